Background: an optimization exercise with open tools, aiming at small area, a short achievable clock period and few clock cycles. Do not read the settings as production practice.
The RTL was checked by simulation tests, not by an equivalence proof against the original design.
The runs stand in the order in which they began. Some may have run side by side, so a run need not build on the results above it, and the first need not be the original design.
The series may have gaps, and a smaller design here may also do less where the tests do not look.

===== design.v =====
module fe_perm #(
    parameter NIN  = 64,
    parameter NOUT = 64,
    parameter [NOUT*7-1:0] TBL = {NOUT*7{1'b0}}
) (
    input  wire [NIN-1:0]  din,
    output wire [NOUT-1:0] dout
);
    genvar i;
    generate
        for (i = 0; i < NOUT; i = i + 1) begin : g_bit
            localparam integer SRC = {25'd0, TBL[(NOUT-1-i)*7 +: 7]};
            assign dout[NOUT-1-i] = din[NIN-SRC];
        end
    endgenerate
endmodule
module fe_sbox #(
    parameter [255:0] TBL = 256'd0
) (
    input  wire [5:0] din,
    output wire [3:0] dout
);
    wire [1:0] row = {din[5], din[0]};
    wire [3:0] col = din[4:1];
    wire [5:0] idx = {row, col};
    assign dout = TBL[(63 - idx)*4 +: 4];
endmodule
module fe_subst (
    input  wire [47:0] din,
    output wire [31:0] dout
);
    localparam [255:0] SBOX0 = {4'd14, 4'd4, 4'd13, 4'd1, 4'd2, 4'd15, 4'd11, 4'd8, 4'd3, 4'd10, 4'd6, 4'd12, 4'd5, 4'd9,
        4'd0, 4'd7, 4'd0, 4'd15, 4'd7, 4'd4, 4'd14, 4'd2, 4'd13, 4'd1, 4'd10, 4'd6, 4'd12,
        4'd11, 4'd9, 4'd5, 4'd3, 4'd8, 4'd4, 4'd1, 4'd14, 4'd8, 4'd13, 4'd6, 4'd2, 4'd11,
        4'd15, 4'd12, 4'd9, 4'd7, 4'd3, 4'd10, 4'd5, 4'd0, 4'd15, 4'd12, 4'd8, 4'd2, 4'd4,
        4'd9, 4'd1, 4'd7, 4'd5, 4'd11, 4'd3, 4'd14, 4'd10, 4'd0, 4'd6, 4'd13};
    localparam [255:0] SBOX1 = {4'd15, 4'd1, 4'd8, 4'd14, 4'd6, 4'd11, 4'd3, 4'd4, 4'd9, 4'd7, 4'd2, 4'd13, 4'd12, 4'd0,
        4'd5, 4'd10, 4'd3, 4'd13, 4'd4, 4'd7, 4'd15, 4'd2, 4'd8, 4'd14, 4'd12, 4'd0, 4'd1,
        4'd10, 4'd6, 4'd9, 4'd11, 4'd5, 4'd0, 4'd14, 4'd7, 4'd11, 4'd10, 4'd4, 4'd13, 4'd1,
        4'd5, 4'd8, 4'd12, 4'd6, 4'd9, 4'd3, 4'd2, 4'd15, 4'd13, 4'd8, 4'd10, 4'd1, 4'd3,
        4'd15, 4'd4, 4'd2, 4'd11, 4'd6, 4'd7, 4'd12, 4'd0, 4'd5, 4'd14, 4'd9};
    localparam [255:0] SBOX2 = {4'd10, 4'd0, 4'd9, 4'd14, 4'd6, 4'd3, 4'd15, 4'd5, 4'd1, 4'd13, 4'd12, 4'd7, 4'd11, 4'd4,
        4'd2, 4'd8, 4'd13, 4'd7, 4'd0, 4'd9, 4'd3, 4'd4, 4'd6, 4'd10, 4'd2, 4'd8, 4'd5,
        4'd14, 4'd12, 4'd11, 4'd15, 4'd1, 4'd13, 4'd6, 4'd4, 4'd9, 4'd8, 4'd15, 4'd3, 4'd0,
        4'd11, 4'd1, 4'd2, 4'd12, 4'd5, 4'd10, 4'd14, 4'd7, 4'd1, 4'd10, 4'd13, 4'd0, 4'd6,
        4'd9, 4'd8, 4'd7, 4'd4, 4'd15, 4'd14, 4'd3, 4'd11, 4'd5, 4'd2, 4'd12};
    localparam [255:0] SBOX3 = {4'd7, 4'd13, 4'd14, 4'd3, 4'd0, 4'd6, 4'd9, 4'd10, 4'd1, 4'd2, 4'd8, 4'd5, 4'd11, 4'd12,
        4'd4, 4'd15, 4'd13, 4'd8, 4'd11, 4'd5, 4'd6, 4'd15, 4'd0, 4'd3, 4'd4, 4'd7, 4'd2,
        4'd12, 4'd1, 4'd10, 4'd14, 4'd9, 4'd10, 4'd6, 4'd9, 4'd0, 4'd12, 4'd11, 4'd7, 4'd13,
        4'd15, 4'd1, 4'd3, 4'd14, 4'd5, 4'd2, 4'd8, 4'd4, 4'd3, 4'd15, 4'd0, 4'd6, 4'd10,
        4'd1, 4'd13, 4'd8, 4'd9, 4'd4, 4'd5, 4'd11, 4'd12, 4'd7, 4'd2, 4'd14};
    localparam [255:0] SBOX4 = {4'd2, 4'd12, 4'd4, 4'd1, 4'd7, 4'd10, 4'd11, 4'd6, 4'd8, 4'd5, 4'd3, 4'd15, 4'd13, 4'd0,
        4'd14, 4'd9, 4'd14, 4'd11, 4'd2, 4'd12, 4'd4, 4'd7, 4'd13, 4'd1, 4'd5, 4'd0, 4'd15,
        4'd10, 4'd3, 4'd9, 4'd8, 4'd6, 4'd4, 4'd2, 4'd1, 4'd11, 4'd10, 4'd13, 4'd7, 4'd8,
        4'd15, 4'd9, 4'd12, 4'd5, 4'd6, 4'd3, 4'd0, 4'd14, 4'd11, 4'd8, 4'd12, 4'd7, 4'd1,
        4'd14, 4'd2, 4'd13, 4'd6, 4'd15, 4'd0, 4'd9, 4'd10, 4'd4, 4'd5, 4'd3};
    localparam [255:0] SBOX5 = {4'd12, 4'd1, 4'd10, 4'd15, 4'd9, 4'd2, 4'd6, 4'd8, 4'd0, 4'd13, 4'd3, 4'd4, 4'd14, 4'd7,
        4'd5, 4'd11, 4'd10, 4'd15, 4'd4, 4'd2, 4'd7, 4'd12, 4'd9, 4'd5, 4'd6, 4'd1, 4'd13,
        4'd14, 4'd0, 4'd11, 4'd3, 4'd8, 4'd9, 4'd14, 4'd15, 4'd5, 4'd2, 4'd8, 4'd12, 4'd3,
        4'd7, 4'd0, 4'd4, 4'd10, 4'd1, 4'd13, 4'd11, 4'd6, 4'd4, 4'd3, 4'd2, 4'd12, 4'd9,
        4'd5, 4'd15, 4'd10, 4'd11, 4'd14, 4'd1, 4'd7, 4'd6, 4'd0, 4'd8, 4'd13};
    localparam [255:0] SBOX6 = {4'd4, 4'd11, 4'd2, 4'd14, 4'd15, 4'd0, 4'd8, 4'd13, 4'd3, 4'd12, 4'd9, 4'd7, 4'd5, 4'd10,
        4'd6, 4'd1, 4'd13, 4'd0, 4'd11, 4'd7, 4'd4, 4'd9, 4'd1, 4'd10, 4'd14, 4'd3, 4'd5,
        4'd12, 4'd2, 4'd15, 4'd8, 4'd6, 4'd1, 4'd4, 4'd11, 4'd13, 4'd12, 4'd3, 4'd7, 4'd14,
        4'd10, 4'd15, 4'd6, 4'd8, 4'd0, 4'd5, 4'd9, 4'd2, 4'd6, 4'd11, 4'd13, 4'd8, 4'd1,
        4'd4, 4'd10, 4'd7, 4'd9, 4'd5, 4'd0, 4'd15, 4'd14, 4'd2, 4'd3, 4'd12};
    localparam [255:0] SBOX7 = {4'd13, 4'd2, 4'd8, 4'd4, 4'd6, 4'd15, 4'd11, 4'd1, 4'd10, 4'd9, 4'd3, 4'd14, 4'd5, 4'd0,
        4'd12, 4'd7, 4'd1, 4'd15, 4'd13, 4'd8, 4'd10, 4'd3, 4'd7, 4'd4, 4'd12, 4'd5, 4'd6,
        4'd11, 4'd0, 4'd14, 4'd9, 4'd2, 4'd7, 4'd11, 4'd4, 4'd1, 4'd9, 4'd12, 4'd14, 4'd2,
        4'd0, 4'd6, 4'd10, 4'd13, 4'd15, 4'd3, 4'd5, 4'd8, 4'd2, 4'd1, 4'd14, 4'd7, 4'd4,
        4'd10, 4'd8, 4'd13, 4'd15, 4'd12, 4'd9, 4'd0, 4'd3, 4'd5, 4'd6, 4'd11};
    fe_sbox #(.TBL(SBOX0)) u_s0 (.din(din[47:42]), .dout(dout[31:28]));
    fe_sbox #(.TBL(SBOX1)) u_s1 (.din(din[41:36]), .dout(dout[27:24]));
    fe_sbox #(.TBL(SBOX2)) u_s2 (.din(din[35:30]), .dout(dout[23:20]));
    fe_sbox #(.TBL(SBOX3)) u_s3 (.din(din[29:24]), .dout(dout[19:16]));
    fe_sbox #(.TBL(SBOX4)) u_s4 (.din(din[23:18]), .dout(dout[15:12]));
    fe_sbox #(.TBL(SBOX5)) u_s5 (.din(din[17:12]), .dout(dout[11:8]));
    fe_sbox #(.TBL(SBOX6)) u_s6 (.din(din[11:6]),  .dout(dout[7:4]));
    fe_sbox #(.TBL(SBOX7)) u_s7 (.din(din[5:0]),   .dout(dout[3:0]));
endmodule
module fe_round #(
    parameter [48*7-1:0] T_E = {48*7{1'b0}},
    parameter [32*7-1:0] T_P = {32*7{1'b0}}
) (
    input  wire [63:0] din,
    input  wire [47:0] subkey,
    output wire [63:0] dout
);
    wire [31:0] l = din[63:32];
    wire [31:0] r = din[31:0];
    wire [47:0] expanded;
    wire [31:0] substituted;
    wire [31:0] permuted;
    fe_perm #(.NIN(32), .NOUT(48), .TBL(T_E)) u_e (.din(r), .dout(expanded));
    fe_subst u_s (.din(expanded ^ subkey), .dout(substituted));
    fe_perm #(.NIN(32), .NOUT(32), .TBL(T_P)) u_p (.din(substituted), .dout(permuted));
    assign dout = {r, permuted ^ ~l};
endmodule
module feistel_engine (
    input  wire        clk,
    input  wire        rst,         
    input  wire        cmd_valid,
    input  wire [71:0] cmd,
    output wire        cmd_ready,
    output wire [63:0] blk,
    output wire [7:0]  status
);
    localparam [64*7-1:0] T_IP = {7'd58, 7'd50, 7'd42, 7'd34, 7'd26, 7'd18, 7'd10, 7'd2, 7'd60, 7'd52, 7'd44, 7'd36, 7'd28,
        7'd20, 7'd12, 7'd4, 7'd62, 7'd54, 7'd46, 7'd38, 7'd30, 7'd22, 7'd14, 7'd6, 7'd64,
        7'd56, 7'd48, 7'd40, 7'd32, 7'd24, 7'd16, 7'd8, 7'd57, 7'd49, 7'd41, 7'd33, 7'd25,
        7'd17, 7'd9, 7'd1, 7'd59, 7'd51, 7'd43, 7'd35, 7'd27, 7'd19, 7'd11, 7'd3, 7'd61,
        7'd53, 7'd45, 7'd37, 7'd29, 7'd21, 7'd13, 7'd5, 7'd63, 7'd55, 7'd47, 7'd39, 7'd31,
        7'd23, 7'd15, 7'd7};
    localparam [64*7-1:0] T_IPINV = {7'd40, 7'd8, 7'd48, 7'd16, 7'd56, 7'd24, 7'd64, 7'd32, 7'd39, 7'd7, 7'd47, 7'd15, 7'd55,
        7'd23, 7'd63, 7'd31, 7'd38, 7'd6, 7'd46, 7'd14, 7'd54, 7'd22, 7'd62, 7'd30, 7'd37,
        7'd5, 7'd45, 7'd13, 7'd53, 7'd21, 7'd61, 7'd29, 7'd36, 7'd4, 7'd44, 7'd12, 7'd52,
        7'd20, 7'd60, 7'd28, 7'd35, 7'd3, 7'd43, 7'd11, 7'd51, 7'd19, 7'd59, 7'd27, 7'd34,
        7'd2, 7'd42, 7'd10, 7'd50, 7'd18, 7'd58, 7'd26, 7'd33, 7'd1, 7'd41, 7'd9, 7'd49,
        7'd17, 7'd57, 7'd25};
    localparam [48*7-1:0] T_E = {7'd32, 7'd1, 7'd2, 7'd3, 7'd4, 7'd5, 7'd4, 7'd5, 7'd6, 7'd7, 7'd8, 7'd9, 7'd8, 7'd9, 7'd10,
        7'd11, 7'd12, 7'd13, 7'd12, 7'd13, 7'd14, 7'd15, 7'd16, 7'd17, 7'd16, 7'd17, 7'd18,
        7'd19, 7'd20, 7'd21, 7'd20, 7'd21, 7'd22, 7'd23, 7'd24, 7'd25, 7'd24, 7'd25, 7'd26,
        7'd27, 7'd28, 7'd29, 7'd28, 7'd29, 7'd30, 7'd31, 7'd32, 7'd1};
    localparam [32*7-1:0] T_P = {7'd16, 7'd7, 7'd20, 7'd21, 7'd29, 7'd12, 7'd28, 7'd17, 7'd1, 7'd15, 7'd23, 7'd26, 7'd5,
        7'd18, 7'd31, 7'd10, 7'd2, 7'd8, 7'd24, 7'd14, 7'd32, 7'd27, 7'd3, 7'd9, 7'd19,
        7'd13, 7'd30, 7'd6, 7'd22, 7'd11, 7'd4, 7'd25};
    localparam [56*7-1:0] T_PC1 = {7'd57, 7'd49, 7'd41, 7'd33, 7'd25, 7'd17, 7'd9, 7'd1, 7'd58, 7'd50, 7'd42, 7'd34, 7'd26,
        7'd18, 7'd10, 7'd2, 7'd59, 7'd51, 7'd43, 7'd35, 7'd27, 7'd19, 7'd11, 7'd3, 7'd60,
        7'd52, 7'd44, 7'd36, 7'd63, 7'd55, 7'd47, 7'd39, 7'd31, 7'd23, 7'd15, 7'd7, 7'd62,
        7'd54, 7'd46, 7'd38, 7'd30, 7'd22, 7'd14, 7'd6, 7'd61, 7'd53, 7'd45, 7'd37, 7'd29,
        7'd21, 7'd13, 7'd5, 7'd28, 7'd20, 7'd12, 7'd4};
    localparam [48*7-1:0] T_PC2 = {7'd14, 7'd17, 7'd11, 7'd24, 7'd1, 7'd5, 7'd3, 7'd28, 7'd15, 7'd6, 7'd21, 7'd10, 7'd23,
        7'd19, 7'd12, 7'd4, 7'd26, 7'd8, 7'd16, 7'd7, 7'd27, 7'd20, 7'd13, 7'd2, 7'd41,
        7'd52, 7'd31, 7'd37, 7'd47, 7'd55, 7'd30, 7'd40, 7'd51, 7'd45, 7'd33, 7'd48, 7'd44,
        7'd49, 7'd39, 7'd56, 7'd34, 7'd53, 7'd46, 7'd42, 7'd50, 7'd36, 7'd29, 7'd32};
    localparam [15:0] SHIFT2 = 16'b0111111011111100;
    localparam [1:0] ST_IDLE = 2'd0;
    localparam [1:0] ST_KS   = 2'd1;    
    localparam [1:0] ST_CIPH = 2'd2;    
    localparam [1:0] CAUSE_ILLEGAL = 2'd1;
    localparam [1:0] CAUSE_NOKEYS  = 2'd2;
    reg  [1:0]  state;
    reg  [3:0]  cnt;
    reg         dec;
    reg  [63:0] key_r;
    reg  [63:0] blk_r;
    reg  [47:0] sk [0:15];
    reg  [55:0] cd;           
    reg         kvalid;
    reg         fault;
    reg  [1:0]  cause;
    assign cmd_ready = (state == ST_IDLE);
    assign blk       = blk_r;
    assign status    = {3'b000, 1'b0, cause, fault, kvalid};
    wire [7:0] op       = cmd[71:64];
    wire [3:0] fam      = op[7:4];
    wire [3:0] sel      = op[3:0];
    wire       imm_zero = (cmd[63:0] == 64'd0);
    wire is_nop   = (op == 8'h00) && imm_zero;
    wire is_ldkey = (op == 8'h10);
    wire is_ldblk = (op == 8'h11);
    wire is_ksgen = (op == 8'h20) && imm_zero;
    wire is_getsk = (fam == 4'h3) && imm_zero;
    wire is_perm  = (fam == 4'h4) && (sel <= 4'd5) && imm_zero;
    wire is_subst = (op == 8'h50) && imm_zero;
    wire is_round = (fam == 4'h6) && imm_zero;
    wire is_swap  = (op == 8'h70) && imm_zero;
    wire is_enc   = (op == 8'h80) && imm_zero;
    wire is_dec   = (op == 8'h81) && imm_zero;
    wire legal = is_nop | is_ldkey | is_ldblk | is_ksgen | is_getsk | is_perm |
                 is_subst | is_round | is_swap | is_enc | is_dec;
    wire needs_keys = is_getsk | is_round | is_enc | is_dec;
    wire accept = cmd_valid && cmd_ready;
    wire [3:0]  sk_idx = (state == ST_CIPH) ? (dec ? ~cnt : cnt) : sel;
    wire [47:0] sk_sel = sk[sk_idx];
    wire [63:0] round_out;
    fe_round #(.T_E(T_E), .T_P(T_P)) u_round (
        .din(blk_r), .subkey(sk_sel), .dout(round_out));
    wire [63:0] ip_out, ipinv_out, final_out, pc1_blk;
    wire [47:0] e_out, pc2_blk, pc2_ks;
    wire [31:0] p_out, subst_out;
    wire [55:0] pc1_key;
    fe_perm #(.NIN(64), .NOUT(64), .TBL(T_IP))    u_ip    (.din(blk_r), .dout(ip_out));
    fe_perm #(.NIN(64), .NOUT(64), .TBL(T_IPINV)) u_ipinv (.din(blk_r), .dout(ipinv_out));
    fe_perm #(.NIN(32), .NOUT(48), .TBL(T_E))     u_e     (.din(blk_r[63:32]), .dout(e_out));
    fe_perm #(.NIN(32), .NOUT(32), .TBL(T_P))     u_p     (.din(blk_r[63:32]), .dout(p_out));
    fe_perm #(.NIN(64), .NOUT(56), .TBL(T_PC1))   u_pc1b  (.din(blk_r), .dout(pc1_blk[63:8]));
    fe_perm #(.NIN(56), .NOUT(48), .TBL(T_PC2))   u_pc2b  (.din(blk_r[63:8]), .dout(pc2_blk));
    fe_subst u_subst (.din(blk_r[63:16]), .dout(subst_out));
    assign pc1_blk[7:0] = 8'd0;
    fe_perm #(.NIN(64), .NOUT(64), .TBL(T_IPINV)) u_fin (
        .din({round_out[31:0], round_out[63:32]}), .dout(final_out));
    fe_perm #(.NIN(64), .NOUT(56), .TBL(T_PC1)) u_pc1k (.din(key_r), .dout(pc1_key));
    wire [27:0] c_half = cd[55:28];
    wire [27:0] d_half = cd[27:0];
    wire [55:0] cd_next = SHIFT2[cnt] ?
        {c_half[25:0], c_half[27:26], d_half[25:0], d_half[27:26]} :
        {c_half[26:0], c_half[27],    d_half[26:0], d_half[27]};
    fe_perm #(.NIN(56), .NOUT(48), .TBL(T_PC2)) u_pc2k (.din(cd_next), .dout(pc2_ks));
    reg [63:0] blk_cmd;
    always @(*) begin
        blk_cmd = blk_r;
        if (is_ldblk)
            blk_cmd = cmd[63:0];
        else if (is_getsk)
            blk_cmd = {sk_sel, 16'd0};
        else if (is_perm) begin
            case (sel[2:0])
                3'd0:    blk_cmd = ip_out;
                3'd1:    blk_cmd = ipinv_out;
                3'd2:    blk_cmd = {e_out, 16'd0};
                3'd3:    blk_cmd = {p_out, 32'd0};
                3'd4:    blk_cmd = pc1_blk;
                default: blk_cmd = {pc2_blk, 16'd0};
            endcase
        end else if (is_subst)
            blk_cmd = {subst_out, 32'd0};
        else if (is_round)
            blk_cmd = round_out;
        else if (is_swap)
            blk_cmd = {blk_r[31:0], blk_r[63:32]};
        else if (is_enc || is_dec)
            blk_cmd = ip_out;
    end
    integer i;
    always @(posedge clk) begin
        if (rst) begin
            state  <= ST_IDLE;
            cnt    <= 4'd0;
            dec    <= 1'b0;
            key_r  <= 64'd0;
            blk_r  <= 64'd0;
            cd     <= 56'd0;
            kvalid <= 1'b0;
            fault  <= 1'b0;
            cause  <= 2'd0;
            for (i = 0; i < 16; i = i + 1)
                sk[i] <= 48'd0;
        end else begin
            case (state)
                ST_IDLE: begin
                    if (accept && !fault) begin
                        if (!legal) begin
                            fault <= 1'b1;
                            cause <= CAUSE_ILLEGAL;
                        end else if (needs_keys && !kvalid) begin
                            fault <= 1'b1;
                            cause <= CAUSE_NOKEYS;
                        end else begin
                            blk_r <= blk_cmd;
                            if (is_ldkey) begin
                                key_r  <= cmd[63:0];
                                kvalid <= 1'b0;
                            end
                            if (is_ksgen) begin
                                cd    <= pc1_key;
                                cnt   <= 4'd0;
                                state <= ST_KS;
                            end
                            if (is_enc || is_dec) begin
                                dec   <= is_dec;
                                cnt   <= 4'd0;
                                state <= ST_CIPH;
                            end
                        end
                    end
                end
                ST_KS: begin
                    cd      <= cd_next;
                    sk[cnt] <= pc2_ks;
                    cnt     <= cnt + 4'd1;
                    if (cnt == 4'd15) begin
                        kvalid <= 1'b1;
                        state  <= ST_IDLE;
                    end
                end
                ST_CIPH: begin
                    cnt <= cnt + 4'd1;
                    if (cnt == 4'd15) begin
                        blk_r <= final_out;
                        state <= ST_IDLE;
                    end else begin
                        blk_r <= round_out;
                    end
                end
                default: state <= ST_IDLE;
            endcase
        end
    end
endmodule

===== run.sh =====
#!/bin/bash
# synth_recipe.tcl (not shown) runs the flow's synth.tcl, then flattens the netlist and writes it again
# the make line also repeats each setting of config.mk as NAME=value (left out here)
make -C /OpenROAD-flow-scripts/flow DESIGN_CONFIG=/design/flow/config.mk WORK_HOME=/design/flow/orfs CLKGATE_MAP_FILE= SYNTH_SCRIPT=/design/flow/synth_recipe.tcl finish

===== config.mk =====
export PLATFORM = sky130hd
export DESIGN_NAME = feistel_engine
export DESIGN_NICKNAME = feistel_engine
export VERILOG_FILES = /design/flow/design.v
export SDC_FILE = /design/flow/constraint.sdc
export NUM_CORES = 4
export LEC_CHECK = 0
export CAP_MARGIN = 20
export CORE_MARGIN = 2
export CORE_UTILIZATION = 40
export SLEW_MARGIN = 20

===== constraint.sdc =====
create_clock -name core_clock -period 5.5 [get_ports {clk}]
set_input_delay 1.1000 -clock core_clock [delete_from_list [all_inputs] [get_ports {clk}]]
set_output_delay 1.1000 -clock core_clock [all_outputs]
set_load 0.01 [all_outputs]

==> results by group, run 1 <==
Routing
  • Detailed-route DRC error count: 0
  • Post-DRT Antenna Nets: 0
  • Initial detailed-routing violation count: between 7000 and 8000
  • Via count: 57540
  • Via density per instance: about 6.4
  • Routed length per instance: about 32 um
  • Router iterations before antenna repair: 8
  • Total Wirelength: 282700 um

Logic synthesis
  • Yosys warning total: 1
  • Mapped cell area: about 61000 um2
  • Top cells by area, synth: edfxtp_1 38%, nor2_1 7.2%, dfxtp_1 6.1%
  • Register area share after synthesis: 0.4372
  • Syn_area_per_cell: 9.358 um2
  • Synth area leader: edfxtp_1
  • Post-Syn Instances: around 6600
  • Main flop type after synthesis: edfxtp_1
  • Library cells used by synthesis: 107
  • EDFF count, synth: ~770
  • Ys async rst share: 0
  • Synth top area share: 0.3761
  • Yosys reg bits: 955

Placed design
  • Routability cong.: about 1
  • HPWL Detailed: between 150000 and 200000 um
  • Placement Cell Area: 68570 um2
  • Port bufs: between 100 and 150

GRT
  • First-pass GRT wire length: approximately 400000 um
  • Number of global-route vias before repair: approximately 54000
  • Overall global routing resource usage: 0.3489
  • Initial antenna violation count: 10
  • Total grt overflow: 0
  • Pin count of the biggest net entering global routing: approximately 140

CTS
  • H-tree levels: 3
  • Root Driver: clkbuf_16
  • Clock Path Buffers: 3
  • Clock-pin slew on the worst setup and hold paths: roughly 0.06 ns
  • Sink Count: roughly 960
  • CTS Buf Count: between 100 and 150
  • Clk latency of the worst-skew pair: ~0.74 ns
  • TritonCTS clock tree: done
  • CTS Hold Bufs: 0

Final layout
  • Commonest cells after routing, fill and taps aside: 1166 x nor2_1, 768 x edfxtp_1, 695 x buf_4, 511 x nand2_1, 400 x a21oi_1
  • Fin area: 71900 um2
  • Area grow syn2layout: 17.27%
  • Commonest non-fill, non-tap cell in the layout: nor2_1
  • Final net count: between 7000 and 8000
  • Fraction of layout cells with a size suffix above 1: 0.1701

Floorplanning
  • IO Count: between 100 and 150
  • Initial Utilization: 0.4032
  • Die width: ~400 um
  • Die area: between 150000 and 200000 um2
  • CORE AREA: 152100 um2
  • Die height: ~400 um
  • Row count: ~140

STA
  • RSZ-0062 raised after global routing: yes
  • FMAX: between 150 and 200 MHz
  • Headroom to the max-slew limit: 0.2159
  • Final min period: roughly 5.3 ns
  • Clk_skew: 0.02966 ns
  • Final setup fails: 0
  • Fin. max-slew vios: 0
  • Worst-Margin Slew: 1.176 ns
  • Final Hold Fails: 0
  • Final period util: 0.9713

Status
  • Status: complete, no violations

Setup path
  • Worst Path Arrival: approximately 6.0 ns
  • CP required: a little over 6 ns
  • CP Launch Type: flip-flop
  • Crit path max fanout: 140
  • Setup crit end kind: flip-flop
  • WS Path Type: flip-flop to flip-flop
  • Crit path launch: state[0]
  • Crit Reg-Reg Startpoint: state[0]

Hold path
  • Hold path startpoint: key_r[46]
  • Hold Path Class: flip-flop to flip-flop

Job
  • Max_cap viols: 0
-- through the flow --
stage | hold slack, ns | setup WS [ns] | std cells | util | TNS (ns)
2_1_floorplan | 0.4363 | 0.2510 | 6555 | - | 0
3_3_place_gp | 0.4419 | -0.6231 | 8742 | 0.4509 | -5.136
3_5_place_dp | 0.4505 | -0.7251 | 8742 | 0.4509 | -6.823
4_1_cts | 0.4594 | 0.04688 | 8932 | 0.4721 | 0
5_1_grt | 0.4722 | -0.002748 | 8933 | 0.4726 | -0.002748
6_report | 0.4571 | 0.1576 | 8940 | 0.4728 | 0
-- layout make-up --
cell class	instances	area (um2)
diodes	7	17.52
clock buffers	141	2814
clock inverters	49	411.6
fillers	14360	80180
inverters	98	375.4
multi-input cells	4768	31210
flip-flops and latches	955	26810
well taps	2030	2540
repair buffers	892	7721
-- per-layer routing --
metal	share of wire	track usage	routed length [um]
met5	0.000096	0	27
met4	0.079	0.2329	22370
met3	0.10	0.08313	29520
met2	0.44	0.5320	123700
met1	0.38	0.4394	107100
-- cell usage after synthesis (34+ instances only) --
library cell,n
edfxtp_1,768
o211a_1,64
dfxtp_1,187
a21oi_1,403
clkbuf_1,430
nand2_1,530
mux2_2,77
a211oi_1,168
mux4_2,37
nor2_1,1169
xor2_1,34
a31oi_1,40
a2111oi_0,61
o211ai_1,378
xnor2_1,71
o22ai_1,45
a22oi_1,191
o21ai_0,237
a221oi_1,94
nor3_1,95
mux2i_1,336
nand2b_1,50
nand3_1,67
inv_1,82
buf_2,155
ha_1,128
buf_4,62
buf_1,61
-- worst max-delay path, stage by stage (launching register included) --
cell	delay (ns)
dfxtp_1	0.40
inv_1	0.11
ha_4	0.23
inv_8	0.14
buf_16	0.43
o21ai_4	0.22
buf_12	0.20
mux2i_1	0.12
a2111oi_0	0.69
buf_4	0.23
mux2i_2	0.15
buf_4	0.23
xnor2_2	0.32
buf_4	0.19
nor3_1	0.04
o21ai_1	0.15
a31oi_1	0.12
or4_1	0.54
and3_1	0.21
o21a_1	0.17
a211o_1	0.25
-- path summary, 6_finish.rpt --
kind,end,slack [ns],cells past startpoint
max,blk_r[16],0.16,20
max reg2reg,blk_r[16],0.16,20
min,key_r[46],0.46,2
min reg2reg,key_r[46],0.46,2
-- timing repair --
action	CTS	global route
setup endpoints to repair	3	23
setup buffers	0	1
pin swaps	0	1
gates resized for setup	2	14
-- cells by family after synthesis --
family          Yosys count  synth area share
buf+inv                 832           0.06114
flops                   955            0.4372
xor+xnor                138           0.02394
mux                     470           0.08671
other cells               1        0.00006116
compound gates         1944            0.2236
simple gates           2083            0.1411
fa+ha+maj               129           0.02628
-- registers in the layout, indices dropped and copies added (netlist names), named ones only --
| register | flops |
|---|---|
| sk | 768 |
| blk_r | 62 |
| cd | 56 |
| key_r | 56 |
| cnt | 4 |
| cause | 2 |
| state | 2 |
| dec | 1 |
| fault | 1 |
| kvalid | 1 |
Testbench counts, summed over its fixed seeds: cycles 28,224.
Power of run 1 is not shown: the default activity estimate is doubtful for this run.
==> inputs of run 2 (changes only) <==
--- a/design.v
+++ b/design.v
@@ -22,6 +22,5 @@
 );
-    wire [1:0] row = {din[5], din[0]};
-    wire [3:0] col = din[4:1];
-    wire [5:0] idx = {row, col};
-    assign dout = TBL[(63 - idx)*4 +: 4];
+    wire [5:0] nidx = ~{din[5], din[0], din[4:1]};
+    wire [255:0] t = TBL;
+    assign dout = {t[{nidx, 2'd3}], t[{nidx, 2'd2}], t[{nidx, 2'd1}], t[{nidx, 2'd0}]};
 endmodule
@@ -86,3 +85,6 @@
     input  wire [47:0] subkey,
-    output wire [63:0] dout
+    input  wire        subst,
+    input  wire [47:0] sin,
+    output wire [63:0] dout,
+    output wire [31:0] sout
 );
@@ -91,7 +93,6 @@
     wire [47:0] expanded;
-    wire [31:0] substituted;
     wire [31:0] permuted;
-    fe_perm #(.NIN(32), .NOUT(48), .TBL(T_E)) u_e (.din(r), .dout(expanded));
-    fe_subst u_s (.din(expanded ^ subkey), .dout(substituted));
-    fe_perm #(.NIN(32), .NOUT(32), .TBL(T_P)) u_p (.din(substituted), .dout(permuted));
+    fe_perm #(.NIN(32), .NOUT(48), .TBL(T_E)) u_e (.din(r & {32{~subst}}), .dout(expanded));
+    fe_subst u_s (.din(expanded ^ (subst ? sin : subkey)), .dout(sout));
+    fe_perm #(.NIN(32), .NOUT(32), .TBL(T_P)) u_p (.din(sout), .dout(permuted));
     assign dout = {r, permuted ^ ~l};
@@ -136,14 +137,19 @@
     localparam [15:0] SHIFT2 = 16'b0111111011111100;
-    localparam [1:0] ST_IDLE = 2'd0;
-    localparam [1:0] ST_KS   = 2'd1;    
-    localparam [1:0] ST_CIPH = 2'd2;    
     localparam [1:0] CAUSE_ILLEGAL = 2'd1;
     localparam [1:0] CAUSE_NOKEYS  = 2'd2;
-    reg  [1:0]  state;
+    localparam [2:0] ST_IDLE = 3'd0;
+    localparam [2:0] ST_CIPH = 3'd1;    
+    localparam [2:0] ST_WALK = 3'd2;    
+    localparam [2:0] ST_IPN  = 3'd3;    
+    localparam [2:0] ST_ONE  = 3'd4;    
+    localparam [2:0] ST_IP1  = 3'd5;    
+    reg  [2:0]  state;
     reg  [3:0]  cnt;
+    reg  [3:0]  tgt;
     reg         dec;
-    reg  [63:0] key_r;
+    reg  [3:0]  kind;         
+    reg         is_rnd;       
+    reg         subst_mode;   
     reg  [63:0] blk_r;
-    reg  [47:0] sk [0:15];
-    reg  [55:0] cd;           
+    reg  [55:0] cd;
     reg         kvalid;
@@ -151,4 +157,6 @@
     reg  [1:0]  cause;
+    wire [63:0] blk_v;        
+    fe_perm #(.NIN(64), .NOUT(64), .TBL(T_IPINV)) u_out (.din(blk_r), .dout(blk_v));
     assign cmd_ready = (state == ST_IDLE);
-    assign blk       = blk_r;
+    assign blk       = blk_v;
     assign status    = {3'b000, 1'b0, cause, fault, kvalid};
@@ -172,55 +180,85 @@
     wire needs_keys = is_getsk | is_round | is_enc | is_dec;
-    wire accept = cmd_valid && cmd_ready;
-    wire [3:0]  sk_idx = (state == ST_CIPH) ? (dec ? ~cnt : cnt) : sel;
-    wire [47:0] sk_sel = sk[sk_idx];
+    wire take = cmd_valid && (state == ST_IDLE);
+    wire ok   = take && !fault;
+    wire run  = ok && legal && !(needs_keys && !kvalid);
+    function [55:0] rotl;
+        input [55:0] v;
+        input integer n;
+        integer b;
+        begin
+            for (b = 0; b < 28; b = b + 1) begin
+                rotl[28 + b] = v[28 + (b + 28 - n) % 28];
+                rotl[b]      = v[(b + 28 - n) % 28];
+            end
+        end
+    endfunction
+    wire [47:0] subkey;
+    fe_perm #(.NIN(56), .NOUT(48), .TBL(T_PC2)) u_pc2k (.din(cd), .dout(subkey));
+    wire [3:0]  nstep   = cnt + 4'd1;
+    wire        two_fwd = SHIFT2[nstep];
+    wire        two_bwd = SHIFT2[~cnt];
     wire [63:0] round_out;
+    wire [31:0] sbox_out;
     fe_round #(.T_E(T_E), .T_P(T_P)) u_round (
-        .din(blk_r), .subkey(sk_sel), .dout(round_out));
-    wire [63:0] ip_out, ipinv_out, final_out, pc1_blk;
-    wire [47:0] e_out, pc2_blk, pc2_ks;
-    wire [31:0] p_out, subst_out;
-    wire [55:0] pc1_key;
-    fe_perm #(.NIN(64), .NOUT(64), .TBL(T_IP))    u_ip    (.din(blk_r), .dout(ip_out));
-    fe_perm #(.NIN(64), .NOUT(64), .TBL(T_IPINV)) u_ipinv (.din(blk_r), .dout(ipinv_out));
-    fe_perm #(.NIN(32), .NOUT(48), .TBL(T_E))     u_e     (.din(blk_r[63:32]), .dout(e_out));
-    fe_perm #(.NIN(32), .NOUT(32), .TBL(T_P))     u_p     (.din(blk_r[63:32]), .dout(p_out));
-    fe_perm #(.NIN(64), .NOUT(56), .TBL(T_PC1))   u_pc1b  (.din(blk_r), .dout(pc1_blk[63:8]));
-    fe_perm #(.NIN(56), .NOUT(48), .TBL(T_PC2))   u_pc2b  (.din(blk_r[63:8]), .dout(pc2_blk));
-    fe_subst u_subst (.din(blk_r[63:16]), .dout(subst_out));
-    assign pc1_blk[7:0] = 8'd0;
-    fe_perm #(.NIN(64), .NOUT(64), .TBL(T_IPINV)) u_fin (
-        .din({round_out[31:0], round_out[63:32]}), .dout(final_out));
-    fe_perm #(.NIN(64), .NOUT(56), .TBL(T_PC1)) u_pc1k (.din(key_r), .dout(pc1_key));
-    wire [27:0] c_half = cd[55:28];
-    wire [27:0] d_half = cd[27:0];
-    wire [55:0] cd_next = SHIFT2[cnt] ?
-        {c_half[25:0], c_half[27:26], d_half[25:0], d_half[27:26]} :
-        {c_half[26:0], c_half[27],    d_half[26:0], d_half[27]};
-    fe_perm #(.NIN(56), .NOUT(48), .TBL(T_PC2)) u_pc2k (.din(cd_next), .dout(pc2_ks));
-    reg [63:0] blk_cmd;
-    always @(*) begin
-        blk_cmd = blk_r;
-        if (is_ldblk)
-            blk_cmd = cmd[63:0];
-        else if (is_getsk)
-            blk_cmd = {sk_sel, 16'd0};
-        else if (is_perm) begin
-            case (sel[2:0])
-                3'd0:    blk_cmd = ip_out;
-                3'd1:    blk_cmd = ipinv_out;
-                3'd2:    blk_cmd = {e_out, 16'd0};
-                3'd3:    blk_cmd = {p_out, 32'd0};
-                3'd4:    blk_cmd = pc1_blk;
-                default: blk_cmd = {pc2_blk, 16'd0};
-            endcase
-        end else if (is_subst)
-            blk_cmd = {subst_out, 32'd0};
-        else if (is_round)
-            blk_cmd = round_out;
-        else if (is_swap)
-            blk_cmd = {blk_r[31:0], blk_r[63:32]};
-        else if (is_enc || is_dec)
-            blk_cmd = ip_out;
+        .din(blk_r), .subkey(subkey), .subst(subst_mode), .sin(blk_v[63:16]),
+        .dout(round_out), .sout(sbox_out));
+    wire [63:0] ip_v, pc1_v;
+    wire [47:0] e_v, pc2_v;
+    wire [31:0] p_v;
+    fe_perm #(.NIN(64), .NOUT(64), .TBL(T_IP))  u_ip  (.din(blk_v), .dout(ip_v));
+    fe_perm #(.NIN(32), .NOUT(48), .TBL(T_E))   u_e   (.din(blk_v[63:32]), .dout(e_v));
+    fe_perm #(.NIN(32), .NOUT(32), .TBL(T_P))   u_p   (.din(blk_v[63:32]), .dout(p_v));
+    fe_perm #(.NIN(64), .NOUT(56), .TBL(T_PC1)) u_pc1 (.din(blk_v), .dout(pc1_v[63:8]));
+    fe_perm #(.NIN(56), .NOUT(48), .TBL(T_PC2)) u_pc2 (.din(blk_v[63:8]), .dout(pc2_v));
+    assign pc1_v[7:0] = 8'd0;
+    wire [63:0] ld_d, ip_d, e_d, p_d, pc1_d, pc2_d, sw_d, sub_d, key_d;
+    fe_perm #(.NIN(64), .NOUT(64), .TBL(T_IP)) u_ipl (.din(cmd[63:0]),                  .dout(ld_d));
+    fe_perm #(.NIN(64), .NOUT(64), .TBL(T_IP)) u_ipi (.din(ip_v),                       .dout(ip_d));
+    fe_perm #(.NIN(64), .NOUT(64), .TBL(T_IP)) u_ipe (.din({e_v, 16'd0}),               .dout(e_d));
+    fe_perm #(.NIN(64), .NOUT(64), .TBL(T_IP)) u_ipp (.din({p_v, 32'd0}),               .dout(p_d));
+    fe_perm #(.NIN(64), .NOUT(64), .TBL(T_IP)) u_ipc (.din(pc1_v),                      .dout(pc1_d));
+    fe_perm #(.NIN(64), .NOUT(64), .TBL(T_IP)) u_ipd (.din({pc2_v, 16'd0}),             .dout(pc2_d));
+    fe_perm #(.NIN(64), .NOUT(64), .TBL(T_IP)) u_ips (.din({blk_v[31:0], blk_v[63:32]}), .dout(sw_d));
+    fe_perm #(.NIN(64), .NOUT(64), .TBL(T_IP)) u_ipu (.din({sbox_out, 32'd0}),          .dout(sub_d));
+    fe_perm #(.NIN(64), .NOUT(64), .TBL(T_IP)) u_ipk (.din({subkey, 16'd0}),            .dout(key_d));
+    wire [55:0] pc1_imm;
+    fe_perm #(.NIN(64), .NOUT(56), .TBL(T_PC1)) u_pc1k (.din(cmd[63:0]), .dout(pc1_imm));
+    wire idle   = (state == ST_IDLE);
+    wire last   = (cnt == 4'd15);
+    wire at_tgt = (state == ST_WALK) && (cnt == tgt);
+    wire b_ld   = !rst && idle && ok && is_ldblk;
+    wire b_rnd  = !rst && ((idle && run && is_enc) || ((state == ST_CIPH) && !last) || (at_tgt && is_rnd));
+    wire b_fin  = !rst && (state == ST_CIPH) && last;
+    wire b_ip   = !rst && ((state == ST_IPN) || (state == ST_IP1));
+    wire one    = !rst && (state == ST_ONE);
+    wire b_e    = one && (kind == 4'h2);
+    wire b_p    = one && (kind == 4'h3);
+    wire b_pc1  = one && (kind == 4'h4);
+    wire b_pc2  = one && (kind == 4'h5);
+    wire b_sw   = one && (kind == 4'h6);
+    wire b_sub  = one && (kind == 4'h8);
+    wire b_key  = !rst && at_tgt && !is_rnd;
+    wire b_hold = !rst && !(b_ld || b_rnd || b_fin || b_ip || one || b_key);
+    wire [63:0] blk_d =
+        ({64{b_hold}} & blk_r) | ({64{b_ld}}  & ld_d)  | ({64{b_rnd}} & round_out) |
+        ({64{b_fin}}  & {round_out[31:0], round_out[63:32]}) |
+        ({64{b_ip}}   & ip_d)  | ({64{b_e}}   & e_d)   | ({64{b_p}}   & p_d)   |
+        ({64{b_pc1}}  & pc1_d) | ({64{b_pc2}} & pc2_d) | ({64{b_sw}}  & sw_d)  |
+        ({64{b_sub}}  & sub_d) | ({64{b_key}} & key_d);
+    wire fwd    = ((state == ST_CIPH) && !dec) || (state == ST_WALK);
+    wire bwd    = (state == ST_CIPH) && dec && !last;
+    wire c_ld   = !rst && idle && take && is_ldkey;
+    wire c_l1   = !rst && ((idle && take && op == 8'h80) || (fwd && !two_fwd));
+    wire c_l2   = !rst && fwd && two_fwd;
+    wire c_r1   = !rst && ((idle && take && op == 8'h81) || (bwd && !two_bwd));
+    wire c_r2   = !rst && bwd && two_bwd;
+    wire c_hold = !rst && !(c_ld || c_l1 || c_l2 || c_r1 || c_r2);
+    wire [55:0] cd_d =
+        ({56{c_hold}} & cd) | ({56{c_ld}} & rotl(pc1_imm, 1)) |
+        ({56{c_l1}} & rotl(cd, 1)) | ({56{c_l2}} & rotl(cd, 2)) |
+        ({56{c_r1}} & rotl(cd, 27)) | ({56{c_r2}} & rotl(cd, 26));
+    always @(posedge clk) begin
+        blk_r <= blk_d;
+        cd    <= cd_d;
     end
-    integer i;
     always @(posedge clk) begin
@@ -228,7 +266,2 @@
             state  <= ST_IDLE;
-            cnt    <= 4'd0;
-            dec    <= 1'b0;
-            key_r  <= 64'd0;
-            blk_r  <= 64'd0;
-            cd     <= 56'd0;
             kvalid <= 1'b0;
@@ -236,4 +269,2 @@
             cause  <= 2'd0;
-            for (i = 0; i < 16; i = i + 1)
-                sk[i] <= 48'd0;
         end else begin
@@ -241,3 +272,3 @@
                 ST_IDLE: begin
-                    if (accept && !fault) begin
+                    if (ok) begin
                         if (!legal) begin
@@ -248,39 +279,22 @@
                             cause <= CAUSE_NOKEYS;
-                        end else begin
-                            blk_r <= blk_cmd;
-                            if (is_ldkey) begin
-                                key_r  <= cmd[63:0];
-                                kvalid <= 1'b0;
-                            end
-                            if (is_ksgen) begin
-                                cd    <= pc1_key;
-                                cnt   <= 4'd0;
-                                state <= ST_KS;
-                            end
-                            if (is_enc || is_dec) begin
-                                dec   <= is_dec;
-                                cnt   <= 4'd0;
-                                state <= ST_CIPH;
-                            end
                         end
                     end
-                end
-                ST_KS: begin
-                    cd      <= cd_next;
-                    sk[cnt] <= pc2_ks;
-                    cnt     <= cnt + 4'd1;
-                    if (cnt == 4'd15) begin
-                        kvalid <= 1'b1;
-                        state  <= ST_IDLE;
-                    end
-                end
-                ST_CIPH: begin
-                    cnt <= cnt + 4'd1;
-                    if (cnt == 4'd15) begin
-                        blk_r <= final_out;
-                        state <= ST_IDLE;
-                    end else begin
-                        blk_r <= round_out;
+                    if (run) begin
+                        if (is_ldkey)
+                            kvalid <= 1'b0;
+                        if (is_ksgen)
+                            kvalid <= 1'b1;
+                        if (is_enc || is_dec)
+                            state <= ST_CIPH;
+                        if (is_getsk)
+                            state <= ST_WALK;
+                        if (is_round || (is_perm && sel[2:1] == 2'd0))
+                            state <= ST_IPN;
+                        if ((is_perm && sel[2:1] != 2'd0) || is_subst || is_swap)
+                            state <= ST_ONE;
                     end
                 end
+                ST_CIPH: if (last) state <= ST_IDLE;
+                ST_WALK: if (last) state <= is_rnd ? ST_IP1 : ST_IDLE;
+                ST_IPN:  if (cnt == 4'd0) state <= is_rnd ? ST_WALK : ST_IDLE;
                 default: state <= ST_IDLE;
@@ -289,2 +303,21 @@
     end
+    always @(posedge clk) begin
+        subst_mode <= !rst && (state == ST_IDLE) && run && is_subst;
+        case (state)
+            ST_IDLE: begin
+                cnt    <= (fam == 4'h6 || (fam == 4'h4 && sel[0])) ? 4'd4 :
+                          (fam == 4'h8 && !sel[0]) ? 4'd1 : 4'd0;
+                dec    <= op[0];
+                tgt    <= sel;
+                is_rnd <= (fam == 4'h6);
+                kind   <= (fam == 4'h4) ? sel : (fam == 4'h5) ? 4'h8 : 4'h6;
+            end
+            ST_IPN: begin
+                cnt    <= (cnt == 4'd0) ? 4'd0 : cnt - 4'd1;
+            end
+            default: begin
+                cnt    <= cnt + 4'd1;
+            end
+        endcase
+    end
 endmodule
--- a/config.mk
+++ b/config.mk
@@ -7,2 +7,3 @@
 export LEC_CHECK = 0
+export ABC_AREA = 1
 export CAP_MARGIN = 20
==> results by group, run 2 <==
Status
  • Status: complete, no violations

CTS
  • Post-CTS Setup Repair Bufs: 0 (unchanged)
  • Clock Path Buffers: 2 (-1)
  • Root Driver: clkbuf_16
  • Clk latency of the worst-skew pair: 0.48 ns (-0.26 ns)
  • Sink Count: 141 (-85%)
  • CTS Hold Bufs: 0 (unchanged)
  • CTS Buf Count: 17 (-84%)
  • TritonCTS clock tree: done
  • Clock-pin slew on the worst setup and hold paths: 0.06 ns (about the same)
  • Resized cells post-CTS: 0 (-2)
  • H-tree levels: 4 (+1)

Hold path
  • Hold Path Class: flip-flop to flip-flop
  • WHS Endpoint: cd[47]
  • Hold path cells: 2 (unchanged)
  • Hold path startpoint: cd[47]

Routing
  • Detailed-route DRC error count: 0 (unchanged)
  • Post-DRT Antenna Nets: 0 (unchanged)
  • Router iterations before antenna repair: 7 (-1)
  • Total Wirelength: 96530 um (-66%)
  • Via density per instance: 6.444 (+0.11%)
  • Routed length per instance: 26.76 um (-15%)
  • Initial detailed-routing violation count: 3709 (-51%)
  • Via count: 23250 (-60%)

Final layout
  • Largest regs: blk_r: 64 flops, cd: 56 flops
  • Fraction of layout cells with a size suffix above 1: 0.05767 (-0.1124)
  • Final net count: 3178 (-55%)
  • Commonest cells after routing, fill and taps aside: 873 x nand2_1, 652 x nand3_1, 324 x inv_1, 180 x nor2_1, 172 x o22ai_1
  • Commonest non-fill, non-tap cell in the layout: nand2_1
  • ANT cells: 0 (-7)
  • Multi-input gate area: 11760 um2 (-62%)
  • Seq. cell area: 2913 um2 (-89%)
  • Filler cell count: 4589 (-68%)
  • Max reg flops: 64 (-92%)
  • Largest reg by FF count: blk_r
  • Area grow syn2layout: 13.33%

Logic synthesis
  • Compound-gate portion of the synthesized area: 0.1715 (-0.05208)
  • Post-synthesis adder-cell area fraction: 0.03475 (+0.008469)
  • Mux share of post-synthesis cell area: 0 (-0.08671)
  • Post-Syn Instances: 3009 (-54%)
  • Yosys reg bits: 141 (-85%)
  • Ys async rst share: 0 (unchanged)
  • Mapped cell area: 16920 um2 (-72%)
  • Register area share after synthesis: 0.1721 (-0.2651)
  • Yosys warning total: 1 (unchanged)
  • Xor/xnor share of the synthesized area: 0.004067 (-0.01987)
  • Library cells used by synthesis: 52 (-51%)
  • Synth area leader: nand2_1
  • EDFF count, synth: 9 (-99%)
  • Cell with the most instances after synthesis: nand2_1
  • Synth top area share: 0.1939 (-0.1823)
  • Largest family of logic cells by synthesized area: simple AND/OR/NAND/NOR gates
  • Top cells by count, synth: 874 x nand2_1, 653 x nand3_1, 325 x inv_1
  • Syn_area_per_cell: 5.624 um2 (-40%)
  • Main flop type after synthesis: dfxtp_1
  • Post-synthesis simple-gate area fraction: 0.4824 (+0.3413)
  • Top cells by area, synth: nand2_1 19%, nand3_1 19%, dfxtp_1 16%

Setup path
  • Worst Path Arrival: 4.53 ns (-1.43 ns)
  • Worst reg2reg path depth: 18 (-10%)
  • CP required: 5.90 ns (-0.21 ns)
  • Worst flop-to-flop path endpoint: blk_r[33]
  • Worst-case register-to-register setup slack: 1.86 ns (+1.70 ns)
  • CP Launch Type: input port
  • Crit path max fanout: 64 (-54%)
  • WS Path Type: input port to flip-flop
  • Crit Reg-Reg Startpoint: blk_r[28]
  • Setup crit end kind: flip-flop

STA
  • FMAX: 242.4 MHz (+29%)
  • RSZ-0062 raised after global routing: no
  • Fin. max-slew vios: 0 (unchanged)
  • Final Hold Fails: 0 (unchanged)
  • Headroom to the max-slew limit: 0.3450 (+0.1291)
  • Clk_skew: 0.01615 ns (-0.01352 ns)
  • Worst-Margin Slew: 0.9759 ns (-0.2002 ns)
  • TNS Setup: 0 ns (unchanged)
  • Final min period: 4.126 ns (-1.217 ns)
  • Final setup fails: 0 (unchanged)
  • Final period util: 0.7501 (-0.2212)

GRT
  • First-pass GRT wire length: 138800 um (-65%)
  • Number of global-route vias before repair: 20780 (-62%)
  • Overall global routing resource usage: 0.4267 (+0.07781)
  • Initial antenna violation count: 4 (-6)
  • Pin count of the biggest net entering global routing: 96 (-32%)
  • Total grt overflow: 0 (unchanged)

Placed design
  • HPWL Detailed: 72510 um (-61%)
  • Port bufs: 143 (unchanged)
  • Routability cong.: 1.109 (+8.6%)

Floorplanning
  • Row count: 75 (-48%)
  • Initial Utilization: 0.4043 (+0.001154)
  • Die height: 209.7 um (-47%)
  • Die width: 209.7 um (-47%)
  • CORE AREA: 41850 um2 (-72%)
  • IO Count: 148 (unchanged)
  • Die area: 43960 um2 (-72%)

Job
  • Max_cap viols: 0 (unchanged)
==> run 2: cell types whose count changed after synthesis, moves of 329 or more <==
cell and change:
a21oi_1 -333, clkbuf_1 -387, edfxtp_1 -759, mux2i_1 -336
nand2_1 +344, nand3_1 +586, nor2_1 -988, o211ai_1 -329
==> run 2: worst max-delay path by stage <==
stage / to / slack, ns / startpoint
2_1_floorplan: blk_r[4] / 2.87 / rst
3_3_place_gp: blk_r[20] / 1.13 / cmd[14]
3_5_place_dp: blk_r[20] / 1.11 / cmd[35]
4_1_cts: blk_r[20] / 1.59 / cmd[3]
5_1_grt: blk_r[20] / 1.31 / cmd[35]
6_report: blk_r[20] / 1.37 / cmd[35]
==> run 2: area by class of cell <==
cell class	count	area share
repair buffers	191	0.09343
multi-input cells	2345	0.6130
well taps	539	0.03517
clock inverters	10	0.01090
inverters	360	0.07086
flip-flops and latches	141	0.1519
clock buffers	22	0.02473
==> run 2: kinds of logic after synthesis <==
group | Yosys count
AOI/OAI and AO/OA | 441
xor gates and xnor gates | 7
adders and majority gates | 47
buffers and inverters | 526
DFF | 141
other | 1
and+or+nand+nor | 1846
==> run 2: critical path, stage by stage <==
cell,delay [ns]
clkdlybuf4s50_1,0.46
nor2_1,0.28
nand2_1,0.12
nor2_1,0.18
nand2_1,0.08
nor2_1,0.21
nand2_1,0.19
inv_2,0.13
o21ai_0,0.10
nand2_1,0.10
nand4_1,0.15
nand2_2,0.13
buf_4,0.60
nand4_1,0.41
nand3_1,0.18
==> run 2: metrics by stage <==
step | instance area, um2 | hold WS [ns] | utilization | setup WS [ns] | instances
after CTS | 19180 | 0.4815 | 0.4582 | 1.590 | 3608
after global routing | 19180 | 0.5247 | 0.4582 | 1.313 | 3608
after detailed placement | 18490 | 0.4641 | 0.4419 | 1.110 | 3576
after global placement | 18490 | 0.4619 | 0.4419 | 1.130 | 3576
final | 19180 | 0.4799 | 0.4582 | 1.374 | 3608
after floorplan | 16930 | 0.4452 | - | 2.873 | 3012
==> run 2: metal layers <==
metal,wire length (um),global-route usage,vias to the layer above
li1,-,-,10300
met1,38290,0.5727,10800
met2,38440,0.6022,1782
met3,13700,0.1327,356
met4,6054,0.2394,8
met5,55,0,-
Testbench counts for the RTL of run 2, summed over its fixed seeds: cycles 26,762.
Power of run 2 is not shown: the default activity estimate is doubtful for this run.
==> inputs of run 3 (changes only) <==
--- a/design.v
+++ b/design.v
@@ -145,2 +145,4 @@
     localparam [2:0] ST_IP1  = 3'd5;    
+    localparam [2:0] ST_RB1  = 3'd6;    
+    localparam [2:0] ST_RB2  = 3'd7;    
     reg  [2:0]  state;
@@ -183,2 +185,3 @@
     wire run  = ok && legal && !(needs_keys && !kvalid);
+    wire spec_enc = take && !fault && kvalid && (op == 8'h80);
     function [55:0] rotl;
@@ -229,4 +232,5 @@
     wire b_ld   = !rst && idle && ok && is_ldblk;
-    wire b_rnd  = !rst && ((idle && run && is_enc) || ((state == ST_CIPH) && !last) || (at_tgt && is_rnd));
-    wire b_fin  = !rst && (state == ST_CIPH) && last;
+    wire b_rnd  = !rst && (spec_enc || ((state == ST_CIPH) && !last) || (at_tgt && is_rnd));
+    wire b_fin  = !rst && (((state == ST_CIPH) && last) || (state == ST_RB2));
+    wire b_swp  = !rst && (state == ST_RB1);
     wire b_ip   = !rst && ((state == ST_IPN) || (state == ST_IP1));
@@ -240,3 +244,3 @@
     wire b_key  = !rst && at_tgt && !is_rnd;
-    wire b_hold = !rst && !(b_ld || b_rnd || b_fin || b_ip || one || b_key);
+    wire b_hold = !rst && !(b_ld || b_rnd || b_fin || b_swp || b_ip || one || b_key);
     wire [63:0] blk_d =
@@ -244,2 +248,3 @@
         ({64{b_fin}}  & {round_out[31:0], round_out[63:32]}) |
+        ({64{b_swp}}  & {blk_r[31:0], blk_r[63:32]}) |
         ({64{b_ip}}   & ip_d)  | ({64{b_e}}   & e_d)   | ({64{b_p}}   & p_d)   |
@@ -252,3 +257,3 @@
     wire c_l2   = !rst && fwd && two_fwd;
-    wire c_r1   = !rst && ((idle && take && op == 8'h81) || (bwd && !two_bwd));
+    wire c_r1   = !rst && ((idle && take && op == 8'h81) || (bwd && !two_bwd) || (state == ST_RB1));
     wire c_r2   = !rst && bwd && two_bwd;
@@ -281,2 +286,4 @@
                     end
+                    if (spec_enc && !imm_zero)
+                        state <= ST_RB1;
                     if (run) begin
@@ -299,2 +306,3 @@
                 ST_IPN:  if (cnt == 4'd0) state <= is_rnd ? ST_WALK : ST_IDLE;
+                ST_RB1:  state <= ST_RB2;
                 default: state <= ST_IDLE;
--- a/config.mk
+++ b/config.mk
@@ -11,2 +11,3 @@
 export CORE_UTILIZATION = 40
+export SETUP_SLACK_MARGIN = 2.5
 export SLEW_MARGIN = 20
==> results by group, run 3 <==
Status
  • Status: complete, no violations

Routing
  • Post-DRT Antenna Nets: 0 (unchanged)
  • Router iterations before antenna repair: 9 (+2)
  • Via count: 23000 (-1.1%)
  • Initial detailed-routing violation count: 3695 (-0.38%)
  • Via density per instance: 6.771 (+5.1%)
  • Total Wirelength: 103300 um (+7.0%)
  • Detailed-route DRC error count: 0 (unchanged)
  • Routed length per instance: 30.41 um (+14%)

CTS
  • H-tree levels: 4 (unchanged)
  • Clock Path Buffers: 2 (unchanged)
  • Root Driver: clkbuf_16
  • CTS Hold Bufs: 0 (unchanged)
  • Clock-pin slew on the worst setup and hold paths: 0.07 ns (about the same)
  • CTS Buf Count: 17 (unchanged)
  • Sink Count: 141 (unchanged)
  • TritonCTS clock tree: done
  • Clk latency of the worst-skew pair: 0.49 ns (about the same)

Final layout
  • Largest reg by FF count: blk_r
  • Final net count: 2986 (-6.0%)
  • Fraction of layout cells with a size suffix above 1: 0.1328 (+0.07515)
  • Max reg flops: 64 (unchanged)
  • Commonest cells after routing, fill and taps aside: 690 x nand2_1, 232 x inv_1, 226 x nand3_1, 223 x a21oi_1, 168 x nor2_1
  • Commonest non-fill, non-tap cell in the layout: nand2_1
  • Largest regs: blk_r: 64 flops, cd: 56 flops
  • Final Non-Filler Cells: 3396 (-5.9%)
  • Area grow syn2layout: 24.84%
  • Filler cell count: 4069 (-11%)

Floorplanning
  • Die width: 202.9 um (-3.2%)
  • Die height: 202.9 um (-3.2%)
  • Die area: 41170 um2 (-6.4%)
  • CORE AREA: 38830 um2 (-7.2%)
  • IO Count: 148 (unchanged)
  • Row count: 72 (-4.0%)
  • Initial Utilization: 0.4075 (+0.003242)

STA
  • Final Hold Fails: 0 (unchanged)
  • Worst-Margin Slew: 1.024 ns (+0.04826 ns)
  • RSZ-0062 raised after global routing: yes
  • Fin. max-slew vios: 0 (unchanged)
  • FMAX: 331.7 MHz (+37%)
  • TNS Setup: 0 ns (unchanged)
  • Headroom to the max-slew limit: 0.3123 (-0.03271)
  • Final min period: 3.015 ns (-1.111 ns)
  • Clk_skew: 0.02173 ns (+0.005588 ns)
  • Final period util: 0.5481 (-0.2020)
  • Final setup fails: 0 (unchanged)

Placed design
  • HPWL Detailed: 74420 um (+2.6%)
  • Port bufs: 143 (unchanged)
  • Routability cong.: 1.110 (about the same)
  • Placed insts: 3281 (-8.2%)

GRT
  • Overall global routing resource usage: 0.4774 (+0.05067)
  • Initial antenna violation count: 7 (+3)
  • Total grt overflow: 0 (unchanged)
  • Number of global-route vias before repair: 20540 (-1.2%)
  • Pin count of the biggest net entering global routing: 57 (-41%)
  • First-pass GRT wire length: 142500 um (+2.7%)

Setup path
  • Largest stage delay on the critical path: 0.56 ns (-0.04 ns)
  • Worst-path cell chain: inv_1, nand2_1, nand3_1, o21ai_2, inv_2, a21oi_1, a21oi_1, o21ai_1, nand3_1, nand3_1, o211ai_1
  • Crit path max fanout: 10 (-84%)
  • CP Launch Type: flip-flop
  • CP required: 5.82 ns (-0.08 ns)
  • Worst path most repeated cell: nand3_1
  • Setup crit end kind: flip-flop
  • Worst reg2reg path depth: 11 (-7)
  • Worst path slowest cell: dfxtp_2
  • Worst Path Arrival: 3.34 ns (-1.19 ns)
  • WS Path Type: flip-flop to flip-flop

Logic synthesis
  • Syn_area_per_cell: 5.820 um2 (+3.5%)
  • Library cells used by synthesis: 59 (+13%)
  • Synth area leader: nand2_1
  • Yosys reg bits: 141 (unchanged)
  • Mapped cell area: 15820 um2 (-6.5%)
  • Ys async rst share: 0 (unchanged)
  • Synth top area share: 0.1706 (-0.02332)
  • Main flop type after synthesis: dfxtp_1
  • Yosys warning total: 1 (unchanged)
  • EDFF count, synth: 9 (unchanged)
  • Post-Syn Instances: 2719 (-9.6%)
  • Cell with the most instances after synthesis: nand2_1
  • Register area share after synthesis: 0.1841 (+0.01194)
  • Top cells by area, synth: nand2_1 17%, dfxtp_1 17%, nand3_1 7.5%
  • Top cells by count, synth: 719 x nand2_1, 262 x inv_1, 238 x nand3_1

Job
  • Max_cap viols: 0 (unchanged)

Hold path
  • Hold Path Class: flip-flop to flip-flop
  • Hold path cells: 2 (unchanged)
## run 3: logic make-up after synthesis
group,after synthesis,synth area share
AND/OR/NAND/NOR,1285,0.3465
flip-flops,141,0.1841
buffers and inverters,444,0.1148
AO/OA/AOI/OAI,763,0.2905
XOR/XNOR,37,0.02593
other,1,0.0002370
adder cells (fa/ha/maj),48,0.03795
## run 3: final cells by class
cell class                 instances  area, um2  share of cell area
tap                              518      648.1             0.03281
sequential                       141       2952              0.1494
multi-input combinational       2137      11670              0.5909
clock inverter                    14      121.4            0.006144
inverter                         295       1201             0.06081
clock buffer                      18      429.2             0.02173
timing repair inverter             1      8.758           0.0004434
timing repair buffer             270       2716              0.1375
antenna                            2      5.005           0.0002534
## run 3: critical path, delay by kind of cell (launching register included)
| kind | cells | cell delay [ns] |
|---|---|---|
| compound gates | 5 | 0.94 |
| simple gates | 4 | 0.76 |
| buf+inv | 2 | 0.60 |
| flops | 1 | 0.56 |
## run 3: repair_timing
item                                    4_1_cts  5_1_grt
resized for setup                           125      143
cloned                                        5        3
setup buffers                                26       47
pin swaps                                     5       23
endpoints found under the setup margin      130      128
hold endpoints to repair                      0        0
## run 3: path summary, 6_finish.rpt
path | slack [ns] | endpoint | startpoint
setup / recovery | 2.49 | blk_r[7] | blk_r[11]
hold / removal | 0.50 | cd[19] | cd[19]
setup reg to reg | 2.49 | blk_r[7] | blk_r[11]
hold reg to reg | 0.50 | cd[19] | cd[19]
## run 3: through the flow
step | hold slack (ns) | util | setup slack, ns | area (um2)
6_report | 0.4985 | 0.5088 | 2.485 | 19750
5_1_grt | 0.5258 | 0.5086 | 2.385 | 19750
4_1_cts | 0.4949 | 0.4853 | 2.491 | 18840
3_5_place_dp | 0.4798 | 0.4531 | 1.102 | 17590
3_3_place_gp | 0.4685 | 0.4531 | 1.105 | 17590
2_1_floorplan | 0.4516 | - | 2.721 | 15840
## run 3: routing by layer
metal | up-vias | part of all wire | routed length, um | track usage
met1 | 10700 | 0.37 | 38360 | 0.5969
met5 | - | 0.00045 | 46 | 0
met2 | 2046 | 0.39 | 40410 | 0.6595
met3 | 515 | 0.15 | 15840 | 0.1978
met4 | 4 | 0.083 | 8614 | 0.3313
li1 | 9736 | - | - | -
Testbench counts for the RTL of run 3, summed over its fixed seeds: cycles 26,762.
Power of run 3 is not shown: the default activity estimate is doubtful for this run.
==> inputs of run 4 (changes only) <==
--- a/config.mk
+++ b/config.mk
@@ -11,3 +11,3 @@
 export CORE_UTILIZATION = 40
-export SETUP_SLACK_MARGIN = 2.5
+export SETUP_SLACK_MARGIN = 3.0
 export SLEW_MARGIN = 20
==> results by group, run 4 <==
Status
  • Status: complete, no violations

Floorplanning
  • Row count: 72 (unchanged)
  • Die area: 41170 um2 (unchanged)
  • Die width: 202.9 um (unchanged)
  • CORE AREA: 38830 um2 (unchanged)
  • Initial Utilization: 0.4075 (unchanged)
  • IO Count: 148 (unchanged)
  • Die height: 202.9 um (unchanged)

Routing
  • Initial detailed-routing violation count: 5176 (+40%)
  • Via density per instance: 7.092 (+4.7%)
  • Detailed-route DRC error count: 0 (unchanged)
  • Post-DRT Antenna Nets: 0 (unchanged)
  • Routed length per instance: 32.47 um (+6.8%)
  • Router iterations before antenna repair: 13 (+4)
  • Via count: 25770 (+12%)
  • Total Wirelength: 118000 um (+14%)

Final layout
  • Multi-input gate area: 14180 um2 (+22%)
  • Largest reg by FF count: blk_r
  • Commonest cells after routing, fill and taps aside: 582 x nand2_1, 244 x buf_4, 194 x inv_1, 176 x a21oi_1, 138 x nand3_1
  • Seq. cell area: 3122 um2 (+5.8%)
  • Max reg flops: 64 (unchanged)
  • Area grow syn2layout: 56.54%
  • Filler cell count: 3412 (-16%)
  • Largest regs: blk_r: 64 flops, cd: 56 flops
  • Fraction of layout cells with a size suffix above 1: 0.3753 (+0.2425)
  • Final Non-Filler Cells: 3634 (+7.0%)
  • Commonest non-fill, non-tap cell in the layout: nand2_1
  • Final net count: 3217 (+7.7%)

CTS
  • Sink Count: 141 (unchanged)
  • CTS Buf Count: 17 (unchanged)
  • Root Driver: clkbuf_16
  • Clk latency of the worst-skew pair: 0.48 ns (about the same)
  • H-tree levels: 4 (unchanged)
  • Clock-pin slew on the worst setup and hold paths: 0.07 ns (about the same)
  • CTS Hold Bufs: 0 (unchanged)
  • Clock Path Buffers: 2 (unchanged)
  • TritonCTS clock tree: done

STA
  • Worst-Margin Slew: 0.9068 ns (-0.1174 ns)
  • Final min period: 2.775 ns (-0.2397 ns)
  • PnR worst setup slack: 2.725 ns (+0.2397 ns)
  • Headroom to the max-slew limit: 0.3891 (+0.07680)
  • Final Hold Fails: 0 (unchanged)
  • TNS Setup: 0 ns (unchanged)
  • Final setup fails: 0 (unchanged)
  • WHS: 0.5120 ns (+0.01348 ns)
  • RSZ-0062 raised after global routing: yes
  • Clk_skew: 0.008845 ns (-0.01289 ns)
  • Fin. max-slew vios: 0 (unchanged)
  • Final period util: 0.5046 (-0.04357)
  • FMAX: 360.4 MHz (+8.6%)

Logic synthesis
  • Syn_area_per_cell: 5.820 um2 (unchanged)
  • Mapped cell area: 15820 um2 (unchanged)
  • EDFF count, synth: 9 (unchanged)
  • Synth area leader: nand2_1
  • Top cells by count, synth: 719 x nand2_1, 262 x inv_1, 238 x nand3_1
  • Cell with the most instances after synthesis: nand2_1
  • Post-Syn Instances: 2719 (unchanged)
  • Yosys warning total: 1 (unchanged)
  • Top cells by area, synth: nand2_1 17%, dfxtp_1 17%, nand3_1 7.5%
  • Yosys reg bits: 141 (unchanged)
  • Library cells used by synthesis: 59 (unchanged)
  • Register area share after synthesis: 0.1841 (unchanged)
  • Main flop type after synthesis: dfxtp_1
  • Ys async rst share: 0 (unchanged)
  • Synth top area share: 0.1706 (unchanged)

GRT
  • Initial antenna violation count: 15 (+8)
  • Overall global routing resource usage: 0.5308 (+0.05339)
  • First-pass GRT wire length: 158300 um (+11%)
  • Pin count of the biggest net entering global routing: 57 (unchanged)
  • Number of global-route vias before repair: 22810 (+11%)
  • Total grt overflow: 0 (unchanged)

Placed design
  • HPWL Detailed: 74710 um (+0.38%)
  • Placed insts: 3292 (+0.34%)
  • Port bufs: 143 (unchanged)
  • Routability cong.: 1.113 (+0.35%)
  • Pre-CTS setup slack: 1.269 ns (+0.1665 ns)

Hold path
  • Hold Path Class: flip-flop to flip-flop

Setup path
  • WS Path Type: flip-flop to flip-flop
  • CP Launch Type: flip-flop
  • CP required: 5.92 ns (+0.10 ns)
  • Worst-case register-to-register setup slack: 2.72 ns (+0.24 ns)
  • Worst Path Arrival: 3.19 ns (-0.15 ns)
  • Crit path max fanout: 6 (-4)
  • Setup crit end kind: flip-flop

Job
  • Max_cap viols: 0 (unchanged)
==> run 4: cell count changes in the layout (fill, tap and decap cells not counted), sizes merged, moves of 7 or more <==
cell,change
dlymetal6s2s,-21
clkdlybuf4s50,-94
buf,+256
clkbuf,+38
diode,+7
dlygate4sd2,+42
clkinvlp,+7
==> run 4: logic make-up (layout without fill, tap and decap cells) <==
| group | Yosys count | in the layout | share of synthesized area |
|---|---|---|---|
| other cells | 1 | 13 | 0.0002370 |
| fa+ha+maj | 48 | 48 | 0.03795 |
| compound gates | 763 | 763 | 0.2905 |
| buf+inv | 444 | 828 | 0.1148 |
| xor+xnor | 37 | 37 | 0.02593 |
| flops | 141 | 141 | 0.1841 |
| simple gates | 1285 | 1286 | 0.3465 |
==> run 4: layer usage <==
metal	GRT usage	vias up	wire length, um
met5	0.008333	-	240
met4	0.3428	14	11490
met3	0.2809	868	20070
met2	0.7527	2697	45750
met1	0.6197	11950	40450
li1	-	10250	-
==> run 4: through the flow <==
stage          instance area (um2)  utilization
6_report                     24770       0.6380
5_1_grt                      24750       0.6375
3_3_place_gp                 17780       0.4579
4_1_cts                      22510       0.5798
3_5_place_dp                 17780       0.4579
2_1_floorplan                16030            -
==> run 4: worst paths after layout <==
kind / from / endpoint / cells after the start
min: cd[42] / cd[42] / 2
max reg2reg: subst_mode / blk_r[24] / 16
min reg2reg: cd[42] / cd[42] / 2
max: subst_mode / blk_r[24] / 16
==> run 4: layout make-up <==
class / count / area share
multi-input combinational: 2138 / 0.5726
timing repair buffer: 496 / 0.1957
sequential: 141 / 0.1260
inverter: 295 / 0.05314
tap: 518 / 0.02617
clock buffer: 19 / 0.01874
clock inverter: 13 / 0.005102
timing repair inverter: 5 / 0.001616
antenna: 9 / 0.0009092
==> run 4: critical path, cell delays in order, from the launching register on <==
cell	delay, ns
dfxtp_4	0.46
buf_12	0.20
buf_12	0.16
buf_8	0.11
o21ai_4	0.06
xnor2_2	0.17
buf_4	0.15
buf_6	0.13
ha_1	0.23
o21ai_2	0.13
o21ai_1	0.07
nand2_1	0.08
nand3_2	0.09
nand2_4	0.13
xor2_4	0.35
nand2_1	0.11
nand2_1	0.07
==> run 4: repair_timing <==
| action | 4_1_cts | 5_1_grt |
|---|---|---|
| hold endpoints to repair | 0 | 0 |
| cloned | 18 | 9 |
| pin swaps | 221 | 247 |
| endpoints found under the setup margin | 190 | 131 |
| resized for setup | 911 | 480 |
| setup buffers | 183 | 91 |
Power of run 4 is not shown: the default activity estimate is doubtful for this run.
==> inputs of run 5 (changes only) <==
==> flow/run.sh (new file) <==
#!/bin/bash
export BUFFER_PORTS_ARGS="-buffer_cell sky130_fd_sc_hd__buf_4"
bash standard.sh > standard_flow.log 2>&1
==> standard.sh (new file) <==
#!/bin/bash
# synth_recipe.tcl (not shown) runs the flow's synth.tcl, then flattens the netlist and writes it again
# the make line also repeats each setting of config.mk as NAME=value (left out here)
make -C /OpenROAD-flow-scripts/flow DESIGN_CONFIG=/design/flow/config.mk WORK_HOME=/design/flow/orfs CLKGATE_MAP_FILE= SYNTH_SCRIPT=/design/flow/synth_recipe.tcl "${@:-finish}"
--- a/config.mk
+++ b/config.mk
@@ -7,3 +7,2 @@
 export LEC_CHECK = 0
-export ABC_AREA = 1
 export CAP_MARGIN = 20
@@ -11,3 +10,3 @@
 export CORE_UTILIZATION = 40
-export SETUP_SLACK_MARGIN = 3.0
+export SETUP_SLACK_MARGIN = 2.5
 export SLEW_MARGIN = 20
removed: run.sh
==> results by group, run 5 <==
Floorplanning
  • Initial Utilization: 0.4048 (-0.002785)
  • IO Count: 148 (unchanged)
  • Row count: 74 (+2.8%)
  • Die height: 207.3 um (+2.2%)
  • Die area: 42960 um2 (+4.4%)
  • CORE AREA: 40830 um2 (+5.2%)
  • Die width: 207.3 um (+2.2%)

GRT
  • GR Util met3: 0.1534 (-0.1275)
  • Overall global routing resource usage: 0.3947 (-0.1361)
  • Total grt overflow: 0 (unchanged)
  • Initial antenna violation count: 2 (-13)
  • Pin count of the biggest net entering global routing: 65 (+14%)
  • First-pass GRT wire length: 128300 um (-19%)
  • Number of global-route vias before repair: 18450 (-19%)
  • GR peak layer: met2
  • Met1 GRT Util: 0.4986 (-0.1211)
  • GRT met2 Usage: 0.5559 (-0.1968)

Logic synthesis
  • Syn_area_per_cell: 7.536 um2 (+29%)
  • Top cells by area, synth: dfxtp_1 16%, a22oi_1 6.6%, nand2_1 5.5%
  • Yosys warning total: 1 (unchanged)
  • EDFF count, synth: 9 (unchanged)
  • Synth top area share: 0.1599 (-0.01066)
  • Synth area leader: dfxtp_1
  • Mapped cell area: 16530 um2 (+4.4%)
  • Library cells used by synthesis: 112 (+90%)
  • Yosys reg bits: 141 (unchanged)
  • Main flop type after synthesis: dfxtp_1
  • Post-Syn Instances: 2193 (-19%)
  • Register area share after synthesis: 0.1762 (-0.007832)
  • Top cells by count, synth: 240 x nand2_1, 145 x a22oi_1, 141 x nand3_1
  • Cell with the most instances after synthesis: nand2_1
  • Ys async rst share: 0 (unchanged)

Final layout
  • Fraction of layout cells with a size suffix above 1: 0.2643 (-0.1109)
  • Max reg flops: 64 (unchanged)
  • Commonest cells after routing, fill and taps aside: 259 x buf_4, 238 x nand2_1, 141 x nand3_1, 141 x a22oi_1, 100 x nor2_1
  • Commonest non-fill, non-tap cell in the layout: buf_4
  • Largest regs: blk_r: 64 flops, cd: 56 flops
  • Final net count: 2342 (-27%)
  • Largest reg by FF count: blk_r
  • Post-layout util: 0.4852 (-0.1528)
  • Filler cell count: 4035 (+18%)
  • Area grow syn2layout: 19.86%

STA
  • TNS Setup: 0 ns (unchanged)
  • WHS: 0.5251 ns (+0.01313 ns)
  • Final setup fails: 0 (unchanged)
  • Worst-Margin Slew: 1.045 ns (+0.1379 ns)
  • Clk_skew: 0.01788 ns (+0.009038 ns)
  • RSZ-0062 raised after global routing: yes
  • FMAX: 316.2 MHz (-12%)
  • PnR worst setup slack: 2.337 ns (-0.3879 ns)
  • Headroom to the max-slew limit: 0.3035 (-0.08555)
  • Final Hold Fails: 0 (unchanged)
  • Final min period: 3.163 ns (+0.3879 ns)
  • Final period util: 0.5751 (+0.07052)
  • Fin. max-slew vios: 0 (unchanged)

Setup path
  • Worst-path cell chain: buf_6, or4b_4, nor2_4, and4b_4, buf_4, a22oi_2, nand3_1, a221o_1, a21oi_1, o221ai_1
  • Worst Path Arrival: 3.45 ns (+0.26 ns)
  • WS Path Type: input port to flip-flop
  • Largest stage delay on the critical path: 0.52 ns (+0.06 ns)
  • Number of buffers and inverters on the critical path: 2 (-3)
  • CP Launch Type: input port
  • CP required: 5.79 ns (-0.13 ns)
  • Crit path max-delay family: compound AO/OA/AOI/OAI gates
  • Worst path slowest cell: a22oi_2
  • Setup crit end kind: flip-flop
  • Crit path max fanout: 25 (+19)

Hold path
  • Hold Path Class: flip-flop to flip-flop

Routing
  • Detailed-route DRC error count: 0 (unchanged)
  • Total Wirelength: 90200 um (-24%)
  • Post-DRT Antenna Nets: 0 (unchanged)
  • Router iterations before antenna repair: 12 (-1)
  • Routed length per instance: 32.62 um (+0.47%)
  • Initial detailed-routing violation count: 3709 (-28%)
  • Via count: 20360 (-21%)
  • Via density per instance: 7.363 (+3.8%)

Placed design
  • Pre-CTS setup slack: 1.489 ns (+0.2196 ns)
  • HPWL Detailed: 60060 um (-20%)
  • Routability cong.: 1.062 (-4.6%)
  • Port bufs: 143 (unchanged)

CTS
  • Root Driver: clkbuf_16
  • Clock-pin slew on the worst setup and hold paths: 0.07 ns (about the same)
  • Clk latency of the worst-skew pair: 0.45 ns (-0.03 ns)
  • H-tree levels: 4 (unchanged)
  • CTS Buf Count: 17 (unchanged)
  • Sink Count: 141 (unchanged)
  • TritonCTS clock tree: done
  • Clock Path Buffers: 2 (unchanged)

Status
  • Status: complete, no violations

Job
  • Max_cap viols: 0 (unchanged)
[run 5: changes by cell type after synthesis, sizes merged, moves of 77 or more]
| cell | before | now |
|---|---|---|
| inv | 291 | 40 |
| nand3 | 238 | 141 |
| a222oi | 0 | 85 |
| a22oi | 6 | 145 |
| o21ai | 228 | 146 |
| nand2 | 724 | 243 |
| o22ai | 137 | 13 |
| a21oi | 228 | 94 |
| nand4 | 93 | 16 |
[run 5: area by class of cell]
type / instances / area, um2 / area share
tap: 532 / 665.6 / 0.03360
clock inverter: 13 / 132.6 / 0.006695
sequential: 141 / 2979 / 0.1504
multi-input combinational: 1736 / 13090 / 0.6607
inverter: 40 / 175.2 / 0.008842
clock buffer: 19 / 442.9 / 0.02236
antenna: 1 / 2.502 / 0.0001263
timing repair buffer: 283 / 2323 / 0.1173
[run 5: through the flow]
| stage | instances | instance area [um2] |
|---|---|---|
| final | 2765 | 19810 |
| after floorplan | 2196 | 16540 |
| after detailed placement | 2646 | 17390 |
| after global routing | 2764 | 19810 |
| after CTS | 2703 | 18570 |
| after global placement | 2646 | 17390 |
[run 5: path summary, 6_finish.rpt]
path	start	end	slack [ns]	cells after the start
worst max-delay path	rst	blk_r[27]	2.34	10
worst min-delay path	cause[0]	cause[0]	0.53	2
worst max register to register	state[2]	blk_r[8]	2.43	8
worst min register to register	cause[0]	cause[0]	0.53	2
[run 5: cell families (layout without fill, tap and decap cells)]
kind of cell             Yosys count  after routing  synth area share
AO/OA/AOI/OAI                    807            810            0.3724
AND/OR/NAND/NOR                  667            672            0.1985
buffers and inverters            327            355           0.09554
flip-flops                       141            141            0.1762
XOR/XNOR                         119            119           0.06443
multiplexers                      82             82           0.05572
adder cells (fa/ha/maj)           49             49           0.03694
other                              1              5         0.0002269
[run 5: per-layer routing]
metal | wire length [um] | share of wire
met2 | 36180 | 0.40
met3 | 13460 | 0.15
met4 | 7512 | 0.083
met1 | 33030 | 0.37
met5 | 10 | 0.00011
[run 5: worst min-delay path, stage by stage (launching register included)]
cell and delay, ns:
dfxtp_1 0.34, a21oi_1 0.07, nor2_1 0.08
[run 5: timing repair]
item / 4_1_cts / 5_1_grt
hold endpoints to repair: 0 / 0
hold buffers: 0 / 0
setup endpoints to repair: 124 / 123
setup buffers: 18 / 58
pin swaps: 11 / 25
resized for setup: 95 / 155
cloned: 7 / 3
Power of run 5 is not shown: the default activity estimate is doubtful for this run.
==> inputs of run 6 (changes only) <==
--- a/config.mk
+++ b/config.mk
@@ -7,2 +7,3 @@
 export LEC_CHECK = 0
+export ABC_AREA = 1
 export CAP_MARGIN = 20
==> results by group, run 6 <==
Logic synthesis
  • Post-Syn Instances: 2719 (+24%)
  • Syn_area_per_cell: 5.820 um2 (-23%)
  • Top cells by area, synth: nand2_1 17%, dfxtp_1 17%, nand3_1 7.5%
  • Synth top area share: 0.1706 (+0.01066)
  • Synth area leader: nand2_1
  • Library cells used by synthesis: 59 (-47%)
  • Yosys reg bits: 141 (unchanged)
  • Ys async rst share: 0 (unchanged)
  • EDFF count, synth: 9 (unchanged)
  • Mapped cell area: 15820 um2 (-4.3%)
  • Top cells by count, synth: 719 x nand2_1, 262 x inv_1, 238 x nand3_1
  • Register area share after synthesis: 0.1841 (+0.007832)
  • Main flop type after synthesis: dfxtp_1
  • Yosys warning total: 1 (unchanged)
  • Cell with the most instances after synthesis: nand2_1

Final layout
  • Final Non-Filler Cells: 3394 (+23%)
  • Fraction of layout cells with a size suffix above 1: 0.1756 (-0.08873)
  • Area grow syn2layout: 22.13%
  • Commonest non-fill, non-tap cell in the layout: nand2_1
  • Largest reg by FF count: blk_r
  • Commonest cells after routing, fill and taps aside: 690 x nand2_1, 246 x buf_4, 240 x inv_1, 227 x a21oi_1, 224 x nand3_1
  • Largest regs: blk_r: 64 flops, cd: 56 flops
  • Filler cell count: 4162 (+3.1%)
  • Max reg flops: 64 (unchanged)
  • Final net count: 2981 (+27%)
  • Post-layout util: 0.4977 (+0.01258)

Setup path
  • Worst flop-to-flop path endpoint: blk_r[20]
  • Crit Reg-Reg Startpoint: blk_r[7]
  • Worst reg2reg path depth: 12 (+4)
  • Worst Path Arrival: 3.45 ns (about the same)
  • Setup crit end kind: flip-flop
  • CP Launch Type: flip-flop
  • WS Path Type: flip-flop to flip-flop
  • CP required: 5.88 ns (+0.09 ns)
  • Worst-case register-to-register setup slack: 2.42 ns (about the same)
  • Crit path max fanout: 12 (-52%)

Routing
  • Routed length per instance: 30.60 um (-6.2%)
  • Post-DRT Antenna Nets: 0 (unchanged)
  • Total Wirelength: 103900 um (+15%)
  • Initial detailed-routing violation count: 4059 (+9.4%)
  • Via count: 23100 (+13%)
  • Detailed-route DRC error count: 0 (unchanged)
  • Router iterations before antenna repair: 9 (-3)
  • Via density per instance: 6.807 (-7.6%)

Hold path
  • WHS Endpoint: cd[19]
  • Hold path cells: 2 (unchanged)
  • Hold Path Class: flip-flop to flip-flop
  • Hold path startpoint: cd[19]

STA
  • Worst-Margin Slew: 1.131 ns (+0.08633 ns)
  • Fin. max-slew vios: 0 (unchanged)
  • Final Hold Fails: 0 (unchanged)
  • RSZ-0062 raised after global routing: yes
  • Clk_skew: 0.01739 ns (-0.0004904 ns)
  • Final setup fails: 0 (unchanged)
  • TNS Setup: 0 ns (unchanged)
  • Final min period: 3.076 ns (-0.08708 ns)
  • Final period util: 0.5592 (-0.01583)
  • FMAX: 325.1 MHz (+2.8%)
  • Headroom to the max-slew limit: 0.2406 (-0.06297)

CTS
  • Clock Path Buffers: 2 (unchanged)
  • Root Driver: clkbuf_16
  • CTS Hold Bufs: 0 (unchanged)
  • H-tree levels: 4 (unchanged)
  • Sink Count: 141 (unchanged)
  • CTS Buf Count: 17 (unchanged)
  • Clk latency of the worst-skew pair: 0.49 ns (+0.04 ns)
  • TritonCTS clock tree: done
  • Clock-pin slew on the worst setup and hold paths: 0.08 ns (about the same)

GRT
  • Overall global routing resource usage: 0.4830 (+0.08839)
  • Initial antenna violation count: 8 (+6)
  • Number of global-route vias before repair: 20570 (+11%)
  • Pin count of the biggest net entering global routing: 57 (-12%)
  • First-pass GRT wire length: 144300 um (+12%)
  • Total grt overflow: 0 (unchanged)

Placed design
  • Routability cong.: 1.148 (+8.1%)
  • HPWL Detailed: 75490 um (+26%)
  • Port bufs: 143 (unchanged)
  • Placed insts: 3287 (+24%)

Floorplanning
  • Initial Utilization: 0.4075 (+0.002785)
  • CORE AREA: 38830 um2 (-4.9%)
  • Die width: 202.9 um (-2.1%)
  • IO Count: 148 (unchanged)
  • Die height: 202.9 um (-2.1%)
  • Row count: 72 (-2.7%)
  • Die area: 41170 um2 (-4.2%)

Job
  • Max_cap viols: 0 (unchanged)

Status
  • Status: complete, no violations
-- run 6: worst max-delay path, cell delays in order, from the launching register on --
cell and delay [ns]:
dfxtp_2 0.53, inv_1 0.32, nand2_1 0.14, nand3_1 0.24, o21ai_2 0.33, clkinvlp_4 0.16, buf_4 0.20, buf_4 0.14
a31o_2 0.20, o21ai_1 0.22, nand3_1 0.21, nand3_2 0.18, nand2_1 0.08
-- run 6: how the worst max path moves through the flow --
stage                    start   endpoint  slack [ns]  depth (start not counted)
CTS                    cmd[69]  blk_r[60]        2.43                         14
global placement           rst  blk_r[54]        1.48                         13
finish                blk_r[7]  blk_r[20]        2.42                         12
floorplan              cmd[68]  blk_r[63]        2.72                         14
global route        subst_mode  blk_r[25]        2.45                         18
detailed placement         rst  blk_r[27]        1.46                         10
-- run 6: routing by layer --
metal | part of all wire | track usage
met1 | 0.37 | 0.5976
met2 | 0.39 | 0.6842
met3 | 0.16 | 0.2140
met4 | 0.074 | 0.2904
met5 | 0.0030 | 0.01429
-- run 6: metrics by stage --
step | cell area (um2) | setup slack, ns | hold WS (ns)
final | 19330 | 2.424 | 0.5022
after global routing | 19310 | 2.447 | 0.5183
after CTS | 18410 | 2.426 | 0.4969
after detailed placement | 17300 | 1.456 | 0.4809
after global placement | 17270 | 1.483 | 0.4733
after floorplan | 15840 | 2.721 | 0.4516
-- run 6: cells by family after synthesis --
kind of cell / synth area share
fa+ha+maj: 0.03795
flops: 0.1841
compound gates: 0.2905
other cells: 0.0002370
xor+xnor: 0.02593
simple gates: 0.3465
buf+inv: 0.1148
-- run 6: what timing repair did --
action | in CTS | in global routing
setup buffers | 20 | 46
hold endpoints to repair | 0 | 0
cloned | 2 | 2
pin swaps | 5 | 16
gates resized for setup | 76 | 118
setup endpoints to repair | 65 | 110
-- run 6: cell type report --
| cell class | instances | area (um2) | share of cell area |
|---|---|---|---|
| inverter | 295 | 1196 | 0.06189 |
| clock buffer | 19 | 454.2 | 0.02350 |
| antenna | 6 | 15.01 | 0.0007769 |
| timing repair buffer | 266 | 2221 | 0.1149 |
| sequential | 141 | 2943 | 0.1523 |
| tap | 518 | 648.1 | 0.03354 |
| multi-input combinational | 2137 | 11710 | 0.6060 |
| clock inverter | 12 | 136.4 | 0.007057 |
Power of run 6 is not shown: the default activity estimate is doubtful for this run.
==> inputs of run 7 (changes only) <==
--- a/config.mk
+++ b/config.mk
@@ -11,3 +11,3 @@
 export CORE_UTILIZATION = 40
-export SETUP_SLACK_MARGIN = 2.5
+export SETUP_SLACK_MARGIN = 2.75
 export SLEW_MARGIN = 20
==> results by group, run 7 <==
Status
  • Status: complete, no violations

Logic synthesis
  • Cell with the most instances after synthesis: nand2_1
  • Ys async rst share: 0 (unchanged)
  • Yosys reg bits: 141 (unchanged)
  • Top cells by count, synth: 719 x nand2_1, 262 x inv_1, 238 x nand3_1
  • EDFF count, synth: 9 (unchanged)
  • Main flop type after synthesis: dfxtp_1
  • Library cells used by synthesis: 59 (unchanged)
  • Top cells by area, synth: nand2_1 17%, dfxtp_1 17%, nand3_1 7.5%
  • Synth area leader: nand2_1
  • Mapped cell area: 15820 um2 (unchanged)
  • Register area share after synthesis: 0.1841 (unchanged)
  • Post-Syn Instances: 2719 (unchanged)
  • Synth top area share: 0.1706 (unchanged)
  • Yosys warning total: 1 (unchanged)
  • Syn_area_per_cell: 5.820 um2 (unchanged)

Hold path
  • Hold Path Class: flip-flop to flip-flop

Final layout
  • Fin area: 21080 um2 (+9.1%)
  • Largest reg by FF count: blk_r
  • Final net count: 3025 (+1.5%)
  • Commonest non-fill, non-tap cell in the layout: nand2_1
  • Filler cell count: 3899 (-6.3%)
  • Seq. cell area: 2943 um2 (unchanged)
  • Commonest cells after routing, fill and taps aside: 631 x nand2_1, 247 x buf_4, 217 x inv_1, 209 x a21oi_1, 168 x nand3_1
  • Max reg flops: 64 (unchanged)
  • Fraction of layout cells with a size suffix above 1: 0.2635 (+0.08786)
  • Multi-input gate area: 12820 um2 (+9.4%)
  • Largest regs: blk_r: 64 flops, cd: 56 flops
  • Area grow syn2layout: 33.19%
  • Post-layout util: 0.5428 (+0.04505)

Setup path
  • Worst Path Arrival: 3.21 ns (-0.24 ns)
  • CP Launch Type: flip-flop
  • Setup crit end kind: flip-flop
  • Worst-case register-to-register setup slack: 2.63 ns (+0.21 ns)
  • CP required: 5.84 ns (-0.04 ns)
  • Crit path max fanout: 7 (-5)
  • WS Path Type: flip-flop to flip-flop

GRT
  • First-pass GRT wire length: 146300 um (+1.4%)
  • Pin count of the biggest net entering global routing: 57 (unchanged)
  • Number of global-route vias before repair: 20660 (+0.44%)
  • Initial antenna violation count: 6 (-2)
  • Overall global routing resource usage: 0.4905 (+0.007501)
  • Total grt overflow: 0 (unchanged)

STA
  • PnR worst setup slack: 2.634 ns (+0.2099 ns)
  • Final Hold Fails: 0 (unchanged)
  • Fin. max-slew vios: 0 (unchanged)
  • Headroom to the max-slew limit: 0.4813 (+0.2407)
  • FMAX: 348.9 MHz (+7.3%)
  • Worst-Margin Slew: 0.7781 ns (-0.3529 ns)
  • Final period util: 0.5211 (-0.03816)
  • Final setup fails: 0 (unchanged)
  • Clk_skew: 0.01586 ns (-0.001533 ns)
  • RSZ-0062 raised after global routing: yes
  • Final min period: 2.866 ns (-0.2099 ns)
  • TNS Setup: 0 ns (unchanged)

CTS
  • Clk latency of the worst-skew pair: 0.49 ns (about the same)
  • Root Driver: clkbuf_16
  • H-tree levels: 4 (unchanged)
  • Clock Path Buffers: 2 (unchanged)
  • CTS Buf Count: 17 (unchanged)
  • TritonCTS clock tree: done
  • Clock-pin slew on the worst setup and hold paths: 0.07 ns (about the same)
  • Sink Count: 141 (unchanged)

Floorplanning
  • Die area: 41170 um2 (unchanged)
  • Die height: 202.9 um (unchanged)
  • CORE AREA: 38830 um2 (unchanged)
  • Row count: 72 (unchanged)
  • IO Count: 148 (unchanged)
  • Initial Utilization: 0.4075 (unchanged)
  • Die width: 202.9 um (unchanged)

Routing
  • Detailed-route DRC error count: 0 (unchanged)
  • Router iterations before antenna repair: 17 (+8)
  • Via count: 23620 (+2.3%)
  • Post-DRT Antenna Nets: 0 (unchanged)
  • Total Wirelength: 106400 um (+2.5%)
  • Initial detailed-routing violation count: 4711 (+16%)
  • Routed length per instance: 30.93 um (+1.1%)
  • Via density per instance: 6.865 (+0.85%)

Placed design
  • HPWL Detailed: 74910 um (-0.77%)
  • Port bufs: 143 (unchanged)
  • Pre-CTS setup slack: 0.8088 ns (-0.6474 ns)
  • Routability cong.: 1.145 (-0.24%)
  • Placement Cell Area: 17310 um2 (about the same)

Job
  • Max_cap viols: 0 (unchanged)
-- run 7: cell counts after synthesis --
Identical to the previous run, type by type.
-- run 7: what timing repair did --
action                                  4_1_cts  5_1_grt
endpoints found under the setup margin      125      125
setup buffers                                54       50
gates resized for setup                     204      336
cloned                                        6        5
hold buffers                                  0        0
pin swaps                                    39      134
-- run 7: layer usage --
metal | share of wire | GRT usage | vias up
met4 | 0.089 | 0.3238 | 2
li1 | - | - | 9822
met2 | 0.38 | 0.6744 | 2149
met1 | 0.37 | 0.6126 | 11000
met5 | 0.00070 | 0.005952 | -
met3 | 0.16 | 0.2183 | 655
-- run 7: through the flow --
stage,instances,hold WS (ns)
5_1_grt,3433,0.5358
4_1_cts,3378,0.4922
3_5_place_dp,3286,0.4775
2_1_floorplan,2722,0.4516
6_report,3441,0.4964
3_3_place_gp,3286,0.4645
-- run 7: path summary, 6_finish.rpt --
check	start	to	cells after the start
max	blk_r[1]	blk_r[49]	15
min	cd[19]	cd[19]	2
max reg2reg	blk_r[1]	blk_r[49]	15
min reg2reg	cd[19]	cd[19]	2
-- run 7: kinds of logic after synthesis --
| group | count (synthesis) | share of synthesized area |
|---|---|---|
| and+or+nand+nor | 1285 | 0.3465 |
| xor gates and xnor gates | 37 | 0.02593 |
| AOI/OAI and AO/OA | 763 | 0.2905 |
| buffers and inverters | 444 | 0.1148 |
| other | 1 | 0.0002370 |
| adders and majority gates | 48 | 0.03795 |
| DFF | 141 | 0.1841 |
-- run 7: worst max-delay path: stages (launching register included) --
cell and delay (ns):
dfxtp_2 0.53, inv_1 0.36, o21ai_1 0.26, nand2_2 0.14
buf_6 0.18, buf_12 0.12, ha_4 0.15, nand2_2 0.06
o21ai_2 0.06, o211ai_1 0.21, o211ai_1 0.12, buf_4 0.18
nand2_4 0.08, nand2_4 0.06, nand3_4 0.12, o211ai_1 0.08
-- run 7: area by class of cell --
type | instances | share of cell area
Multi-Input combinational cell | 2139 | 0.6081
Sequential cell | 141 | 0.1396
Timing Repair Buffer | 307 | 0.1345
Inverter | 295 | 0.05800
Tap cell | 518 | 0.03075
Clock buffer | 20 | 0.02167
Clock inverter | 12 | 0.006056
Antenna cell | 8 | 0.0009499
Timing Repair inverter | 1 | 0.0003562
Power of run 7 is not shown: the default activity estimate is doubtful for this run.
==> inputs of run 8 (changes only) <==
==> flow/run.sh (replaced) <==
#!/bin/bash
export BUFFER_PORTS_ARGS="-buffer_cell sky130_fd_sc_hd__buf_2"
bash standard.sh > standard_flow.log 2>&1
--- a/config.mk
+++ b/config.mk
@@ -11,3 +11,4 @@
 export CORE_UTILIZATION = 40
-export SETUP_SLACK_MARGIN = 2.75
+export PLACE_DENSITY = 0.8
+export SETUP_SLACK_MARGIN = 2.5
 export SLEW_MARGIN = 20
==> results by group, run 8 <==
CTS
  • H-tree levels: 4 (unchanged)
  • CTS Hold Bufs: 0 (unchanged)
  • Clock Path Buffers: 2 (unchanged)
  • TritonCTS clock tree: done
  • Sink Count: 141 (unchanged)
  • Root Driver: clkbuf_16
  • Clock-pin slew on the worst setup and hold paths: 0.07 ns (about the same)
  • Clk latency of the worst-skew pair: 0.48 ns (about the same)
  • CTS Buf Count: 17 (unchanged)

Setup path
  • Crit path max-delay family: compound AO/OA/AOI/OAI gates
  • Largest stage delay on the critical path: 0.40 ns (-0.13 ns)
  • Crit Reg-Reg Startpoint: blk_r[1]
  • Worst Path Arrival: 3.46 ns (+0.25 ns)
  • Worst-case register-to-register setup slack: 2.42 ns (-0.21 ns)
  • CP Launch Type: input port
  • Number of buffers and inverters on the critical path: 4 (unchanged)
  • Setup crit end kind: flip-flop
  • Crit path max fanout: 15 (+8)
  • Worst path slowest cell: a21oi_1
  • Worst flop-to-flop path endpoint: blk_r[59]
  • WS Path Type: input port to flip-flop
  • CP required: 5.86 ns (+0.02 ns)
  • Worst-path cell chain: buf_2, inv_4, nand3_1, inv_2, nand4_1, clkinvlp_4, a21oi_1, o21ai_0, a211oi_1, o21ai_0, a21oi_1, nand2_1
  • Worst reg2reg path depth: 16 (+1)

Final layout
  • Commonest non-fill, non-tap cell in the layout: nand2_1
  • Largest reg by FF count: blk_r
  • Final net count: 2961 (-2.1%)
  • Commonest cells after routing, fill and taps aside: 694 x nand2_1, 243 x inv_1, 233 x nand3_1, 227 x a21oi_1, 176 x nor2_1
  • Fraction of layout cells with a size suffix above 1: 0.1603 (-0.1032)
  • Max reg flops: 64 (unchanged)
  • Largest regs: blk_r: 64 flops, cd: 56 flops
  • Area grow syn2layout: 17.36%

Routing
  • Routed length per instance: 27.47 um (-11%)
  • Via density per instance: 6.749 (-1.7%)
  • Detailed-route DRC error count: 0 (unchanged)
  • Router iterations before antenna repair: 9 (-8)
  • Total Wirelength: 92780 um (-13%)
  • Initial detailed-routing violation count: 4136 (-12%)
  • Via count: 22790 (-3.5%)
  • Post-DRT Antenna Nets: 0 (unchanged)

Logic synthesis
  • Register area share after synthesis: 0.1841 (unchanged)
  • Main flop type after synthesis: dfxtp_1
  • Ys async rst share: 0 (unchanged)
  • Top cells by area, synth: nand2_1 17%, dfxtp_1 17%, nand3_1 7.5%
  • Top cells by count, synth: 719 x nand2_1, 262 x inv_1, 238 x nand3_1
  • Syn_area_per_cell: 5.820 um2 (unchanged)
  • Yosys reg bits: 141 (unchanged)
  • Synth area leader: nand2_1
  • Mapped cell area: 15820 um2 (unchanged)
  • Post-Syn Instances: 2719 (unchanged)
  • Cell with the most instances after synthesis: nand2_1
  • Yosys warning total: 1 (unchanged)
  • Synth top area share: 0.1706 (unchanged)
  • Library cells used by synthesis: 59 (unchanged)
  • EDFF count, synth: 9 (unchanged)

Floorplanning
  • Die width: 202.9 um (unchanged)
  • Die height: 202.9 um (unchanged)
  • Initial Utilization: 0.4075 (unchanged)
  • Die area: 41170 um2 (unchanged)
  • Row count: 72 (unchanged)
  • CORE AREA: 38830 um2 (unchanged)
  • IO Count: 148 (unchanged)

STA
  • Headroom to the max-slew limit: 0.2028 (-0.2785)
  • Clk_skew: 0.02018 ns (+0.004317 ns)
  • RSZ-0062 raised after global routing: yes
  • Fin. max-slew vios: 0 (unchanged)
  • Final min period: 3.093 ns (+0.2265 ns)
  • PnR worst setup slack: 2.408 ns (-0.2265 ns)
  • TNS Setup: 0 ns (unchanged)
  • Worst-Margin Slew: 1.187 ns (+0.4092 ns)
  • Final setup fails: 0 (unchanged)
  • WHS: 0.4951 ns (-0.001319 ns)
  • Final period util: 0.5623 (+0.04119)
  • FMAX: 323.4 MHz (-7.3%)
  • Final Hold Fails: 0 (unchanged)

Placed design
  • HPWL Detailed: 67920 um (-9.3%)
  • Routability cong.: 1.166 (+1.8%)
  • Pre-CTS setup slack: 1.539 ns (+0.7303 ns)
  • Port bufs: 143 (unchanged)

GRT
  • Overall global routing resource usage: 0.4257 (-0.06483)
  • GR peak layer: met2
  • First-pass GRT wire length: 130400 um (-11%)
  • GRT met2 Usage: 0.5766 (-0.09785)
  • Pin count of the biggest net entering global routing: 57 (unchanged)
  • GR Util met3: 0.2005 (-0.01782)
  • Total grt overflow: 0 (unchanged)
  • Initial antenna violation count: 5 (-1)
  • Met1 GRT Util: 0.5385 (-0.07413)
  • Number of global-route vias before repair: 19830 (-4.0%)

Status
  • Status: complete, no violations

Hold path
  • Hold path cells: 2 (unchanged)
  • Hold path startpoint: cd[34]
  • WHS Endpoint: cd[34]
  • Hold Path Class: flip-flop to flip-flop

Job
  • Max_cap viols: 0 (unchanged)
==> run 8: worst max path at each step <==
stage,from,slack (ns),to,depth (start not counted)
4_1_cts,rst,2.43,blk_r[59],13
5_1_grt,subst_mode,2.38,blk_r[59],20
6_report,rst,2.41,blk_r[52],12
3_5_place_dp,cmd[69],1.54,blk_r[55],11
3_3_place_gp,cmd[69],1.57,blk_r[43],13
2_1_floorplan,cmd[68],2.72,blk_r[63],14
==> run 8: stage by stage <==
stage	instance area, um2	instances	util
detailed placement	16830	3273	0.4335
global placement	16830	3273	0.4335
floorplan	15840	2722	-
CTS	17690	3316	0.4556
finish	18570	3377	0.4783
global route	18550	3369	0.4778
==> run 8: layout make-up <==
cell class / count / area (um2)
repair buffers: 245 / 1664
inverters: 295 / 1175
repair inverters: 1 / 8.758
diodes: 8 / 20.02
fillers: 4117 / 20260
flip-flops and latches: 141 / 2944
multi-input cells: 2137 / 11540
clock buffers: 18 / 450.4
clock inverters: 14 / 123.9
well taps: 518 / 648.1
==> run 8: logic make-up (layout without fill, tap and decap cells) <==
group,Yosys count,after routing,share of synthesized area
and+or+nand+nor,1285,1285,0.3465
AOI/OAI and AO/OA,763,763,0.2905
adders and majority gates,48,48,0.03795
xor gates and xnor gates,37,37,0.02593
DFF,141,141,0.1841
other,1,12,0.0002370
buffers and inverters,444,573,0.1148
==> run 8: worst reg2reg max path, cell delays in order (launching register included) <==
cell and delay (ns):
dfxtp_2 0.53, clkinvlp_4 0.24, o21ai_0 0.24, nand2_2 0.23
buf_4 0.22, buf_4 0.14, ha_1 0.22, nor2_2 0.14
buf_4 0.13, nor2_1 0.03, o21a_1 0.19, nand2_1 0.06
nand2_1 0.06, nand2_1 0.10, nand3_2 0.13, nand3_2 0.13
o211ai_1 0.12
==> run 8: repair_timing <==
item	4_1_cts	5_1_grt
setup buffers	11	50
gates resized for setup	57	104
setup endpoints to repair	64	104
cloned	0	3
pin swaps	3	16
==> run 8: layer usage <==
layer	routed length [um]	part of all wire
met4	7187	0.077
met5	338	0.0036
met1	34170	0.37
met3	15960	0.17
met2	35130	0.38
Power of run 8 is not shown: the default activity estimate is doubtful for this run.
==> inputs of run 9 (changes only) <==
--- a/config.mk
+++ b/config.mk
@@ -11,4 +11,3 @@
 export CORE_UTILIZATION = 40
-export PLACE_DENSITY = 0.8
-export SETUP_SLACK_MARGIN = 2.5
+export SETUP_SLACK_MARGIN = 2.25
 export SLEW_MARGIN = 20
==> results by group, run 9 <==
Logic synthesis
  • Top cells by area, synth: nand2_1 17%, dfxtp_1 17%, nand3_1 7.5%
  • Synth top area share: 0.1706 (unchanged)
  • Main flop type after synthesis: dfxtp_1
  • Post-Syn Instances: 2719 (unchanged)
  • Library cells used by synthesis: 59 (unchanged)
  • Syn_area_per_cell: 5.820 um2 (unchanged)
  • Top cells by count, synth: 719 x nand2_1, 262 x inv_1, 238 x nand3_1
  • Mapped cell area: 15820 um2 (unchanged)
  • Cell with the most instances after synthesis: nand2_1
  • Synth area leader: nand2_1
  • Ys async rst share: 0 (unchanged)
  • Yosys warning total: 1 (unchanged)
  • Yosys reg bits: 141 (unchanged)
  • Register area share after synthesis: 0.1841 (unchanged)
  • EDFF count, synth: 9 (unchanged)

CTS
  • Sink Count: 141 (unchanged)
  • CTS Hold Bufs: 0 (unchanged)
  • CTS Buf Count: 17 (unchanged)
  • Clk latency of the worst-skew pair: 0.49 ns (about the same)
  • Clock-pin slew on the worst setup and hold paths: 0.07 ns (about the same)
  • TritonCTS clock tree: done
  • H-tree levels: 4 (unchanged)
  • Clock Path Buffers: 2 (unchanged)
  • Root Driver: clkbuf_16

STA
  • Final setup fails: 0 (unchanged)
  • Fin. max-slew vios: 0 (unchanged)
  • TNS Setup: 0 ns (unchanged)
  • Clk_skew: 0.01630 ns (-0.003875 ns)
  • Worst-Margin Slew: 1.123 ns (-0.06481 ns)
  • PnR worst setup slack: 2.197 ns (-0.2107 ns)
  • FMAX: 302.7 MHz (-6.4%)
  • Final period util: 0.6006 (+0.03831)
  • Final Hold Fails: 0 (unchanged)
  • RSZ-0062 raised after global routing: yes
  • Headroom to the max-slew limit: 0.2494 (+0.04666)
  • Final min period: 3.303 ns (+0.2107 ns)

Placed design
  • Pre-CTS setup slack: 1.602 ns (+0.06249 ns)
  • Port bufs: 143 (unchanged)
  • HPWL Detailed: 76250 um (+12%)
  • Routability cong.: 1.151 (-1.2%)

Final layout
  • Filler cell count: 4225 (+2.6%)
  • Seq. cell area: 2937 um2 (-0.25%)
  • Fraction of layout cells with a size suffix above 1: 0.1425 (-0.01779)
  • Commonest non-fill, non-tap cell in the layout: nand2_1
  • Largest reg by FF count: blk_r
  • Multi-input gate area: 11330 um2 (-1.8%)
  • Commonest cells after routing, fill and taps aside: 708 x nand2_1, 245 x inv_1, 231 x nand3_1, 227 x a21oi_1, 180 x nor2_1
  • Area grow syn2layout: 15.04%
  • Largest regs: blk_r: 64 flops, cd: 56 flops
  • Max reg flops: 64 (unchanged)
  • Final net count: 2945 (-0.54%)

GRT
  • Pin count of the biggest net entering global routing: 57 (unchanged)
  • Total grt overflow: 0 (unchanged)
  • Overall global routing resource usage: 0.4859 (+0.06021)
  • Number of global-route vias before repair: 20550 (+3.6%)
  • First-pass GRT wire length: 144700 um (+11%)
  • Initial antenna violation count: 10 (+5)

Routing
  • Via count: 22750 (-0.21%)
  • Post-DRT Antenna Nets: 0 (unchanged)
  • Routed length per instance: 30.79 um (+12%)
  • Via density per instance: 6.771 (+0.33%)
  • Router iterations before antenna repair: 9 (unchanged)
  • Total Wirelength: 103400 um (+11%)
  • Initial detailed-routing violation count: 3530 (-15%)
  • Detailed-route DRC error count: 0 (unchanged)

Floorplanning
  • CORE AREA: 38830 um2 (unchanged)
  • Initial Utilization: 0.4075 (unchanged)
  • Die height: 202.9 um (unchanged)
  • Row count: 72 (unchanged)
  • IO Count: 148 (unchanged)
  • Die area: 41170 um2 (unchanged)
  • Die width: 202.9 um (unchanged)

Job
  • Max_cap viols: 0 (unchanged)

Setup path
  • Worst reg2reg path depth: 14 (-2)
  • Worst path slowest cell: a211oi_1
  • WS Path Type: input port to flip-flop
  • Worst-path cell chain: clkbuf_4, inv_2, nand3_2, buf_4, o22ai_1, a21oi_1, o221ai_1, a211oi_1, nand3_1, inv_1, nand2_1
  • Worst Path Arrival: 3.68 ns (+0.22 ns)
  • Largest stage delay on the critical path: 0.52 ns (+0.12 ns)
  • CP required: 5.88 ns (+0.02 ns)
  • Setup crit end kind: flip-flop
  • Crit path max fanout: 28 (+13)
  • CP Launch Type: input port

Hold path
  • Hold Path Class: flip-flop to flip-flop
  • Hold path cells: 2 (unchanged)

Status
  • Status: complete, no violations
run 9: cell count changes in the layout (fill, tap and decap cells not counted), sizes merged:
cell,delta
buf,-15
inv,-8
bufinv,+2
clkbuf,+2
diode,-2
clkinvlp,+2
clkinv,+1
run 9: cell families (layout without fill, tap and decap cells):
| group | after synthesis | count (layout) | share of synthesized area |
|---|---|---|---|
| and+or+nand+nor | 1285 | 1285 | 0.3465 |
| AOI/OAI and AO/OA | 763 | 763 | 0.2905 |
| buffers and inverters | 444 | 557 | 0.1148 |
| DFF | 141 | 141 | 0.1841 |
| adders and majority gates | 48 | 48 | 0.03795 |
| xor gates and xnor gates | 37 | 37 | 0.02593 |
| other | 1 | 10 | 0.0002370 |
run 9: final timing paths:
kind | startpoint | to | slack (ns)
setup reg to reg | blk_r[19] | blk_r[12] | 2.23
setup / recovery | rst | blk_r[10] | 2.20
hold / removal | cd[19] | cd[19] | 0.50
hold reg to reg | cd[19] | cd[19] | 0.50
run 9: final cells by class:
class	instances	share of cell area
Multi-Input combinational cell	2137	0.6226
Sequential cell	141	0.1613
Timing Repair Buffer	230	0.08289
Inverter	295	0.06420
Tap cell	518	0.03560
Clock buffer	20	0.02509
Clock inverter	12	0.007492
Antenna cell	6	0.0008248
run 9: stage by stage:
step	hold slack (ns)	area, um2	instances	util
3_5_place_dp	0.4785	16910	3282	0.4355
3_3_place_gp	0.4657	16910	3282	0.4355
6_report	0.4967	18200	3359	0.4688
5_1_grt	0.5100	18190	3353	0.4685
2_1_floorplan	0.4516	15840	2722	-
4_1_cts	0.4941	17630	3319	0.4540
run 9: repair_timing:
action | 4_1_cts | 5_1_grt
hold endpoints to repair | 0 | 0
resized for setup | 22 | 73
setup buffers | 5 | 33
cloned | 0 | 1
setup endpoints to repair | 51 | 102
pin swaps | 0 | 5
run 9: routing by layer:
metal / track usage / vias up / part of all wire
li1: - / 9654 / -
met4: 0.3118 / 12 / 0.075
met3: 0.2112 / 521 / 0.16
met1: 0.6084 / 10500 / 0.37
met2: 0.6733 / 2063 / 0.39
met5: 0.01310 / - / 0.00080
run 9: critical path, delay by kind of cell:
kind / cells / cell delay [ns]
AOI/OAI and AO/OA: 4 / 1.10
buffers and inverters: 4 / 0.86
and+or+nand+nor: 3 / 0.60
Power of run 9 is not shown: the default activity estimate is doubtful for this run.
==> inputs of run 10 (changes only) <==
--- a/config.mk
+++ b/config.mk
@@ -11,3 +11,3 @@
 export CORE_UTILIZATION = 40
-export SETUP_SLACK_MARGIN = 2.25
+export SETUP_SLACK_MARGIN = 2.5
 export SLEW_MARGIN = 20
==> results by group, run 10 <==
Status
  • Status: complete, no violations

Routing
  • Total Wirelength: 105700 um (+2.3%)
  • Post-DRT Antenna Nets: 0 (unchanged)
  • Router iterations before antenna repair: 6 (-3)
  • Initial detailed-routing violation count: 3699 (+4.8%)
  • Detailed-route DRC error count: 0 (unchanged)
  • Via count: 23260 (+2.2%)
  • Via density per instance: 6.816 (+0.65%)
  • Routed length per instance: 30.99 um (+0.67%)

CTS
  • Clock-pin slew on the worst setup and hold paths: 0.07 ns (about the same)
  • H-tree levels: 4 (unchanged)
  • TritonCTS clock tree: done
  • Clk latency of the worst-skew pair: 0.50 ns (about the same)
  • CTS Buf Count: 17 (unchanged)
  • Root Driver: clkbuf_16
  • Sink Count: 141 (unchanged)
  • CTS Hold Bufs: 0 (unchanged)
  • Clock Path Buffers: 2 (unchanged)

GRT
  • GR Util met3: 0.2300 (+0.01878)
  • GR peak layer: met2
  • Overall global routing resource usage: 0.4912 (+0.005300)
  • Initial antenna violation count: 16 (+6)
  • GRT met2 Usage: 0.6720 (-0.001345)
  • Pin count of the biggest net entering global routing: 57 (unchanged)
  • First-pass GRT wire length: 146200 um (+1.0%)
  • Number of global-route vias before repair: 20710 (+0.76%)
  • Total grt overflow: 0 (unchanged)
  • Met1 GRT Util: 0.6045 (-0.003937)

Floorplanning
  • CORE AREA: 38830 um2 (unchanged)
  • Initial Utilization: 0.4075 (unchanged)
  • Die area: 41170 um2 (unchanged)
  • Row count: 72 (unchanged)
  • Die width: 202.9 um (unchanged)
  • Die height: 202.9 um (unchanged)
  • IO Count: 148 (unchanged)

Logic synthesis
  • Library cells used by synthesis: 59 (unchanged)
  • Yosys warning total: 1 (unchanged)
  • Mapped cell area: 15820 um2 (unchanged)
  • Ys async rst share: 0 (unchanged)
  • Syn_area_per_cell: 5.820 um2 (unchanged)
  • Register area share after synthesis: 0.1841 (unchanged)
  • EDFF count, synth: 9 (unchanged)
  • Post-Syn Instances: 2719 (unchanged)
  • Top cells by area, synth: nand2_1 17%, dfxtp_1 17%, nand3_1 7.5%
  • Synth top area share: 0.1706 (unchanged)
  • Main flop type after synthesis: dfxtp_1
  • Yosys reg bits: 141 (unchanged)
  • Top cells by count, synth: 719 x nand2_1, 262 x inv_1, 238 x nand3_1
  • Cell with the most instances after synthesis: nand2_1
  • Synth area leader: nand2_1

Final layout
  • Filler cell count: 4117 (-2.6%)
  • Fraction of layout cells with a size suffix above 1: 0.1811 (+0.03856)
  • Largest regs: blk_r: 64 flops, cd: 56 flops
  • Max reg flops: 64 (unchanged)
  • Area grow syn2layout: 20.84%
  • Post-layout util: 0.4925 (+0.02365)
  • Final net count: 2993 (+1.6%)
  • Largest reg by FF count: blk_r
  • Commonest cells after routing, fill and taps aside: 694 x nand2_1, 231 x inv_1, 226 x nand3_1, 226 x a21oi_1, 171 x nor2_1
  • Final Non-Filler Cells: 3412 (+1.6%)
  • Commonest non-fill, non-tap cell in the layout: nand2_1

Setup path
  • Crit path max fanout: 14 (-50%)
  • Setup crit end kind: flip-flop
  • WS Path Type: flip-flop to flip-flop
  • CP required: 5.84 ns (-0.04 ns)
  • Worst Path Arrival: 3.35 ns (-0.33 ns)
  • CP Launch Type: flip-flop

STA
  • RSZ-0062 raised after global routing: yes
  • Headroom to the max-slew limit: 0.3098 (+0.06033)
  • PnR worst setup slack: 2.495 ns (+0.2978 ns)
  • Final Hold Fails: 0 (unchanged)
  • Fin. max-slew vios: 0 (unchanged)
  • Final min period: 3.005 ns (-0.2978 ns)
  • Clk_skew: 0.01650 ns (+0.0001962 ns)
  • Final setup fails: 0 (unchanged)
  • Worst-Margin Slew: 1.028 ns (-0.09454 ns)
  • FMAX: 332.7 MHz (+9.9%)
  • Final period util: 0.5464 (-0.05415)
  • TNS Setup: 0 ns (unchanged)

Job
  • Max_cap viols: 0 (unchanged)

Hold path
  • Hold Path Class: flip-flop to flip-flop

Placed design
  • Port bufs: 143 (unchanged)
  • Pre-CTS setup slack: 1.602 ns (unchanged)
  • HPWL Detailed: 76250 um (unchanged)
  • Placed insts: 3282 (unchanged)
  • Routability cong.: 1.151 (unchanged)
run 10: cell counts after synthesis:
No cell type changed its count.
run 10: logic make-up after synthesis:
kind of cell             after synthesis  synth area share
XOR/XNOR                              37           0.02593
AND/OR/NAND/NOR                     1285            0.3465
other                                  1         0.0002370
AO/OA/AOI/OAI                        763            0.2905
flip-flops                           141            0.1841
adder cells (fa/ha/maj)               48           0.03795
buffers and inverters                444            0.1148
run 10: what timing repair did:
item,CTS,global route
cloned,2,5
gates resized for setup,82,127
pin swaps,4,20
setup endpoints to repair,120,124
setup buffers,20,60
run 10: final cells by class:
type                            count  area, um2  share of cell area
Timing Repair inverter              2      17.52           0.0009161
Tap cell                          518      648.1             0.03389
Antenna cell                       11      27.53            0.001440
Clock inverter                     12      136.4            0.007132
Clock buffer                       20      456.7             0.02388
Multi-Input combinational cell   2137      11680              0.6108
Timing Repair Buffer              276       2001              0.1046
Sequential cell                   141       2945              0.1540
Inverter                          295       1210             0.06327
run 10: metal layers:
metal  wire [um]  vias to the layer above
met1       38980                    10840
met4        8880                       12
met3       16960                      581
li1            -                     9753
met2       40710                     2070
met5         208                        -
run 10: worst paths after layout:
| kind | startpoint | to | slack [ns] | cells past startpoint |
|---|---|---|---|---|
| setup reg to reg | cd[39] | blk_r[33] | 2.49 | 13 |
| setup / recovery | cd[39] | blk_r[33] | 2.49 | 13 |
| hold reg to reg | cd[34] | cd[34] | 0.49 | 2 |
| hold / removal | cd[34] | cd[34] | 0.49 | 2 |
run 10: worst max-delay path, stage by stage, from the launching register on:
cell and delay (ns):
dfxtp_2 0.51, inv_1 0.21, nand2_1 0.10, nand3_1 0.30, o21ai_2 0.41, clkinvlp_4 0.34, o21ai_0 0.13, o21ai_0 0.09
nand2_1 0.08, nand3_1 0.21, nand2_2 0.17, nand2_1 0.08, nand3_1 0.10, o211ai_1 0.10
run 10: metrics by stage:
stage,hold WS [ns],instance area [um2]
6_report,0.4948,19120
5_1_grt,0.5100,19100
4_1_cts,0.4941,18020
3_5_place_dp,0.4785,16910
3_3_place_gp,0.4657,16910
2_1_floorplan,0.4516,15840
Power of run 10 is not shown: the default activity estimate is doubtful for this run.
==> inputs of run 11 (changes only) <==
--- a/config.mk
+++ b/config.mk
@@ -11,3 +11,4 @@
 export CORE_UTILIZATION = 40
-export SETUP_SLACK_MARGIN = 2.5
+export PLACE_DENSITY = 0.8
+export SETUP_SLACK_MARGIN = 2.75
 export SLEW_MARGIN = 20
==> results by group, run 11 <==
Setup path
  • Setup crit end kind: flip-flop
  • CP required: 5.85 ns (about the same)
  • Largest stage delay on the critical path: 0.52 ns (about the same)
  • Crit Reg-Reg Startpoint: subst_mode
  • WS Path Type: flip-flop to flip-flop
  • Worst-path cell chain: buf_6, buf_16, nand2_1, o21ai_2, xnor2_2, inv_2, buf_4, ha_1, inv_1, o21ai_0, o22ai_1, nand2_1, nand3_2, nand3_2, nand3_4, nand2_2
  • Crit path max fanout: 8 (-6)
  • Worst flop-to-flop path endpoint: blk_r[18]
  • Number of buffers and inverters on the critical path: 5 (+3)
  • Worst-case register-to-register setup slack: 2.62 ns (+0.12 ns)
  • Worst path slowest cell: dfxtp_4
  • CP Launch Type: flip-flop
  • Worst reg2reg path depth: 16 (+3)
  • Crit path max-delay family: simple AND/OR/NAND/NOR gates
  • Worst Path Arrival: 3.24 ns (-0.11 ns)

Status
  • Status: complete, no violations

Floorplanning
  • Initial Utilization: 0.4075 (unchanged)
  • CORE AREA: 38830 um2 (unchanged)
  • Die area: 41170 um2 (unchanged)
  • Die height: 202.9 um (unchanged)
  • Row count: 72 (unchanged)
  • IO Count: 148 (unchanged)
  • Die width: 202.9 um (unchanged)

Placed design
  • Port bufs: 143 (unchanged)
  • Routability cong.: 1.124 (-2.4%)
  • HPWL Detailed: 73690 um (-3.4%)

GRT
  • Pin count of the biggest net entering global routing: 61 (+7.0%)
  • First-pass GRT wire length: 143000 um (-2.1%)
  • Initial antenna violation count: 5 (-11)
  • Overall global routing resource usage: 0.4794 (-0.01185)
  • Number of global-route vias before repair: 20110 (-2.9%)
  • Total grt overflow: 0 (unchanged)

STA
  • Headroom to the max-slew limit: 0.4514 (+0.1416)
  • RSZ-0062 raised after global routing: yes
  • Final Hold Fails: 0 (unchanged)
  • Worst-Margin Slew: 0.8220 ns (-0.2059 ns)
  • TNS Setup: 0 ns (unchanged)
  • FMAX: 346.6 MHz (+4.2%)
  • Final period util: 0.5245 (-0.02192)
  • Clk_skew: 0.02187 ns (+0.005378 ns)
  • Fin. max-slew vios: 0 (unchanged)
  • Final setup fails: 0 (unchanged)
  • Final min period: 2.885 ns (-0.1206 ns)

Final layout
  • Multi-input gate area: 12610 um2 (+8.0%)
  • Largest regs: blk_r: 64 flops, cd: 56 flops
  • Filler cell count: 3921 (-4.8%)
  • Final net count: 3061 (+2.3%)
  • Largest reg by FF count: blk_r
  • Fraction of layout cells with a size suffix above 1: 0.2566 (+0.07555)
  • Commonest cells after routing, fill and taps aside: 645 x nand2_1, 218 x inv_1, 215 x a21oi_1, 189 x nand3_1, 155 x nor2_1
  • Commonest non-fill, non-tap cell in the layout: nand2_1
  • Seq. cell area: 2950 um2 (+0.17%)
  • Area grow syn2layout: 32.35%
  • Max reg flops: 64 (unchanged)

CTS
  • TritonCTS clock tree: done
  • Clk latency of the worst-skew pair: 0.47 ns (-0.03 ns)
  • Root Driver: clkbuf_16
  • Clock-pin slew on the worst setup and hold paths: 0.08 ns (about the same)
  • Sink Count: 141 (unchanged)
  • H-tree levels: 4 (unchanged)
  • Clock Path Buffers: 2 (unchanged)
  • CTS Buf Count: 17 (unchanged)

Logic synthesis
  • Top cells by area, synth: nand2_1 17%, dfxtp_1 17%, nand3_1 7.5%
  • Yosys reg bits: 141 (unchanged)
  • Xor/xnor share of the synthesized area: 0.02594 (unchanged)
  • Largest family of logic cells by synthesized area: simple AND/OR/NAND/NOR gates
  • Library cells used by synthesis: 59 (unchanged)
  • Main flop type after synthesis: dfxtp_1
  • Compound-gate portion of the synthesized area: 0.2905 (unchanged)
  • Cell with the most instances after synthesis: nand2_1
  • Synth area leader: nand2_1
  • Post-Syn Instances: 2719 (unchanged)
  • Top cells by count, synth: 719 x nand2_1, 262 x inv_1, 238 x nand3_1
  • Post-synthesis adder-cell area fraction: 0.03795 (unchanged)
  • Synth top area share: 0.1706 (unchanged)
  • Yosys warning total: 1 (unchanged)
  • Ys async rst share: 0 (unchanged)
  • Register area share after synthesis: 0.1841 (unchanged)
  • EDFF count, synth: 9 (unchanged)
  • Syn_area_per_cell: 5.820 um2 (unchanged)
  • Mux share of post-synthesis cell area: 0 (unchanged)
  • Post-synthesis simple-gate area fraction: 0.3465 (unchanged)
  • Mapped cell area: 15820 um2 (unchanged)

Job
  • Max_cap viols: 0 (unchanged)

Hold path
  • Hold path cells: 2 (unchanged)
  • Hold path startpoint: cd[19]
  • WHS Endpoint: cd[19]
  • Hold Path Class: flip-flop to flip-flop

Routing
  • Via density per instance: 6.922 (+1.6%)
  • Post-DRT Antenna Nets: 0 (unchanged)
  • Router iterations before antenna repair: 10 (+4)
  • Via count: 24050 (+3.4%)
  • Detailed-route DRC error count: 0 (unchanged)
  • Total Wirelength: 108500 um (+2.6%)
  • Routed length per instance: 31.23 um (+0.78%)
  • Initial detailed-routing violation count: 4422 (+20%)
==> run 11: cell counts after synthesis <==
No cell type changed its count.
==> run 11: final cells by class <==
class,instances,area share
repair buffers,341,0.1323
clock inverters,12,0.008304
repair inverters,5,0.002330
inverters,295,0.06046
flip-flops and latches,141,0.1409
multi-input cells,2137,0.6023
well taps,518,0.03095
diodes,7,0.0008364
clock buffers,19,0.02169
==> run 11: metal layers <==
metal  GRT usage  share of wire  vias up
met5           0         0.0014        -
met4      0.2928          0.088        8
met3      0.1987           0.17      686
met2      0.6583           0.38     2433
met1      0.6177           0.36    11010
li1            -              -     9913
==> run 11: kinds of logic after synthesis <==
kind of cell	Yosys count
AND/OR/NAND/NOR	1285
other	1
flip-flops	141
buffers and inverters	444
XOR/XNOR	37
adder cells (fa/ha/maj)	48
AO/OA/AOI/OAI	763
==> run 11: worst reg2reg max path: stages, from the launching register on <==
cell and delay (ns):
dfxtp_4 0.52, buf_6 0.16, buf_16 0.16, nand2_1 0.08, o21ai_2 0.11, xnor2_2 0.18
inv_2 0.13, buf_4 0.15, ha_1 0.18, inv_1 0.06, o21ai_0 0.08, o22ai_1 0.30
nand2_1 0.12, nand3_2 0.13, nand3_2 0.15, nand3_4 0.18, nand2_2 0.09
==> run 11: worst max path at each step <==
stage | startpoint | end | cells after the start
floorplan | cmd[68] | blk_r[20] | 14
global placement | cmd[71] | blk_r[19] | 14
detailed placement | cmd[71] | blk_r[19] | 14
CTS | rst | blk_r[52] | 12
global route | subst_mode | blk_r[18] | 16
finish | subst_mode | blk_r[18] | 16
==> run 11: per-stage QoR <==
| stage | setup WS (ns) | utilization | cell area [um2] | hold WS [ns] | instances |
|---|---|---|---|---|---|
| 6_report | 2.615 | 0.5394 | 20940 | 0.4959 | 3475 |
| 5_1_grt | 2.558 | 0.5389 | 20930 | 0.5328 | 3468 |
| 4_1_cts | 2.607 | 0.4812 | 18680 | 0.4928 | 3356 |
| 3_5_place_dp | 1.540 | 0.4375 | 16990 | 0.4771 | 3287 |
| 3_3_place_gp | 1.608 | 0.4375 | 16990 | 0.4661 | 3287 |
| 2_1_floorplan | 2.734 | - | 15870 | 0.4516 | 2722 |
==> run 11: timing repair <==
item	CTS	global route
resized for setup	172	329
gates cloned	4	13
setup buffers	34	99
endpoints found under the setup margin	118	125
hold buffers	0	0
pin swaps	25	122
Power of run 11 is not shown: the default activity estimate is doubtful for this run.
==> inputs of run 12 (changes only) <==
--- a/config.mk
+++ b/config.mk
@@ -10,5 +10,4 @@
 export CORE_MARGIN = 2
-export CORE_UTILIZATION = 40
-export PLACE_DENSITY = 0.8
-export SETUP_SLACK_MARGIN = 2.75
+export CORE_UTILIZATION = 50
+export SETUP_SLACK_MARGIN = 2.5
 export SLEW_MARGIN = 20
==> results by group, run 12 <==
STA
  • Worst-Margin Slew: 1.130 ns (+0.3078 ns)
  • WHS: 0.5168 ns (+0.02096 ns)
  • FMAX: 318.8 MHz (-8.0%)
  • Final min period: 3.137 ns (+0.2524 ns)
  • Clk_skew: 0.01390 ns (-0.007976 ns)
  • RSZ-0062 raised after global routing: yes
  • Headroom to the max-slew limit: 0.2414 (-0.2100)
  • TNS Setup: 0 ns (unchanged)
  • Fin. max-slew vios: 0 (unchanged)
  • Final period util: 0.5704 (+0.04589)
  • Final setup fails: 0 (unchanged)
  • Final Hold Fails: 0 (unchanged)

GRT
  • Overall global routing resource usage: 0.5630 (+0.08366)
  • Total grt overflow: 0 (unchanged)
  • Pin count of the biggest net entering global routing: 58 (-4.9%)
  • Initial antenna violation count: 7 (+2)
  • Number of global-route vias before repair: 21080 (+4.8%)
  • First-pass GRT wire length: 138200 um (-3.4%)

Routing
  • Via count: 23880 (-0.73%)
  • Post-DRT Antenna Nets: 0 (unchanged)
  • Via density per instance: 7.307 (+5.6%)
  • Router iterations before antenna repair: 20 (+10)
  • Routed length per instance: 29.82 um (-4.5%)
  • Initial detailed-routing violation count: 4785 (+8.2%)
  • Detailed-route DRC error count: 0 (unchanged)
  • Total Wirelength: 97450 um (-10%)

Floorplanning
  • IO Count: 148 (unchanged)
  • Initial Utilization: 0.5041 (+0.09652)
  • Die height: 181.9 um (-10%)
  • Die width: 181.9 um (-10%)
  • CORE AREA: 31390 um2 (-19%)
  • Die area: 33090 um2 (-20%)
  • Row count: 65 (-9.7%)

Final layout
  • Fraction of layout cells with a size suffix above 1: 0.1727 (-0.08388)
  • Fin area: 18810 um2 (-10%)
  • Max reg flops: 64 (unchanged)
  • Area grow syn2layout: 18.85%
  • Largest reg by FF count: blk_r
  • Commonest cells after routing, fill and taps aside: 691 x nand2_1, 240 x inv_1, 226 x nand3_1, 220 x a21oi_1, 172 x nor2_1
  • Largest regs: blk_r: 64 flops, cd: 56 flops
  • Commonest non-fill, non-tap cell in the layout: nand2_1
  • Final net count: 2970 (-3.0%)

Setup path
  • Crit path max fanout: 14 (+6)
  • Worst Path Arrival: 3.45 ns (+0.21 ns)
  • CP required: 5.82 ns (-0.03 ns)
  • WS Path Type: flip-flop to flip-flop
  • Setup crit end kind: flip-flop
  • CP Launch Type: flip-flop

CTS
  • Sink Count: 141 (unchanged)
  • Clock-pin slew on the worst setup and hold paths: 0.07 ns (about the same)
  • CTS Hold Bufs: 0 (unchanged)
  • Root Driver: clkbuf_16
  • Clock Path Buffers: 2 (unchanged)
  • CTS Buf Count: 17 (unchanged)
  • Clk latency of the worst-skew pair: 0.47 ns (about the same)
  • TritonCTS clock tree: done
  • H-tree levels: 4 (unchanged)

Status
  • Status: complete, no violations

Logic synthesis
  • Main flop type after synthesis: dfxtp_1
  • Synth top area share: 0.1706 (unchanged)
  • Syn_area_per_cell: 5.820 um2 (unchanged)
  • Post-Syn Instances: 2719 (unchanged)
  • EDFF count, synth: 9 (unchanged)
  • Cell with the most instances after synthesis: nand2_1
  • Top cells by area, synth: nand2_1 17%, dfxtp_1 17%, nand3_1 7.5%
  • Yosys warning total: 1 (unchanged)
  • Ys async rst share: 0 (unchanged)
  • Yosys reg bits: 141 (unchanged)
  • Register area share after synthesis: 0.1841 (unchanged)
  • Library cells used by synthesis: 59 (unchanged)
  • Top cells by count, synth: 719 x nand2_1, 262 x inv_1, 238 x nand3_1
  • Synth area leader: nand2_1
  • Mapped cell area: 15820 um2 (unchanged)

Placed design
  • Routability cong.: 1.146 (+1.9%)
  • HPWL Detailed: 69480 um (-5.7%)
  • Port bufs: 143 (unchanged)
  • Placement Cell Area: 16760 um2 (-1.3%)

Job
  • Max_cap viols: 0 (unchanged)

Hold path
  • Hold Path Class: flip-flop to flip-flop
-- run 12: cell types whose count changed in the layout (fill, tap and decap cells not counted), moves of 17 or more --
cell	change
nand3_2	-29
inv_1	+22
buf_6	-26
buf_4	-50
nand2_2	-30
nand2_1	+46
nor2_1	+17
nand3_1	+37
-- run 12: final cells by class --
class	count	area, um2
multi-input combinational	2137	11770
antenna	6	15.01
clock buffer	19	432.9
timing repair buffer	255	1841
sequential	141	2939
clock inverter	13	101.3
fill	3079	12590
tap	402	503.0
inverter	295	1205
-- run 12: path summary, 6_finish.rpt --
kind / startpoint / end / depth (start not counted) / slack [ns]
worst max register to register: blk_r[15] / blk_r[7] / 13 / 2.36
worst min-delay path: cd[34] / cd[34] / 2 / 0.52
worst min register to register: cd[34] / cd[34] / 2 / 0.52
worst max-delay path: blk_r[15] / blk_r[7] / 13 / 2.36
-- run 12: kinds of logic (layout without fill, tap and decap cells) --
group / count (synthesis) / count (layout) / synth area share
XOR/XNOR: 37 / 37 / 0.02593
AND/OR/NAND/NOR: 1285 / 1285 / 0.3465
flip-flops: 141 / 141 / 0.1841
AO/OA/AOI/OAI: 763 / 763 / 0.2905
adder cells (fa/ha/maj): 48 / 48 / 0.03795
buffers and inverters: 444 / 582 / 0.1148
other: 1 / 10 / 0.0002370
-- run 12: timing repair --
item / in CTS / in global routing
setup buffers: 16 / 42
resized for setup: 70 / 159
setup endpoints to repair: 120 / 125
gates cloned: 2 / 3
pin swaps: 7 / 27
-- run 12: through the flow --
| stage | std cells | setup WS, ns | utilization |
|---|---|---|---|
| after global placement | 3167 | 1.505 | 0.5339 |
| after detailed placement | 3167 | 1.448 | 0.5339 |
| final | 3268 | 2.363 | 0.5991 |
| after CTS | 3217 | 2.446 | 0.5653 |
| after floorplan | 2722 | 2.721 | - |
| after global routing | 3262 | 2.446 | 0.5986 |
-- run 12: routing by layer --
metal | wire length (um) | part of all wire | vias to the layer above | track usage
met5 | 25 | 0.00026 | - | 0.01333
met4 | 9627 | 0.099 | 4 | 0.4068
met3 | 17720 | 0.18 | 793 | 0.3113
met2 | 36570 | 0.38 | 2529 | 0.7598
met1 | 33500 | 0.34 | 10840 | 0.6651
li1 | - | - | 9709 | -
-- run 12: critical path: stages, from the launching register on --
cell and delay, ns:
dfxtp_1 0.31, buf_4 0.24, inv_1 0.28, nand2_1 0.14
nand3_1 0.33, o21ai_4 0.31, clkinvlp_4 0.17, buf_4 0.20
o211ai_1 0.11, nand2_1 0.10, o21ai_1 0.30, nand3_1 0.16
nand3_1 0.16, o211ai_1 0.14
Power of run 12 is not shown: the default activity estimate is doubtful for this run.
==> inputs of run 13 (changes only) <==
--- a/design.v
+++ b/design.v
@@ -149,5 +149,4 @@
     reg  [3:0]  cnt;
-    reg  [3:0]  tgt;
     reg         dec;
-    reg  [3:0]  kind;         
+    reg  [3:0]  arg;          
     reg         is_rnd;       
@@ -230,3 +229,3 @@
     wire last   = (cnt == 4'd15);
-    wire at_tgt = (state == ST_WALK) && (cnt == tgt);
+    wire at_tgt = (state == ST_WALK) && (cnt == arg);
     wire b_ld   = !rst && idle && ok && is_ldblk;
@@ -237,8 +236,8 @@
     wire one    = !rst && (state == ST_ONE);
-    wire b_e    = one && (kind == 4'h2);
-    wire b_p    = one && (kind == 4'h3);
-    wire b_pc1  = one && (kind == 4'h4);
-    wire b_pc2  = one && (kind == 4'h5);
-    wire b_sw   = one && (kind == 4'h6);
-    wire b_sub  = one && (kind == 4'h8);
+    wire b_e    = one && (arg == 4'h2);
+    wire b_p    = one && (arg == 4'h3);
+    wire b_pc1  = one && (arg == 4'h4);
+    wire b_pc2  = one && (arg == 4'h5);
+    wire b_sw   = one && (arg == 4'h1);
+    wire b_sub  = one && (arg == 4'h0);
     wire b_key  = !rst && at_tgt && !is_rnd;
@@ -318,5 +317,4 @@
                 dec    <= op[0];
-                tgt    <= sel;
                 is_rnd <= (fam == 4'h6);
-                kind   <= (fam == 4'h4) ? sel : (fam == 4'h5) ? 4'h8 : 4'h6;
+                arg    <= (fam == 4'h5) ? 4'h0 : (fam == 4'h7) ? 4'h1 : sel;
             end
--- a/config.mk
+++ b/config.mk
@@ -10,3 +10,3 @@
 export CORE_MARGIN = 2
-export CORE_UTILIZATION = 50
+export CORE_UTILIZATION = 40
 export SETUP_SLACK_MARGIN = 2.5
==> results by group, run 13 <==
Logic synthesis
  • Cell with the most instances after synthesis: nand2_1
  • Synth top area share: 0.2010 (+0.03041)
  • EDFF count, synth: 6 (-3)
  • Main flop type after synthesis: dfxtp_1
  • Syn_area_per_cell: 5.876 um2 (+0.97%)
  • Yosys reg bits: 138 (-2.1%)
  • Xor/xnor share of the synthesized area: 0.04347 (+0.01754)
  • Compound-gate portion of the synthesized area: 0.2531 (-0.03736)
  • Post-Syn Instances: 2689 (-1.1%)
  • Ys async rst share: 0 (unchanged)
  • Post-synthesis simple-gate area fraction: 0.3805 (+0.03399)
  • Largest family of logic cells by synthesized area: simple AND/OR/NAND/NOR gates
  • Post-synthesis adder-cell area fraction: 0.03722 (-0.0007377)
  • Top cells by count, synth: 846 x nand2_1, 237 x nand3_1, 212 x nor2_1
  • Yosys warning total: 1 (unchanged)
  • Top cells by area, synth: nand2_1 20%, dfxtp_1 17%, nand3_1 7.5%
  • Mapped cell area: 15800 um2 (-0.14%)
  • Synth area leader: nand2_1
  • Register area share after synthesis: 0.1786 (-0.005439)
  • Library cells used by synthesis: 57 (-3.4%)
  • Mux share of post-synthesis cell area: 0 (unchanged)

Floorplanning
  • Die area: 41110 um2 (+24%)
  • CORE AREA: 38830 um2 (+24%)
  • Die height: 202.8 um (+11%)
  • Initial Utilization: 0.4070 (-0.09710)
  • Row count: 72 (+11%)
  • IO Count: 148 (unchanged)
  • Die width: 202.8 um (+11%)

STA
  • Clk_skew: 0.01839 ns (+0.004492 ns)
  • Headroom to the max-slew limit: 0.3504 (+0.1090)
  • Final min period: 3.065 ns (-0.07189 ns)
  • RSZ-0062 raised after global routing: yes
  • PnR worst setup slack: 2.435 ns (+0.07189 ns)
  • Final period util: 0.5573 (-0.01307)
  • Worst-Margin Slew: 0.9642 ns (-0.1656 ns)
  • TNS Setup: 0 ns (unchanged)
  • Final Hold Fails: 0 (unchanged)
  • Final setup fails: 0 (unchanged)
  • FMAX: 326.2 MHz (+2.3%)
  • WHS: 0.4649 ns (-0.05189 ns)
  • Fin. max-slew vios: 0 (unchanged)

Routing
  • Post-DRT Antenna Nets: 0 (unchanged)
  • Detailed-route DRC error count: 0 (unchanged)
  • Router iterations before antenna repair: 10 (-50%)
  • Routed length per instance: 28.44 um (-4.6%)
  • Via density per instance: 6.552 (-10%)
  • Total Wirelength: 94760 um (-2.8%)
  • Initial detailed-routing violation count: 3555 (-26%)
  • Via count: 21830 (-8.6%)

GRT
  • Number of global-route vias before repair: 19280 (-8.6%)
  • First-pass GRT wire length: 132500 um (-4.1%)
  • Pin count of the biggest net entering global routing: 60 (+3.4%)
  • Total grt overflow: 0 (unchanged)
  • GRT met2 Usage: 0.6311 (-0.1287)
  • GR Util met3: 0.1449 (-0.1663)
  • Overall global routing resource usage: 0.4390 (-0.1240)
  • Initial antenna violation count: 4 (-3)
  • GR peak layer: met2
  • Met1 GRT Util: 0.5816 (-0.08352)

CTS
  • Clock-pin slew on the worst setup and hold paths: 0.06 ns (about the same)
  • Clock Path Buffers: 2 (unchanged)
  • Clk latency of the worst-skew pair: 0.48 ns (about the same)
  • TritonCTS clock tree: done
  • Root Driver: clkbuf_16
  • H-tree levels: 4 (unchanged)
  • Sink Count: 138 (-2.1%)
  • CTS Buf Count: 17 (unchanged)

Final layout
  • Max reg flops: 64 (unchanged)
  • Largest regs: blk_r: 64 flops, cd: 56 flops
  • Final net count: 2923 (-1.6%)
  • Commonest non-fill, non-tap cell in the layout: nand2_1
  • Fin area: 18540 um2 (-1.4%)
  • Largest reg by FF count: blk_r
  • ANT cells: 0 (-6)
  • Fraction of layout cells with a size suffix above 1: 0.1709 (-0.001796)
  • Area grow syn2layout: 17.34%
  • Commonest cells after routing, fill and taps aside: 821 x nand2_1, 233 x nand3_1, 201 x inv_1, 199 x nor2_1, 143 x buf_2

Setup path
  • Crit Reg-Reg Startpoint: blk_r[2]
  • Setup crit end kind: flip-flop
  • Crit path max fanout: 38 (+24)
  • Worst Path Arrival: 3.42 ns (-0.03 ns)
  • Worst-case register-to-register setup slack: 2.50 ns (+0.14 ns)
  • CP Launch Type: input port
  • Worst flop-to-flop path endpoint: blk_r[12]
  • CP required: 5.86 ns (+0.04 ns)
  • Worst reg2reg path depth: 15 (+2)
  • WS Path Type: input port to flip-flop

Hold path
  • Hold path cells: 2 (unchanged)
  • WHS Endpoint: cause[0]
  • Hold path startpoint: cause[0]
  • Hold Path Class: flip-flop to flip-flop

Status
  • Status: complete, no violations

Placed design
  • Placement Cell Area: 16800 um2 (+0.26%)
  • Pre-CTS setup slack: 1.340 ns (-0.1079 ns)
  • HPWL Detailed: 68720 um (-1.1%)
  • Port bufs: 143 (unchanged)
  • Routability cong.: 1.091 (-4.8%)

Job
  • Max_cap viols: 0 (unchanged)
==> run 13: cell count changes after synthesis, sizes merged, moves of 11 or more <==
cell	change
a21oi	-106
a221oi	+52
inv	-48
nand2	+135
nand4	-29
nor2	+32
o2111ai	+13
o211ai	+11
o21ai	-50
o22ai	-72
xor2	+16
==> run 13: cell type report <==
type,count,area (um2)
flip-flops and latches,138,2853
repair inverters,2,16.27
well taps,518,648.1
clock buffers,17,425.4
clock inverters,15,151.4
repair buffers,241,1637
fillers,4220,20290
inverters,248,969.7
multi-input cells,2153,11840
==> run 13: kinds of logic after synthesis <==
logic type | Yosys count
AOI/OAI and AO/OA | 612
xor gates and xnor gates | 57
adders and majority gates | 47
buffers and inverters | 401
DFF | 138
other | 1
and+or+nand+nor | 1433
==> run 13: how the worst max path moves through the flow <==
stage	startpoint	end	slack, ns	cells after the start
2_1_floorplan	cmd[66]	blk_r[21]	2.74	14
5_1_grt	subst_mode	blk_r[38]	2.43	18
3_3_place_gp	rst	blk_r[9]	1.28	12
6_report	rst	blk_r[9]	2.43	11
3_5_place_dp	rst	blk_r[9]	1.34	12
4_1_cts	subst_mode	blk_r[59]	2.41	16
==> run 13: metal layers <==
metal  wire, um  part of all wire
met4       6187             0.065
met5         36           0.00038
met3      13320              0.14
met1      37260              0.39
met2      37950              0.40
==> run 13: what timing repair did <==
action	4_1_cts	5_1_grt
hold buffers	0	0
pin swaps	6	19
setup endpoints to repair	68	124
gates resized for setup	60	103
cloned	2	4
setup buffers	11	39
==> run 13: per-stage QoR <==
stage | cells | util
3_5_place_dp | 3243 | 0.4328
6_report | 3332 | 0.4775
2_1_floorplan | 2692 | -
4_1_cts | 3288 | 0.4570
3_3_place_gp | 3241 | 0.4320
5_1_grt | 3332 | 0.4775
==> run 13: critical path: stages <==
cell      delay [ns]
buf_2           0.21
inv_2           0.15
nand4_1         0.16
nor2_1          0.12
nand2_1         0.17
clkbuf_8        0.38
o221ai_1        0.19
nor4_2          0.45
o21ai_0         0.20
a21oi_1         0.19
nand2_1         0.06
Testbench counts for the RTL of run 13, summed over its fixed seeds: cycles 26,762.
Power of run 13 is not shown: the default activity estimate is doubtful for this run.

[afterwards: timing with drivers on the ports]
How much do the figures lean on ideal ports? The routed layouts below were timed once more, with nothing changed but the port constraints.
Step 1 assumes that a clkbuf_16 drives the clock port and a buf_2 every other input.
Step 2 moves the port delays by t, midway between the first and last clock arrival at a register: inputs arrive t later, outputs are due t later. That takes back most of the time a late clock gives input paths.
Slacks: no drivers / after step 1 / after step 2; pairs: no drivers / after step 1.
run | shift t [ns] | setup WS [ns] | hold slack, ns
run 1 | 0.798 | 0.158 / 0.158 / -0.435 | 0.457 / 0.457 / 0.457
run 2 | 0.524 | 1.374 / 1.408 / 0.884 | 0.480 / 0.480 / 0.480
run 3 | 0.536 | 2.485 / 2.454 / 1.999 | 0.498 / 0.498 / 0.498
run 4 | 0.532 | 2.725 / 2.725 / 2.220 | 0.512 / 0.512 / 0.512
run 5 | 0.495 | 2.337 / 2.351 / 1.856 | 0.525 / 0.525 / 0.525
run 6 | 0.536 | 2.424 / 2.424 / 2.015 | 0.502 / 0.502 / 0.502
run 7 | 0.537 | 2.634 / 2.634 / 2.203 | 0.496 / 0.496 / 0.496
run 8 | 0.520 | 2.408 / 2.416 / 1.919 | 0.495 / 0.495 / 0.495
run 9 | 0.542 | 2.197 / 2.229 / 1.689 | 0.497 / 0.497 / 0.497
run 10 | 0.544 | 2.495 / 2.495 / 2.065 | 0.495 / 0.495 / 0.495
run 11 | 0.522 | 2.615 / 2.615 / 2.139 | 0.496 / 0.496 / 0.496
run 12 | 0.521 | 2.363 / 2.363 / 1.973 | 0.517 / 0.517 / 0.517
run 13 | 0.528 | 2.435 / 2.466 / 1.938 | 0.465 / 0.465 / 0.465
Met with ideal ports but missed after step 2: setup timing in run 1. For run 1, which loses most, drivers alone change the setup slack by 0.000 ns; drivers and shift together by -0.593 ns.
